What follows belongs to an exercise in optimizing a design on an open flow for small area; a production flow would make more cautious choices. Where RTL was checked, it was by simulation tests only, not by an equivalence proof against the original. Runs are listed by start time; runs that overlapped did not see each other's results, and the first one shown may already differ from the original design. Not every run is shown, and edits may drop behaviour that the tests do not exercise. The RTL of run 1 was laid out without a check of its function.

## design.v

```verilog
module sio_engine (
    input  wire        clk,
    input  wire        rst,
    input  wire        rx_valid,
    input  wire        rx_err,
    input  wire [15:0] rx_word,
    output wire        rx_ready,
    output wire        tx_valid,
    output wire [7:0]  tx_byte,
    input  wire        tx_ready,
    output wire        div_valid,
    output wire [15:0] div_value,
    input  wire        mnt_valid,
    input  wire [3:0]  mnt_unit,
    input  wire        mnt_mount,
    input  wire        mnt_fixed,
    input  wire [1:0]  mnt_ssize,
    input  wire        mnt_ro,
    input  wire        mnt_first_valid,
    input  wire        mnt_blk512,
    input  wire [15:0] mnt_scount,
    input  wire [31:0] mnt_base,
    input  wire [31:0] mnt_len,
    output wire        idle,
    output wire        mem_req,
    output wire        mem_we,
    output wire [3:0]  mem_store,
    output wire [31:0] mem_addr,
    output wire [7:0]  mem_wdata,
    input  wire        mem_ack,
    input  wire [7:0]  mem_rdata,
    output wire        buf_en,
    output wire        buf_we,
    output wire [8:0]  buf_addr,
    output wire [7:0]  buf_wdata,
    input  wire [7:0]  buf_rdata
);
    localparam [7:0]  ACK      = 8'h41;
    localparam [7:0]  NAK      = 8'h4E;
    localparam [7:0]  COMPLETE = 8'h43;
    localparam [7:0]  ERROR    = 8'h45;
    localparam [3:0]  DEV_ID   = 4'h3;
    localparam [7:0]  CC_SPEED     = 8'h3F;
    localparam [7:0]  CC_FORMAT_SD = 8'h21;
    localparam [7:0]  CC_FORMAT_ED = 8'h22;
    localparam [7:0]  CC_PERCOM    = 8'h4E;
    localparam [7:0]  CC_FMC       = 8'h4D;
    localparam [7:0]  CC_STATUS    = 8'h53;
    localparam [7:0]  CC_READ      = 8'h52;
    localparam [7:0]  CC_WRITE     = 8'h50;
    localparam [7:0]  CC_WRITE_V   = 8'h57;
    localparam [15:0] DIV_DEFAULT = 16'h0028;
    localparam [15:0] DIV_FAST    = 16'h0006;
    localparam [2:0] H_NONE   = 3'd0;
    localparam [2:0] H_SPEED  = 3'd1;
    localparam [2:0] H_FORMAT = 3'd2;
    localparam [2:0] H_PERCOM = 3'd3;
    localparam [2:0] H_FMC    = 3'd4;
    localparam [2:0] H_STATUS = 3'd5;
    localparam [2:0] H_READ   = 3'd6;
    localparam [2:0] H_WRITE  = 3'd7;
    localparam [4:0] S_RX       = 5'd0;    
    localparam [4:0] S_CHK      = 5'd1;    
    localparam [4:0] S_DISP     = 5'd2;    
    localparam [4:0] S_SEND     = 5'd3;    
    localparam [4:0] S_BUFC     = 5'd4;    
    localparam [4:0] S_FMT_SEC  = 5'd5;    
    localparam [4:0] S_FMT_WR   = 5'd6;    
    localparam [4:0] S_FMT_BUF  = 5'd7;    
    localparam [4:0] S_RD_SEC   = 5'd8;    
    localparam [4:0] S_RD_MEM   = 5'd9;    
    localparam [4:0] S_WR_RX    = 5'd10;   
    localparam [4:0] S_WR_CK    = 5'd11;   
    localparam [4:0] S_WR_SEC   = 5'd12;   
    localparam [4:0] S_WR_BRD   = 5'd13;   
    localparam [4:0] S_WR_BLAT  = 5'd14;   
    localparam [4:0] S_WR_MEM   = 5'd15;   
    localparam [4:0] S_WV_BRD   = 5'd16;   
    localparam [4:0] S_WV_BLAT  = 5'd17;   
    localparam [4:0] S_WV_MEM   = 5'd18;   
    localparam [4:0] S_REP      = 5'd19;   
    localparam [4:0] S_REP_RD   = 5'd20;   
    localparam [4:0] S_REP_LAT  = 5'd21;   
    localparam [4:0] S_REP_CK   = 5'd22;   
    localparam [4:0] S_NEWDIV   = 5'd23;   
    function [7:0] cks_add;
        input [7:0] a;
        input [7:0] b;
        reg   [8:0] s;
        begin
            s       = {1'b0, a} + {1'b0, b};
            cks_add = s[7:0] + {7'd0, s[8]};
        end
    endfunction
    reg        u_mounted [1:15];
    reg        u_fixed   [1:15];
    reg [1:0]  u_ssize   [1:15];    
    reg        u_ro      [1:15];
    reg        u_fv      [1:15];
    reg        u_blk     [1:15];
    reg [15:0] u_scount  [1:15];
    reg [31:0] u_base    [1:15];
    reg [31:0] u_len     [1:15];
    reg [15:0] neg_div   [1:15];
    reg [4:0]  state;
    reg [4:0]  ret;
    reg [2:0]  pos;
    reg [7:0]  f_sel, f_cmd, f_aux1, f_aux2, f_chk;
    reg [3:0]  du;             
    reg [2:0]  hdl;            
    reg        wv;             
    reg [9:0]  a_bytes;
    reg        a_success;
    reg        a_newdiv;
    reg        a_respond;
    reg [7:0]  txb;
    reg [7:0]  acc;            
    reg [9:0]  bi;             
    reg [15:0] sec;            
    reg [16:0] remain;         
    reg        ok;             
    reg        vfail;          
    reg [7:0]  dbyte;          
    reg        div_v;
    reg [15:0] div_d;
    integer i;
    wire [3:0]  fu       = f_sel[3:0];
    wire        s_mnt    = (du == 4'd0) ? 1'b0  : u_mounted[du];
    wire        s_fixed  = (du == 4'd0) ? 1'b0  : u_fixed[du];
    wire [1:0]  s_ssize  = (du == 4'd0) ? 2'd0  : u_ssize[du];
    wire        s_ro     = (du == 4'd0) ? 1'b0  : u_ro[du];
    wire        s_fv     = (du == 4'd0) ? 1'b0  : u_fv[du];
    wire        s_blk    = (du == 4'd0) ? 1'b0  : u_blk[du];
    wire [15:0] s_scount = (du == 4'd0) ? 16'd0 : u_scount[du];
    wire [31:0] s_base   = (du == 4'd0) ? 32'd0 : u_base[du];
    wire [31:0] s_len    = (du == 4'd0) ? 32'd0 : u_len[du];
    wire [9:0]  s_ssize_bytes = 10'd128 << s_ssize;
    wire        class_a  = s_fixed | (s_ssize == 2'd2);
    wire        boot     = (sec <= 16'd3);
    wire [15:0] idx_a    = sec - {15'd0, s_fv};
    wire [3:0]  pitch_sh = s_blk ? 4'd9 : (4'd7 + {2'd0, s_ssize});
    wire [32:0] off_a    = {17'd0, idx_a} << pitch_sh;
    wire [32:0] off_b    = boot ? ({17'd0, sec - 16'd1} << 7)
                                : (33'd384 + ({17'd0, sec - 16'd4} << (4'd7 + {2'd0, s_ssize})));
    wire [32:0] phys     = {1'b0, s_base} + (class_a ? off_a : off_b);
    wire [9:0]  sz       = (!class_a && boot) ? 10'd128 : s_ssize_bytes;
    wire [9:0]  span     = s_blk ? 10'd512 : sz;
    wire        fits     = ({1'b0, phys} + {24'd0, span}) <= {2'd0, s_len};
    wire [1:0]  stride_sh = s_blk ? ((s_ssize == 2'd0) ? 2'd2 : 2'd1) : 2'd0;
    wire [31:0] byte_addr = phys[31:0] + ({22'd0, bi} << stride_sh);
    wire [15:0] n_cmd    = {f_aux2, f_aux1};
    wire        in_range = ({1'b0, n_cmd} >= {16'd0, s_fv}) &&
                           ({1'b0, n_cmd} <  ({16'd0, s_fv} + {1'b0, s_scount}));
    wire [7:0]  frame_cks = cks_add(cks_add(cks_add(f_sel, f_cmd), f_aux1), f_aux2);
    reg [2:0] lk;
    always @(*) begin
        case (f_cmd)
            CC_SPEED:     lk = H_SPEED;
            CC_FORMAT_SD: lk = H_FORMAT;
            CC_FORMAT_ED: lk = H_FORMAT;
            CC_PERCOM:    lk = H_PERCOM;
            CC_FMC:       lk = H_FMC;
            CC_STATUS:    lk = H_STATUS;
            CC_READ:      lk = H_READ;
            CC_WRITE:     lk = H_WRITE;
            CC_WRITE_V:   lk = H_WRITE;
            default:      lk = H_NONE;
        endcase
    end
    reg permitted;
    always @(*) begin
        case (lk)
            H_FORMAT: permitted = !s_ro;
            H_READ:   permitted = in_range;
            H_WRITE:  permitted = !s_ro && in_range;
            H_NONE:   permitted = 1'b0;
            default:  permitted = 1'b1;
        endcase
    end
    reg [7:0] cbyte;
    always @(*) begin
        cbyte = 8'h00;
        case (hdl)
            H_SPEED: cbyte = DIV_FAST[7:0];
            H_PERCOM: begin
                case (bi[3:0])
                    4'd0:  cbyte = 8'h01;
                    4'd1:  cbyte = 8'h03;
                    4'd2:  cbyte = s_scount[15:8];
                    4'd3:  cbyte = s_scount[7:0];
                    4'd4:  cbyte = 8'h00;
                    4'd5:  cbyte = (s_ssize == 2'd0) ? 8'h00 : 8'h04;
                    4'd6:  cbyte = {6'd0, s_ssize_bytes[9:8]};
                    4'd7:  cbyte = s_ssize_bytes[7:0];
                    4'd8:  cbyte = 8'hFF;
                    default: cbyte = 8'h00;
                endcase
            end
            H_STATUS: begin
                case (bi[1:0])
                    2'd0: cbyte = (s_ro ? 8'h08 : 8'h00) |
                                  ((s_ssize == 2'd1) ? 8'h20 : 8'h00) |
                                  (((s_ssize == 2'd0) && (s_scount == 16'd1040)) ? 8'h80 : 8'h00);
                    2'd1: cbyte = 8'hFF;
                    2'd2: cbyte = 8'hE0;
                    default: cbyte = 8'h00;
                endcase
            end
            default: cbyte = 8'h00;
        endcase
    end
    assign rx_ready  = (state == S_RX) || (state == S_WR_RX) || (state == S_WR_CK);
    assign tx_valid  = (state == S_SEND);
    assign tx_byte   = txb;
    assign div_valid = div_v;
    assign div_value = div_d;
    assign idle      = (state == S_RX) && (pos == 3'd1) && !div_v;
    assign mem_req   = (state == S_FMT_WR) || (state == S_RD_MEM) ||
                       (state == S_WR_MEM) || (state == S_WV_MEM);
    assign mem_we    = (state == S_FMT_WR) || (state == S_WR_MEM);
    assign mem_store = s_fixed ? 4'd0 : du;
    assign mem_addr  = byte_addr;
    assign mem_wdata = (state == S_WR_MEM) ? dbyte : 8'h00;
    reg        b_en, b_we;
    reg [8:0]  b_addr;
    reg [7:0]  b_wdata;
    always @(*) begin
        b_en = 1'b0; b_we = 1'b0; b_addr = bi[8:0]; b_wdata = 8'h00;
        case (state)
            S_BUFC:    begin b_en = 1'b1; b_we = 1'b1; b_wdata = cbyte; end
            S_FMT_BUF: begin b_en = 1'b1; b_we = 1'b1; b_wdata = (bi < 10'd2) ? 8'hFF : 8'h00; end
            S_RD_MEM:  begin b_en = mem_ack; b_we = mem_ack; b_wdata = mem_rdata; end
            S_WR_RX:   begin b_en = rx_valid && !rx_err; b_we = rx_valid && !rx_err; b_wdata = rx_word[7:0]; end
            S_WR_BRD, S_WV_BRD, S_REP_RD: b_en = 1'b1;
            default: ;
        endcase
    end
    assign buf_en    = b_en;
    assign buf_we    = b_we;
    assign buf_addr  = b_addr;
    assign buf_wdata = b_wdata;
    always @(posedge clk) begin
        if (rst) begin
            for (i = 1; i < 16; i = i + 1) begin
                u_mounted[i] <= 1'b0;
                neg_div[i]   <= DIV_DEFAULT;
            end
        end else begin
            if (state == S_NEWDIV && a_newdiv && du != 4'd0)
                neg_div[du] <= DIV_FAST;
            for (i = 1; i < 16; i = i + 1) begin
                if (mnt_valid && mnt_unit == i[3:0]) begin
                    u_mounted[i] <= mnt_mount;
                    u_fixed[i]   <= mnt_mount ? mnt_fixed       : 1'b0;
                    u_ssize[i]   <= mnt_mount ? mnt_ssize       : 2'd0;
                    u_ro[i]      <= mnt_mount ? mnt_ro          : 1'b0;
                    u_fv[i]      <= mnt_mount ? mnt_first_valid : 1'b1;
                    u_blk[i]     <= mnt_mount ? mnt_blk512      : 1'b0;
                    u_scount[i]  <= mnt_mount ? mnt_scount      : 16'd0;
                    u_base[i]    <= mnt_mount ? mnt_base        : 32'd0;
                    u_len[i]     <= mnt_mount ? mnt_len         : 32'd0;
                    neg_div[i]   <= DIV_DEFAULT;
                end
            end
        end
    end
    always @(posedge clk) begin
        if (rst) begin
            state     <= S_RX;
            ret       <= S_RX;
            pos       <= 3'd1;
            f_sel     <= 8'd0;
            f_cmd     <= 8'd0;
            f_aux1    <= 8'd0;
            f_aux2    <= 8'd0;
            f_chk     <= 8'd0;
            du        <= 4'd0;
            hdl       <= H_NONE;
            wv        <= 1'b0;
            a_bytes   <= 10'd0;
            a_success <= 1'b0;
            a_newdiv  <= 1'b0;
            a_respond <= 1'b0;
            txb       <= 8'd0;
            acc       <= 8'd0;
            bi        <= 10'd0;
            sec       <= 16'd0;
            remain    <= 17'd0;
            ok        <= 1'b0;
            vfail     <= 1'b0;
            dbyte     <= 8'd0;
            div_v     <= 1'b1;           
            div_d     <= DIV_DEFAULT;
        end else begin
            div_v <= 1'b0;
            case (state)
                S_RX: begin
                    if (rx_valid) begin
                        if (rx_err || rx_word[15:8] != {5'd0, pos}) begin
                            pos <= 3'd1;
                        end else begin
                            case (pos)
                                3'd1: f_sel  <= rx_word[7:0];
                                3'd2: f_cmd  <= rx_word[7:0];
                                3'd3: f_aux1 <= rx_word[7:0];
                                3'd4: f_aux2 <= rx_word[7:0];
                                default: f_chk <= rx_word[7:0];
                            endcase
                            if (pos == 3'd5) begin
                                pos   <= 3'd1;
                                state <= S_CHK;
                            end else begin
                                pos <= pos + 3'd1;
                            end
                        end
                    end
                end
                S_CHK: begin
                    if (frame_cks != f_chk) begin
                        txb   <= NAK;
                        ret   <= S_RX;
                        state <= S_SEND;
                    end else begin
                        if (fu != 4'd0) begin
                            div_v <= 1'b1;
                            div_d <= neg_div[fu];
                        end
                        du    <= fu;
                        state <= S_DISP;
                    end
                end
                S_DISP: begin
                    if (f_sel[7:4] != DEV_ID) begin
                        state <= S_RX;
                    end else if (du == 4'd0 || !s_mnt || !permitted) begin
                        hdl   <= H_NONE;
                        txb   <= ERROR;
                        ret   <= S_RX;
                        state <= S_SEND;
                    end else begin
                        hdl       <= lk;
                        wv        <= (f_cmd == CC_WRITE_V);
                        a_bytes   <= 10'd0;
                        a_success <= 1'b0;
                        a_newdiv  <= 1'b0;
                        a_respond <= 1'b0;
                        bi        <= 10'd0;
                        acc       <= 8'd0;
                        vfail     <= 1'b0;
                        sec       <= n_cmd;
                        txb       <= ACK;
                        state     <= S_SEND;
                        case (lk)
                            H_SPEED: begin
                                a_bytes <= 10'd1; a_success <= 1'b1; a_respond <= 1'b1;
                                a_newdiv <= 1'b1;
                                ret <= S_BUFC;
                            end
                            H_PERCOM: begin
                                a_bytes <= 10'd12; a_success <= 1'b1; a_respond <= 1'b1;
                                ret <= S_BUFC;
                            end
                            H_STATUS: begin
                                a_bytes <= 10'd4; a_success <= 1'b1; a_respond <= 1'b1;
                                ret <= S_BUFC;
                            end
                            H_FMC: begin
                                a_success <= 1'b1; a_respond <= 1'b1;
                                ret <= S_REP;
                            end
                            H_FORMAT: begin
                                sec    <= {15'd0, s_fv};
                                remain <= {1'b0, s_scount};
                                ok     <= 1'b1;
                                ret    <= S_FMT_SEC;
                            end
                            H_READ:  ret <= S_RD_SEC;
                            default: ret <= S_WR_RX;
                        endcase
                    end
                end
                S_SEND: begin
                    if (tx_ready)
                        state <= ret;
                end
                S_BUFC: begin
                    if (bi == a_bytes - 10'd1) begin
                        bi    <= 10'd0;
                        state <= S_REP;
                    end else begin
                        bi <= bi + 10'd1;
                    end
                end
                S_FMT_SEC: begin
                    bi <= 10'd0;
                    if (remain == 17'd0) begin
                        state <= S_FMT_BUF;
                    end else if (!fits) begin
                        ok    <= 1'b0;
                        state <= S_FMT_BUF;
                    end else begin
                        state <= S_FMT_WR;
                    end
                end
                S_FMT_WR: begin
                    if (mem_ack) begin
                        if (bi == sz - 10'd1) begin
                            sec    <= sec + 16'd1;
                            remain <= remain - 17'd1;
                            state  <= S_FMT_SEC;
                        end else begin
                            bi <= bi + 10'd1;
                        end
                    end
                end
                S_FMT_BUF: begin
                    if (bi == s_ssize_bytes - 10'd1) begin
                        bi        <= 10'd0;
                        a_bytes   <= s_ssize_bytes;
                        a_success <= ok;
                        a_respond <= 1'b1;
                        state     <= S_REP;
                    end else begin
                        bi <= bi + 10'd1;
                    end
                end
                S_RD_SEC: begin
                    a_bytes   <= sz;
                    a_respond <= 1'b1;
                    bi        <= 10'd0;
                    if (fits) begin
                        a_success <= 1'b1;
                        state     <= S_RD_MEM;
                    end else begin
                        a_success <= 1'b0;
                        state     <= S_REP;
                    end
                end
                S_RD_MEM: begin
                    if (mem_ack) begin
                        if (bi == sz - 10'd1) begin
                            bi    <= 10'd0;
                            state <= S_REP;
                        end else begin
                            bi <= bi + 10'd1;
                        end
                    end
                end
                S_WR_RX: begin
                    if (rx_valid) begin
                        if (rx_err) begin
                            state <= S_REP;         
                        end else begin
                            acc <= cks_add(acc, rx_word[7:0]);
                            if (bi == sz - 10'd1) begin
                                state <= S_WR_CK;
                            end else begin
                                bi <= bi + 10'd1;
                            end
                        end
                    end
                end
                S_WR_CK: begin
                    if (rx_valid) begin
                        if (rx_err) begin
                            state <= S_REP;
                        end else if (rx_word[7:0] != acc) begin
                            txb   <= NAK;
                            ret   <= S_REP;
                            state <= S_SEND;
                        end else begin
                            txb   <= ACK;
                            ret   <= S_WR_SEC;
                            state <= S_SEND;
                        end
                    end
                end
                S_WR_SEC: begin
                    a_respond <= 1'b1;
                    a_bytes   <= 10'd0;
                    bi        <= 10'd0;
                    if (fits) begin
                        state <= S_WR_BRD;
                    end else begin
                        a_success <= 1'b0;
                        state     <= S_REP;
                    end
                end
                S_WR_BRD:  state <= S_WR_BLAT;
                S_WR_BLAT: begin
                    dbyte <= buf_rdata;
                    state <= S_WR_MEM;
                end
                S_WR_MEM: begin
                    if (mem_ack) begin
                        if (bi == sz - 10'd1) begin
                            bi <= 10'd0;
                            if (wv) begin
                                state <= S_WV_BRD;
                            end else begin
                                a_success <= 1'b1;
                                state     <= S_REP;
                            end
                        end else begin
                            bi    <= bi + 10'd1;
                            state <= S_WR_BRD;
                        end
                    end
                end
                S_WV_BRD:  state <= S_WV_BLAT;
                S_WV_BLAT: begin
                    dbyte <= buf_rdata;
                    state <= S_WV_MEM;
                end
                S_WV_MEM: begin
                    if (mem_ack) begin
                        if (bi == sz - 10'd1) begin
                            bi        <= 10'd0;
                            a_success <= !(vfail || (mem_rdata != dbyte));
                            state     <= S_REP;
                        end else begin
                            if (mem_rdata != dbyte)
                                vfail <= 1'b1;
                            bi    <= bi + 10'd1;
                            state <= S_WV_BRD;
                        end
                    end
                end
                S_REP: begin
                    if (!a_respond) begin
                        state <= S_NEWDIV;
                    end else begin
                        txb   <= a_success ? COMPLETE : ERROR;
                        acc   <= 8'd0;
                        bi    <= 10'd0;
                        ret   <= (a_bytes != 10'd0) ? S_REP_RD : S_NEWDIV;
                        state <= S_SEND;
                    end
                end
                S_REP_RD: state <= S_REP_LAT;
                S_REP_LAT: begin
                    txb   <= buf_rdata;
                    acc   <= cks_add(acc, buf_rdata);
                    bi    <= bi + 10'd1;
                    ret   <= (bi == a_bytes - 10'd1) ? S_REP_CK : S_REP_RD;
                    state <= S_SEND;
                end
                S_REP_CK: begin
                    txb   <= acc;
                    ret   <= S_NEWDIV;
                    state <= S_SEND;
                end
                S_NEWDIV: begin
                    if (a_newdiv) begin
                        div_v <= 1'b1;
                        div_d <= DIV_FAST;
                    end
                    state <= S_RX;
                end
                default: state <= S_RX;
            endcase
        end
    end
endmodule
```

## run.sh

```bash
#!/bin/bash
# synth_recipe.tcl (not shown) runs the flow's synth.tcl, then flattens the netlist and writes it again
# the make line also repeats each setting of config.mk as NAME=value (left out here)
make -C /OpenROAD-flow-scripts/flow DESIGN_CONFIG=/design/flow/config.mk WORK_HOME=/design/flow/orfs CLKGATE_MAP_FILE= SYNTH_SCRIPT=/design/flow/synth_recipe.tcl finish
```

## config.mk

```make
export PLATFORM = sky130hd
export DESIGN_NAME = sio_engine
export DESIGN_NICKNAME = sio_engine
export VERILOG_FILES = /design/flow/design.v
export SDC_FILE = /design/flow/constraint.sdc
export NUM_CORES = 4
export LEC_CHECK = 0
export CAP_MARGIN = 20
export CORE_MARGIN = 2
export CORE_UTILIZATION = 40
export PLACE_DENSITY = 0.6
export SLEW_MARGIN = 20
```

## constraint.sdc

```tcl
create_clock -name core_clock -period 12.0 [get_ports {clk}]
set_input_delay 2.4000 -clock core_clock [delete_from_list [all_inputs] [get_ports {clk}]]
set_output_delay 2.4000 -clock core_clock [all_outputs]
set_load 0.01 [all_outputs]
```

==> results.py, run 1 <==
metrics = {
    "worst_setup_path": {
        "critPathMaxFanout": 31,
        "cpPeakStageDelay_ns": 0.56,
        "crit_slowest_cell": "dfxtp_4",
        "cp-start-kind": "flop",
        "rr_worst_depth": 42,
        "path_class": "reg -> out",
        "worstPathArrival_ns": 9.02,
        "cp-end-kind": "output port",
        "required_ns": 9.60,
    },
    "drt": {
        "drtIter0Drc": 6152,
        "wl_per_cell_um": 29.6,
        "vias": 49600,
        "ant_nets": 0,
        "routed_via_density": 6.20,
        "wl_met3_mm": 20.3,
        "wl_mm": 237,
        "highest_layer": "met5",
        "wl_met1_mm": 93.8,
        "route.met2.wl_mm": 113,
        "drt_first_pass_iters": 6,
        "drc": 0,
    },
    "cts": {
        "cts_tree": "done",
        "clock_path_buffers": 3,
        "clk_latency_ns": 0.85,
        "htree_num_levels": 4,
        "clockRootBuffer": "clkbuf_16",
        "numCtsBuffers": 157,
        "cts_sinks": 1481,
        "clkTransAtPathRegs_ns": 0.06,
        "postCtsHoldBufs": 0,
    },
    "global_routing": {
        "grt.overflow.total": 0,
        "track_usage_pct": 26.5,
        "grt_max_degree": 88,
        "grt_antenna_before_repair": 10,
        "grt_pass1_vias": 48200,
        "grt_pass1_wl_mm": 340,
    },
    "cells_and_area": {
        "drive_above_1_share_pct": 9.29,
        "fill_cells": 15200,
        "finalNetCount": 5956,
        "syn_to_final_growth_pct": 14.7,
    },
    "synth": {
        "ys.flop_type": "edfxtp_1",
        "yosys.area.top_type": "edfxtp_1",
        "ys_ff_latch": 1481,
        "ys_async_sr_fraction_pct": 0,
        "syn_inst": 5449,
        "synth_warnings": 97,
        "yosysTopAreaCellShare_pct": 56.4,
        "synth_edf_count": 1290,
        "yosys-top-cells-area": "edfxtp_1 (56%), dfxtp_1 (5.6%), ha_1 (3.1%)",
        "synth.avg_cell_area_um2": 12.6,
        "ys_types": 107,
        "ys_seq_area_share_pct": 61.9,
        "syn_area_um2": 68700,
    },
    "die": {
        "rows": 152,
        "ios": 223,
        "die_area_um2": 175000,
        "initial_core_util_pct": 40.2,
        "fp.dieW_um": 419,
        "core-area_um2": 171000,
        "die_y_um": 419,
    },
    "sta": {
        "tns_ns": 0,
        "slew_headroom_pct": 16.1,
        "rsz0062_at_grt": "no",
        "max_freq_ghz": 0.0875,
        "fin_skew_ns": 0.0661,
        "finalSetupViolCount": 0,
        "min_period_over_period_pct": 95.2,
        "timing_worst_slew_pin_value_ns": 1.25,
        "drv_slew": 0,
        "period_needed_ns": 11.42,
        "finalHoldViolCount": 0,
    },
    "placement": {
        "io_buffers": 210,
        "place_congestion": 0.927,
        "hpwl_mm": 145,
    },
    "worst_hold_path": {
        "hold_depth": 2,
        "hold_path_class": "reg -> reg",
    },
    "job": {
        "cap_violations": 0,
    },
    "outcome": {
        "outcome": "complete, no violations",
    },
}
==> cell type report <==
cell class	instances	area, um^2	share of cell area [%]
repair buffers	373	3450	4.38
inverters	98	368	0.466
flip-flops and latches	1481	42600	54.0
clock buffers	203	4170	5.28
well taps	2233	2790	3.54
diodes	4	10.0	0.0127
clock inverters	78	852	1.08
multi-input cells	3539	24600	31.2
==> final timing paths <==
check,from,to,slack (ns)
max,du[2]$_SDFFE_PP0P_,mem_addr[24],0.58
min,neg_div[1][2]$_SDFFE_PP0P_,neg_div[1][2]$_SDFFE_PP0P_,0.46
max reg2reg,du[2]$_SDFFE_PP0P_,a_success$_SDFFE_PP0P_,1.78
min reg2reg,neg_div[1][2]$_SDFFE_PP0P_,neg_div[1][2]$_SDFFE_PP0P_,0.46
==> routing by layer <==
metal / vias to the layer above / GRT usage (%)
met5: - / 0
met4: 8 / 9.80
met3: 432 / 4.69
met2: 2458 / 44.2
met1: 25000 / 34.4
li1: 21700 / -
==> through the flow <==
step | cell area [um^2] | worst slack [ns] | hold slack (ns) | utilization (%) | cells
2_1_floorplan | 68800 | 2.16 | 0.424 | - | 5471
3_3_place_gp | 73700 | 1.10 | 0.444 | 43.1 | 7721
3_5_place_dp | 73700 | 1.05 | 0.446 | 43.1 | 7721
4_1_cts | 78800 | 0.152 | 0.457 | 46.0 | 8002
5_1_grt | 78900 | 0.0300 | 0.470 | 46.1 | 8006
6_report | 78900 | 0.578 | 0.455 | 46.1 | 8009
==> critical path: cells and delay by family (launching register included) <==
kind                       cells  cell delay [ns]
xor gates and xnor gates       2             0.32
DFF                            1             0.56
and+or+nand+nor                8             1.31
AOI/OAI and AO/OA             13             3.24
adders and majority gates      3             1.16
buffers and inverters          6             1.63
==> what timing repair did <==
| item | in CTS | in global routing |
|---|---|---|
| endpoints found under the setup margin | 0 | 17 |
| setup buffers | 0 | 2 |
| gates resized for setup | 0 | 11 |
| hold endpoints to repair | 0 | 0 |
==> cell usage after synthesis, types with 18 or more instances <==
cell type / n
a211oi_1: 25
a21o_1: 49
a21oi_1: 358
a221oi_1: 100
a222oi_1: 72
a22o_1: 122
a22oi_1: 237
a31oi_1: 66
a32oi_1: 22
and2_1: 117
and3_1: 48
and4_1: 22
buf_1: 29
buf_2: 35
buf_4: 35
clkbuf_1: 246
dfxtp_1: 191
edfxtp_1: 1290
ha_1: 168
inv_1: 93
mux2_2: 23
mux2i_1: 118
mux4_2: 23
nand2_1: 317
nand2b_1: 46
nand3_1: 160
nand3b_1: 26
nand4_1: 65
nor2_1: 340
nor2b_1: 42
nor3_1: 92
nor3b_1: 19
nor4_1: 41
o211ai_1: 39
o21a_1: 21
o21ai_0: 191
or2_2: 18
or3_1: 22
xnor2_1: 137
xor2_1: 88
==> registers in the layout, summed over array words and instances, names as in the netlist, 10 cells and up, named ones only <==
name	flops
bi	10
neg_div	30
remain	17
sec	16
u_base	480
u_blk	15
u_fixed	15
u_fv	15
u_len	480
u_mounted	15
u_ro	15
u_scount	240
u_ssize	30
==> cells by family after synthesis <==
kind of cell	count (synthesis)	share of synthesized area, %
XOR/XNOR	226	2.90
buffers and inverters	451	2.80
adder cells (fa/ha/maj)	176	3.29
AND/OR/NAND/NOR	1427	10.6
multiplexers	164	2.85
AO/OA/AOI/OAI	1523	15.7
flip-flops	1481	61.9
other	1	0.00546
==> cell usage in the layout, fill, tap and decap left out, types with 100 or more instances in the layout <==
master	Yosys	routed
nor2_1	340	324
mux2i_1	118	118
nand2_1	317	317
clkbuf_16	0	160
clkdlybuf4s50_1	0	208
buf_4	35	154
o21ai_0	191	187
a22o_1	122	122
a21oi_1	358	358
nand3_1	160	159
xnor2_1	137	136
ha_1	168	167
a22oi_1	237	237
edfxtp_1	1290	1290
dfxtp_1	191	187
and2_1	117	116
a221oi_1	100	100
Power of run 1 is not shown: the default activity estimate is doubtful for this run.
==> inputs of run 2 (changes only) <==
==> design.v (replaced) <==
module sio_engine (
    input  wire        clk,
    input  wire        rst,
    input  wire        rx_valid,
    input  wire        rx_err,
    input  wire [15:0] rx_word,
    output wire        rx_ready,
    output wire        tx_valid,
    output wire [7:0]  tx_byte,
    input  wire        tx_ready,
    output wire        div_valid,
    output wire [15:0] div_value,
    input  wire        mnt_valid,
    input  wire [3:0]  mnt_unit,
    input  wire        mnt_mount,
    input  wire        mnt_fixed,
    input  wire [1:0]  mnt_ssize,
    input  wire        mnt_ro,
    input  wire        mnt_first_valid,
    input  wire        mnt_blk512,
    input  wire [15:0] mnt_scount,
    input  wire [31:0] mnt_base,
    input  wire [31:0] mnt_len,
    output wire        idle,
    output wire        mem_req,
    output wire        mem_we,
    output wire [3:0]  mem_store,
    output wire [31:0] mem_addr,
    output wire [7:0]  mem_wdata,
    input  wire        mem_ack,
    input  wire [7:0]  mem_rdata,
    output wire        buf_en,
    output wire        buf_we,
    output wire [8:0]  buf_addr,
    output wire [7:0]  buf_wdata,
    input  wire [7:0]  buf_rdata
);
    localparam [7:0]  CC_SPEED     = 8'h3F;
    localparam [7:0]  CC_FORMAT_SD = 8'h21;
    localparam [7:0]  CC_FORMAT_ED = 8'h22;
    localparam [7:0]  CC_PERCOM    = 8'h4E;
    localparam [7:0]  CC_FMC       = 8'h4D;
    localparam [7:0]  CC_STATUS    = 8'h53;
    localparam [7:0]  CC_READ      = 8'h52;
    localparam [7:0]  CC_WRITE     = 8'h50;
    localparam [7:0]  CC_WRITE_V   = 8'h57;
    localparam [2:0] H_NONE   = 3'd0;
    localparam [2:0] H_SPEED  = 3'd1;
    localparam [2:0] H_FORMAT = 3'd2;
    localparam [2:0] H_PERCOM = 3'd3;
    localparam [2:0] H_FMC    = 3'd4;
    localparam [2:0] H_STATUS = 3'd5;
    localparam [2:0] H_READ   = 3'd6;
    localparam [2:0] H_WRITE  = 3'd7;
    localparam [1:0] T_ACK = 2'd0;     
    localparam [1:0] T_NAK = 2'd1;     
    localparam [1:0] T_CMP = 2'd2;     
    localparam [1:0] T_ERR = 2'd3;     
    localparam [4:0] S_CLR    = 5'd0;    
    localparam [4:0] S_RX     = 5'd1;    
    localparam [4:0] S_INS    = 5'd2;    
    localparam [4:0] S_CHK    = 5'd3;    
    localparam [4:0] S_BUFC   = 5'd4;    
    localparam [4:0] S_SEC    = 5'd5;    
    localparam [4:0] S_MEM    = 5'd6;    
    localparam [4:0] S_BRD    = 5'd7;    
    localparam [4:0] S_FMT_BUF= 5'd8;    
    localparam [4:0] S_WR_RX  = 5'd9;    
    localparam [4:0] S_WR_CK  = 5'd10;   
    localparam [4:0] S_REP    = 5'd11;   
    localparam [4:0] S_REP_RD = 5'd12;   
    localparam [4:0] S_REP_TX = 5'd13;   
    localparam [4:0] S_REP_CK = 5'd14;   
    localparam [4:0] S_NEWDIV = 5'd15;   
    function [7:0] cks_add;
        input [7:0] a;
        input [7:0] b;
        reg   [8:0] s;
        begin
            s       = {1'b0, a} + {1'b0, b};
            cks_add = s[7:0] + {7'd0, s[8]};
        end
    endfunction
    localparam W = 70;
    reg [W-1:0] ring [0:14];
    reg [3:0]   hc;                
    wire [W-1:0] head = ring[14];
    wire        h_div    = head[69];
    wire        h_fixed  = head[68];
    wire [1:0]  h_ss     = head[67:66];
    wire        h_blk    = head[65];
    wire        h_fv     = head[64];
    wire        h_ro     = head[63];
    wire [15:0] h_scount = head[62:47];
    wire [30:0] h_base   = head[46:16];
    wire [15:0] h_m      = head[15:0];
    wire        h_mnt    = h_fixed | h_ss[1] | h_fv;
    reg [4:0]  state;
    reg [2:0]  pos;
    reg        sending;        
    reg [1:0]  tcode;
    reg [3:0]  du;             
    reg        devok;          
    reg [2:0]  hdl;
    reg        wv;             
    reg        vphase;         
    reg        success;
    reg [15:0] sec;
    reg [9:0]  bi;
    reg [7:0]  acc;
    reg [31:0] ma;
    reg        w_fixed;
    reg [1:0]  w_ss;
    reg        w_blk;
    reg        w_fv;           
    reg        w_ro;           
    wire here = (hc == du);
    wire [32:0] md     = {1'b0, mnt_len} - {2'b0, mnt_base};
    wire        m_b256 = !mnt_fixed && (mnt_ssize == 2'd1);
    wire [24:0] ma7    = md[31:7];
    wire [25:0] mb3    = {1'b0, ma7} + 26'd3;
    reg  [24:0] mq;
    always @(*) begin
        if (m_b256)
            mq = (ma7 < 25'd3) ? ma7 : mb3[25:1];
        else if (mnt_blk512 || mnt_ssize == 2'd2)
            mq = {2'd0, md[31:9]};
        else if (mnt_ssize == 2'd1)
            mq = {1'd0, md[31:8]};
        else
            mq = ma7;
    end
    wire [15:0] m_bound = md[32] ? 16'd0 :
                          (mq > {9'd0, mnt_scount}) ? mnt_scount : mq[15:0];
    wire        b256   = !w_fixed && (w_ss == 2'd1);
    wire        boot   = (sec[15:2] == 14'd0);
    wire [16:0] qd     = {1'b0, sec} - {16'd0, h_fv};
    wire [15:0] q      = qd[15:0];
    wire        in_range = !qd[16] && (q < h_scount);
    wire        fits   = (q < h_m);
    reg  [17:0] mofs;             
    always @(*) begin
        if (b256)
            mofs = boot ? {2'd0, q} : ({1'b0, q, 1'b0} - 18'd3);
        else if (w_blk || w_ss == 2'd2)
            mofs = {q, 2'b00};
        else if (w_ss == 2'd1)
            mofs = {1'b0, q, 1'b0};
        else
            mofs = {2'd0, q};
    end
    wire [24:0] phys_hi = {1'b0, h_base[30:7]} + {7'd0, mofs};
    wire [1:0]  ssz    = (b256 && boot) ? 2'd0 : w_ss;
    wire        last_sz = (bi[6:0] == 7'h7F) &&
                          ((ssz == 2'd0) || (ssz == 2'd1 && bi[7]) || (bi[8:7] == 2'b11));
    wire        last_ss = (bi[6:0] == 7'h7F) &&
                          ((w_ss == 2'd0) || (w_ss == 2'd1 && bi[7]) || (bi[8:7] == 2'b11));
    wire [1:0]  strsh  = w_blk ? ((w_ss == 2'd0) ? 2'd2 : 2'd1) : 2'd0;
    reg [2:0] lk;
    always @(*) begin
        case (rx_word[7:0])
            CC_SPEED:     lk = H_SPEED;
            CC_FORMAT_SD: lk = H_FORMAT;
            CC_FORMAT_ED: lk = H_FORMAT;
            CC_PERCOM:    lk = H_PERCOM;
            CC_FMC:       lk = H_FMC;
            CC_STATUS:    lk = H_STATUS;
            CC_READ:      lk = H_READ;
            CC_WRITE:     lk = H_WRITE;
            CC_WRITE_V:   lk = H_WRITE;
            default:      lk = H_NONE;
        endcase
    end
    reg permitted;
    always @(*) begin
        case (hdl)
            H_FORMAT: permitted = !h_ro;
            H_READ:   permitted = in_range;
            H_WRITE:  permitted = !h_ro && in_range;
            H_NONE:   permitted = 1'b0;
            default:  permitted = 1'b1;
        endcase
    end
    reg [7:0] cbyte;
    reg       clast;
    always @(*) begin
        cbyte = 8'h00;
        clast = 1'b0;
        case (hdl)
            H_SPEED: begin cbyte = 8'h06; clast = 1'b1; end
            H_PERCOM: begin
                clast = (bi[3:0] == 4'd11);
                case (bi[3:0])
                    4'd0:  cbyte = 8'h01;
                    4'd1:  cbyte = 8'h03;
                    4'd2:  cbyte = h_scount[15:8];
                    4'd3:  cbyte = h_scount[7:0];
                    4'd5:  cbyte = (w_ss == 2'd0) ? 8'h00 : 8'h04;
                    4'd6:  cbyte = {6'd0, w_ss == 2'd2, w_ss == 2'd1};
                    4'd7:  cbyte = {w_ss == 2'd0, 7'd0};
                    4'd8:  cbyte = 8'hFF;
                    default: cbyte = 8'h00;
                endcase
            end
            default: begin    
                clast = (bi[1:0] == 2'd3);
                case (bi[1:0])
                    2'd0: cbyte = {(w_ss == 2'd0) && (h_scount == 16'd1040), 1'b0,
                                   w_ss == 2'd1, 1'b0, h_ro, 3'd0};
                    2'd1: cbyte = 8'hFF;
                    2'd2: cbyte = 8'hE0;
                    default: cbyte = 8'h00;
                endcase
            end
        endcase
    end
    wire rep_last = (hdl == H_FORMAT) ? last_ss :
                    (hdl == H_READ)   ? last_sz : clast;
    wire [7:0] cks_in  = (state == S_REP_TX) ? buf_rdata : rx_word[7:0];
    wire [7:0] cks_sum = cks_add(acc, cks_in);
    wire rx_state = (state == S_RX) || (state == S_WR_RX) || (state == S_WR_CK);
    assign rx_ready  = rx_state && !sending;
    wire   rx_take   = rx_valid && rx_ready;
    assign tx_valid  = sending || (state == S_REP_TX) || (state == S_REP_CK);
    assign tx_byte   = (state == S_REP_TX) ? buf_rdata :
                       (state == S_REP_CK) ? acc :
                       {4'h4, tcode[1] ? {1'b0, tcode[0], !tcode[0], 1'b1}
                                       : {tcode[0], tcode[0], tcode[0], !tcode[0]}};
    wire chk_go   = (state == S_CHK) && !sending && (du == 4'd0 || here);
    wire newdiv   = (state == S_NEWDIV) && !sending && (hdl == H_SPEED);
    wire clr_div  = (state == S_CLR) && (hc == 4'd1);
    assign div_valid = (chk_go && du != 4'd0) || newdiv || clr_div;
    wire   div_fast  = newdiv || (h_div && !clr_div);
    assign div_value = {10'd0, !div_fast, 1'b0, !div_fast, div_fast, div_fast, 1'b0};
    assign idle      = (state == S_RX) && (pos == 3'd1) && !sending;
    assign mem_req   = (state == S_MEM);
    wire   fmt       = (hdl == H_FORMAT);
    assign mem_we    = fmt || (hdl == H_WRITE && !vphase);
    assign mem_store = w_fixed ? 4'd0 : du;
    assign mem_addr  = ma;
    assign mem_wdata = fmt ? 8'h00 : buf_rdata;
    reg        b_en, b_we;
    reg [7:0]  b_wdata;
    always @(*) begin
        b_en = 1'b0; b_we = 1'b0; b_wdata = 8'h00;
        case (state)
            S_BUFC:    begin b_en = here; b_we = 1'b1; b_wdata = cbyte; end
            S_FMT_BUF: begin b_en = 1'b1; b_we = 1'b1; b_wdata = (bi[9:1] == 9'd0) ? 8'hFF : 8'h00; end
            S_MEM:     begin b_en = mem_ack && (hdl == H_READ); b_we = 1'b1; b_wdata = mem_rdata; end
            S_WR_RX:   begin b_en = rx_valid && !rx_err; b_we = 1'b1; b_wdata = rx_word[7:0]; end
            S_BRD, S_REP_RD: b_en = 1'b1;
            default: ;
        endcase
    end
    assign buf_en    = b_en && !sending && !rst;
    assign buf_we    = b_we;
    assign buf_addr  = bi[8:0];
    assign buf_wdata = b_wdata;
    wire ins = (state == S_CLR) || ((state == S_INS) && here);
    wire set_fast = chk_go && devok && (hdl == H_SPEED) && h_mnt && du != 4'd0;
    wire [W-1:0] ins_entry = {1'b0, w_fixed, w_ss, w_blk, w_fv, w_ro, sec, ma[30:0], acc, bi[7:0]};
    wire [W-1:0] pass_entry = {h_div | set_fast, head[W-2:0]};
    integer k;
    always @(posedge clk) begin
        ring[0] <= ins ? ins_entry : pass_entry;
        for (k = 1; k < 15; k = k + 1)
            ring[k] <= ring[k-1];
    end
    always @(posedge clk) begin
        if (rst || hc == 4'd15)
            hc <= 4'd1;
        else
            hc <= hc + 4'd1;
    end
    always @(posedge clk) begin
        if (rst) begin
            state   <= S_CLR;
            pos     <= 3'd1;
            sending <= 1'b0;
            w_fixed <= 1'b0;
            w_ss    <= 2'd0;
            w_fv    <= 1'b0;
        end else if (sending) begin
            if (tx_ready)
                sending <= 1'b0;
        end else begin
            case (state)
                S_CLR: begin
                    if (hc == 4'd15)
                        state <= S_RX;
                end
                S_RX: begin
                    if (rx_valid) begin
                        if (rx_err || rx_word[15:8] != {5'd0, pos}) begin
                            pos <= 3'd1;
                        end else begin
                            acc <= (pos == 3'd1) ? rx_word[7:0] : cks_sum;
                            case (pos)
                                3'd1: begin
                                    du    <= rx_word[3:0];
                                    devok <= (rx_word[7:4] == 4'h3);
                                end
                                3'd2: begin
                                    hdl <= lk;
                                    wv  <= (rx_word[7:0] == CC_WRITE_V);
                                end
                                3'd3: sec[7:0]  <= rx_word[7:0];
                                3'd4: sec[15:8] <= rx_word[7:0];
                                default: ;
                            endcase
                            if (pos == 3'd5) begin
                                pos <= 3'd1;
                                if (rx_word[7:0] != acc) begin
                                    tcode   <= T_NAK;
                                    sending <= 1'b1;
                                end else begin
                                    state <= S_CHK;
                                end
                            end else begin
                                pos <= pos + 3'd1;
                            end
                        end
                    end else if (mnt_valid && pos == 3'd1 && mnt_unit != 4'd0) begin
                        du      <= mnt_unit;
                        w_fixed <= mnt_mount & mnt_fixed;
                        w_ss    <= mnt_mount ? mnt_ssize : 2'd0;
                        w_blk   <= mnt_blk512;
                        w_fv    <= mnt_mount & mnt_first_valid;
                        w_ro    <= mnt_ro;
                        sec     <= mnt_scount;
                        ma      <= mnt_base;
                        acc     <= m_bound[15:8];
                        bi      <= {2'd0, m_bound[7:0]};
                        state   <= S_INS;
                    end
                end
                S_INS: begin
                    if (here)
                        state <= S_RX;
                end
                S_CHK: begin
                    if (chk_go) begin
                        if (!devok) begin
                            state <= S_RX;
                        end else if (du == 4'd0 || !h_mnt || !permitted) begin
                            tcode   <= T_ERR;
                            sending <= 1'b1;
                            state   <= S_RX;
                        end else begin
                            tcode   <= T_ACK;
                            sending <= 1'b1;
                            w_fixed <= h_fixed;
                            w_ss    <= h_ss;
                            w_blk   <= h_blk;
                            success <= 1'b1;
                            vphase  <= 1'b0;
                            bi      <= 10'd0;
                            acc     <= 8'd0;
                            case (hdl)
                                H_SPEED, H_PERCOM, H_STATUS: state <= S_BUFC;
                                H_FMC:    state <= S_REP;
                                H_FORMAT: begin
                                    sec   <= {15'd0, h_fv};
                                    state <= S_SEC;
                                end
                                H_READ:   state <= S_SEC;
                                default:  state <= S_WR_RX;
                            endcase
                        end
                    end
                end
                S_BUFC: begin
                    if (here) begin
                        if (clast) begin
                            bi    <= 10'd0;
                            state <= S_REP;
                        end else begin
                            bi <= bi + 10'd1;
                        end
                    end
                end
                S_SEC: begin
                    if (here) begin
                        bi <= 10'd0;
                        ma <= {phys_hi, h_base[6:0]};
                        if (fmt) begin
                            if (!in_range) begin
                                state <= S_FMT_BUF;
                            end else if (!fits) begin
                                success <= 1'b0;
                                state   <= S_FMT_BUF;
                            end else begin
                                state <= S_MEM;
                            end
                        end else if (!fits) begin
                            success <= 1'b0;
                            state   <= S_REP;
                        end else begin
                            state <= (hdl == H_READ) ? S_MEM : S_BRD;
                        end
                    end
                end
                S_BRD: state <= S_MEM;
                S_MEM: begin
                    if (mem_ack) begin
                        if (hdl == H_WRITE && vphase && mem_rdata != buf_rdata)
                            success <= 1'b0;
                        if (last_sz) begin
                            bi <= 10'd0;
                            if (fmt) begin
                                sec   <= sec + 16'd1;
                                state <= S_SEC;
                            end else if (hdl == H_WRITE && wv && !vphase) begin
                                vphase <= 1'b1;
                                state  <= S_SEC;
                            end else begin
                                state <= S_REP;
                            end
                        end else begin
                            bi <= bi + 10'd1;
                            ma <= ma + ({29'd0, 3'd1} << strsh);
                            if (hdl == H_WRITE)
                                state <= S_BRD;
                        end
                    end
                end
                S_FMT_BUF: begin
                    if (last_ss) begin
                        bi    <= 10'd0;
                        state <= S_REP;
                    end else begin
                        bi <= bi + 10'd1;
                    end
                end
                S_WR_RX: begin
                    if (rx_valid) begin
                        if (rx_err) begin
                            state <= S_RX;
                        end else begin
                            acc <= cks_sum;
                            if (last_sz) begin
                                state <= S_WR_CK;
                            end else begin
                                bi <= bi + 10'd1;
                            end
                        end
                    end
                end
                S_WR_CK: begin
                    if (rx_valid) begin
                        if (rx_err) begin
                            state <= S_RX;
                        end else if (rx_word[7:0] != acc) begin
                            tcode   <= T_NAK;
                            sending <= 1'b1;
                            state   <= S_RX;
                        end else begin
                            tcode   <= T_ACK;
                            sending <= 1'b1;
                            state   <= S_SEC;
                        end
                    end
                end
                S_REP: begin
                    tcode   <= success ? T_CMP : T_ERR;
                    sending <= 1'b1;
                    acc     <= 8'd0;
                    bi      <= 10'd0;
                    state   <= (hdl == H_FMC || hdl == H_WRITE) ? S_NEWDIV : S_REP_RD;
                end
                S_REP_RD: state <= S_REP_TX;
                S_REP_TX: begin
                    if (tx_ready) begin
                        acc <= cks_sum;
                        bi  <= bi + 10'd1;
                        state <= rep_last ? S_REP_CK : S_REP_RD;
                    end
                end
                S_REP_CK: begin
                    if (tx_ready)
                        state <= S_NEWDIV;
                end
                default: begin    
                    state <= S_RX;
                end
            endcase
        end
    end
endmodule
==> results.py, run 2 <==
metrics = {
    "outcome": {
        "outcome": "complete, no violations",
    },
    "synth": {
        "ys_async_sr_fraction_pct": 0,
        "synth.avg_cell_area_um2": 11.6,
        "synth_edf_count": 81,
        "post-synth-top-count-cell": "dfxtp_1",
        "syn_inst": 3214,
        "synth-simple-area-share_pct": 9.78,
        "yosys.area.top_type": "dfxtp_1",
        "yosysTopAreaCellShare_pct": 57.5,
        "ys_seq_area_share_pct": 64.0,
        "ys.flop_type": "dfxtp_1",
        "synth_fa_ha_area_share_pct": 4.34,
        "synth_xor_area_share_pct": 3.79,
        "ys_types": 105,
        "synth.area.mux_share_pct": 2.56,
        "yosys-top-cells-area": "dfxtp_1 (57%), edfxtp_1 (6.6%), ha_1 (4.2%)",
        "synth-compound-area-share_pct": 11.7,
        "synth_warnings": 2,
        "synth_comb_area_leader": "compound AO/OA/AOI/OAI gates",
        "synth_common_cells": "dfxtp_1 (1066), nand2_1 (205), nor2_1 (175)",
        "syn_area_um2": 37100,
        "ys_ff_latch": 1147,
    },
    "cells_and_area": {
        "fill_cells": 8301,
        "drive_above_1_share_pct": 9.16,
        "largest-register": "ring",
        "layout_commonest_cell": "dfxtp_1",
        "instances_no_fill": 4739,
        "finalNetCount": 3668,
        "syn_to_final_growth_pct": 18.3,
        "mostFrequentLayoutCells": "dfxtp_1 (1066), clkdlybuf4s50_1 (210), nand2_1 (204), nor2_1 (173)",
        "largest_reg_flops": 1050,
        "reg.largest.list": "ring: 1050 flops, ma: 32 flops, sec: 16 flops",
    },
    "placement": {
        "dp_cells": 4550,
        "io_buffers": 210,
        "place_ws_ns": 1.97,
        "place_congestion": 0.917,
        "hpwl_mm": 68.2,
    },
    "cts": {
        "cts_tree": "done",
        "clk_latency_ns": 0.69,
        "cts_sinks": 1147,
        "post_cts_buffers": 0,
        "ctsResizeCount": 0,
        "htree_num_levels": 3,
        "numCtsBuffers": 102,
        "clkTransAtPathRegs_ns": 0.06,
        "clockRootBuffer": "clkbuf_16",
        "clock_path_buffers": 3,
        "postCtsHoldBufs": 0,
    },
    "worst_setup_path": {
        "cp-end-kind": "flop",
        "worstPathArrival_ns": 9.80,
        "rr_worst_depth": 22,
        "crit_path_start": "mnt_base[8]",
        "r2r_start": "sec[4]$_DFFE_PP_",
        "r2r_end": "ma[29]$_DFFE_PP_",
        "cp-endpoint": "acc[1]$_DFFE_PP_",
        "rrSetupSlack_ns": 5.02,
        "cp-start-kind": "input pin",
        "critPathMaxFanout": 18,
        "required_ns": 12.42,
        "path_class": "in -> reg",
    },
    "sta": {
        "timing_worst_slew_pin_value_ns": 1.03,
        "finalHoldViolCount": 0,
        "setup_slack_ns": 2.62,
        "fin_skew_ns": 0.0342,
        "rsz0062_at_grt": "no",
        "tns_ns": 0,
        "slew_headroom_pct": 30.1,
        "drv_slew": 0,
        "max_freq_ghz": 0.107,
        "whs_ns": 0.299,
        "finalSetupViolCount": 0,
        "min_period_over_period_pct": 78.2,
        "period_needed_ns": 9.38,
    },
    "die": {
        "die_y_um": 309,
        "ios": 223,
        "die_area_um2": 95300,
        "core-area_um2": 91800,
        "initial_core_util_pct": 40.4,
        "rows": 111,
        "fp.dieW_um": 309,
    },
    "drt": {
        "ant_nets": 0,
        "drtIter0Drc": 1935,
        "drc": 0,
        "drt_first_pass_iters": 6,
        "routed_via_density": 5.03,
        "vias": 23900,
        "wl_mm": 93.3,
        "wl_per_cell_um": 19.7,
    },
    "global_routing": {
        "grt.overflow.total": 0,
        "grt_antenna_before_repair": 9,
        "grt_pass1_wl_mm": 140,
        "track_usage_pct": 19.4,
        "grt_pass1_vias": 22700,
        "grt_max_degree": 55,
    },
    "job": {
        "cap_violations": 0,
    },
    "worst_hold_path": {
        "hold_path_class": "reg -> reg",
    },
}
run 2: cell types whose count changed after synthesis, sizes merged, moves of 113 or more:
cell    previous run  this run
edfxtp          1290        81
dfxtp            191      1066
a21oi            358       148
a22oi            238        50
clkbuf           247        78
nor2             343       175
a22o             122         6
nand2            318       205
run 2: critical path: stages:
cell and delay, ns:
clkdlybuf4s50_1 0.59, inv_1 0.07, ha_1 0.37, a21oi_1 0.24, nand2_1 0.15, a211oi_4 0.38
o21a_1 0.29, o31ai_1 0.09, a311o_1 0.31, a211o_1 0.30, or3_4 0.34, nor4_4 0.59
nand2b_1 0.62, o31ai_1 0.15, a21oi_1 0.25, inv_1 0.08, ha_1 0.31, nand4_1 0.09
or4_1 0.52, o221a_2 0.31, a222oi_1 0.22, o21ai_1 0.30, and2_1 0.33, a222oi_1 0.33
o221ai_1 0.17
run 2: logic make-up (layout without fill, tap and decap cells):
| logic type | Yosys count | in the layout |
|---|---|---|
| DFF | 1147 | 1147 |
| buffers and inverters | 312 | 581 |
| other | 1 | 14 |
| and+or+nand+nor | 736 | 736 |
| adders and majority gates | 127 | 127 |
| xor gates and xnor gates | 158 | 158 |
| AOI/OAI and AO/OA | 646 | 646 |
| muxes | 87 | 87 |
run 2: worst min-delay path by stage:
stage,startpoint,cells past startpoint,endpoint,slack (ns)
3_3_place_gp,ring[9][53]$_DFF_P_,0,ring[10][53]$_DFF_P_,0.31
6_report,ring[12][65]$_DFF_P_,0,ring[13][65]$_DFF_P_,0.30
5_1_grt,ring[6][31]$_DFF_P_,0,ring[7][31]$_DFF_P_,0.32
4_1_cts,ring[9][67]$_DFF_P_,0,ring[10][67]$_DFF_P_,0.31
3_5_place_dp,ring[10][30]$_DFF_P_,0,ring[11][30]$_DFF_P_,0.31
2_1_floorplan,ring[9][0]$_DFF_P_,0,ring[10][0]$_DFF_P_,0.31
run 2: final cells by class:
cell class / instances / area, um^2 / share of cell area, %
antenna: 1 / 2.50 / 0.00570
clock inverter: 45 / 617 / 1.40
timing repair buffer: 241 / 2330 / 5.31
clock buffer: 143 / 3030 / 6.90
sequential: 1147 / 23800 / 54.1
inverter: 152 / 571 / 1.30
multi-input combinational: 1767 / 12000 / 27.4
tap: 1243 / 1560 / 3.54
run 2: metal layers:
metal  global-route usage [%]  routed length [um]  vias to the layer above
met2                     30.1               41000                      773
met4                     5.40                2270                       16
met3                     4.17                6380                      165
li1                         -                   -                    11500
met1                     27.3               43500                    11400
met5                        0                  93                        -
run 2: stage by stage:
stage,area (um^2),util [%]
detailed placement,40300,43.9
global placement,40300,43.9
CTS,43900,47.8
global route,43900,47.9
floorplan,37200,-
finish,43900,47.9
Power of run 2 is not shown: the default activity estimate is doubtful for this run.
==> inputs of run 3 (changes only) <==
--- a/design.v
+++ b/design.v
@@ -81,20 +81,22 @@
             cks_add = s[7:0] + {7'd0, s[8]};
         end
     endfunction
-    localparam W = 70;
+    localparam W = 69;
     reg [W-1:0] ring [0:14];
     reg [3:0]   hc;                
     wire [W-1:0] head = ring[14];
-    wire        h_div    = head[69];
-    wire        h_fixed  = head[68];
-    wire [1:0]  h_ss     = head[67:66];
-    wire        h_blk    = head[65];
-    wire        h_fv     = head[64];
+    wire        h_div    = head[68];
+    wire [3:0]  h_code   = head[67:64];
     wire        h_ro     = head[63];
     wire [15:0] h_scount = head[62:47];
     wire [30:0] h_base   = head[46:16];
     wire [15:0] h_m      = head[15:0];
-    wire        h_mnt    = h_fixed | h_ss[1] | h_fv;
+    wire        h_mnt    = |h_code;
+    wire        h_blk    = (h_code[3:2] == 2'd3);
+    wire        h_fixed  = h_blk | h_code[0];
+    wire [1:0]  h_ss     = h_blk ? {1'b0, h_code[0]} : h_code[3:2];
+    wire        h_b256   = (h_code[3:2] == 2'd1) && !h_code[0];
+    wire        h_fv     = h_b256 | h_code[1];
     reg [4:0]  state;
     reg [2:0]  pos;
     reg        sending;        
@@ -109,45 +111,53 @@
     reg [9:0]  bi;
     reg [7:0]  acc;
     reg [31:0] ma;
-    reg        w_fixed;
-    reg [1:0]  w_ss;
+    reg        w_fixed;        
+    reg [1:0]  w_ss;           
     reg        w_blk;
     reg        w_fv;           
     reg        w_ro;           
     wire here = (hc == du);
     wire [32:0] md     = {1'b0, mnt_len} - {2'b0, mnt_base};
     wire        m_b256 = !mnt_fixed && (mnt_ssize == 2'd1);
-    wire [24:0] ma7    = md[31:7];
-    wire [25:0] mb3    = {1'b0, ma7} + 26'd3;
+    wire [24:0] mdec   = md[31:7] - 25'd1;
     reg  [24:0] mq;
     always @(*) begin
         if (m_b256)
-            mq = (ma7 < 25'd3) ? ma7 : mb3[25:1];
+            mq = {1'b0, mdec[24:1]};
         else if (mnt_blk512 || mnt_ssize == 2'd2)
             mq = {2'd0, md[31:9]};
         else if (mnt_ssize == 2'd1)
             mq = {1'd0, md[31:8]};
         else
-            mq = ma7;
+            mq = md[31:7];
     end
-    wire [15:0] m_bound = md[32] ? 16'd0 :
-                          (mq > {9'd0, mnt_scount}) ? mnt_scount : mq[15:0];
+    wire        m_small = m_b256 && (md[31:9] == 23'd0) && (md[8:7] != 2'd3);
+    wire [15:0] m_bound = md[32]          ? 16'd0 :
+                          m_small         ? {15'd0, md[8]} :
+                          (mq[24:16] != 9'd0) ? 16'hFFFF : mq[15:0];
+    wire        m_kb    = !md[32] && (!m_small || md[7]);
+    wire [3:0]  m_code  = !mnt_mount  ? 4'd0 :
+                          mnt_blk512  ? {2'd3, mnt_first_valid, mnt_ssize[0]} :
+                          m_b256      ? {2'd1, m_kb, 1'b0} :
+                                        {mnt_ssize, mnt_first_valid, mnt_fixed};
     wire        b256   = !w_fixed && (w_ss == 2'd1);
     wire        boot   = (sec[15:2] == 14'd0);
-    wire [16:0] qd     = {1'b0, sec} - {16'd0, h_fv};
-    wire [15:0] q      = qd[15:0];
-    wire        in_range = !qd[16] && (q < h_scount);
-    wire        fits   = (q < h_m);
+    wire [16:0] rc     = {1'b0, sec} + {1'b0, ~h_scount} + {16'd0, !h_fv};
+    wire        in_range = !rc[16] && !(h_fv && sec == 16'd0);
+    wire        nb256  = h_b256 && !boot;
+    wire [15:0] qv     = sec - (nb256 ? 16'd3 : {15'd0, h_fv});
+    wire [1:0]  kboot  = (h_m[15:1] != 15'd0) ? 2'd3 : {h_m[0], h_code[1]};
+    wire        fits   = (h_b256 && boot) ? (qv[1:0] < kboot) : (qv < h_m);
     reg  [17:0] mofs;             
     always @(*) begin
-        if (b256)
-            mofs = boot ? {2'd0, q} : ({1'b0, q, 1'b0} - 18'd3);
-        else if (w_blk || w_ss == 2'd2)
-            mofs = {q, 2'b00};
-        else if (w_ss == 2'd1)
-            mofs = {1'b0, q, 1'b0};
+        if (h_b256)
+            mofs = boot ? {2'd0, qv} : {1'b0, qv, 1'b1};
+        else if (h_blk || h_ss == 2'd2)
+            mofs = {qv, 2'b00};
+        else if (h_ss == 2'd1)
+            mofs = {1'b0, qv, 1'b0};
         else
-            mofs = {2'd0, q};
+            mofs = {2'd0, qv};
     end
     wire [24:0] phys_hi = {1'b0, h_base[30:7]} + {7'd0, mofs};
     wire [1:0]  ssz    = (b256 && boot) ? 2'd0 : w_ss;
@@ -258,7 +268,7 @@
     assign buf_wdata = b_wdata;
     wire ins = (state == S_CLR) || ((state == S_INS) && here);
     wire set_fast = chk_go && devok && (hdl == H_SPEED) && h_mnt && du != 4'd0;
-    wire [W-1:0] ins_entry = {1'b0, w_fixed, w_ss, w_blk, w_fv, w_ro, sec, ma[30:0], acc, bi[7:0]};
+    wire [W-1:0] ins_entry = {1'b0, w_ss, w_fv, w_fixed, w_ro, sec, ma[30:0], acc, bi[7:0]};
     wire [W-1:0] pass_entry = {h_div | set_fast, head[W-2:0]};
     integer k;
     always @(posedge clk) begin
@@ -322,10 +332,9 @@
                         end
                     end else if (mnt_valid && pos == 3'd1 && mnt_unit != 4'd0) begin
                         du      <= mnt_unit;
-                        w_fixed <= mnt_mount & mnt_fixed;
-                        w_ss    <= mnt_mount ? mnt_ssize : 2'd0;
-                        w_blk   <= mnt_blk512;
-                        w_fv    <= mnt_mount & mnt_first_valid;
+                        w_fixed <= m_code[0];
+                        w_ss    <= m_code[3:2];
+                        w_fv    <= m_code[1];
                         w_ro    <= mnt_ro;
                         sec     <= mnt_scount;
                         ma      <= mnt_base;
--- a/config.mk
+++ b/config.mk
@@ -8,5 +8,6 @@
 export CAP_MARGIN = 20
 export CORE_MARGIN = 2
 export CORE_UTILIZATION = 40
+export CTS_BUF_LIST = sky130_fd_sc_hd__clkbuf_8
 export PLACE_DENSITY = 0.6
 export SLEW_MARGIN = 20
==> results.py, run 3 <==
metrics = {
    "global_routing": {
        "grt.overflow.total": 0,
        "grt_max_degree": 74,
        "grt_pass1_vias": 22400,
        "grt_pass1_wl_mm": 137,
        "track_usage_pct": 19.5,
        "grt_antenna_before_repair": 3,
    },
    "synth": {
        "ys_ff_latch": 1132,
        "yosys-top-cells-area": "dfxtp_1 (58%), edfxtp_1 (6.8%), ha_1 (3.9%)",
        "yosysTopAreaCellShare_pct": 58.4,
        "yosys.area.top_type": "dfxtp_1",
        "ys_async_sr_fraction_pct": 0,
        "synth_edf_count": 81,
        "synth_common_cells": "dfxtp_1 (1051), nand2_1 (223), nor2_1 (162)",
        "ys_seq_area_share_pct": 65.2,
        "synth_warnings": 2,
        "ys_types": 100,
        "ys.flop_type": "dfxtp_1",
        "post-synth-top-count-cell": "dfxtp_1",
        "syn_area_um2": 36000,
        "synth.avg_cell_area_um2": 11.7,
        "syn_inst": 3090,
    },
    "worst_setup_path": {
        "worstPathArrival_ns": 5.09,
        "cp-end-kind": "output port",
        "critPathMaxFanout": 28,
        "cp-start-kind": "input pin",
        "rr_worst_depth": 22,
        "path_class": "in -> out",
        "required_ns": 9.60,
    },
    "drt": {
        "vias": 23300,
        "ant_nets": 0,
        "routed_via_density": 5.01,
        "drtIter0Drc": 1932,
        "wl_per_cell_um": 19.6,
        "drt_first_pass_iters": 6,
        "wl_mm": 91.3,
        "drc": 0,
    },
    "cells_and_area": {
        "seqCellArea_um2": 23500,
        "syn_to_final_growth_pct": 18.2,
        "layout_commonest_cell": "dfxtp_1",
        "fill_cells": 8162,
        "final_util_pct": 47.5,
        "drive_above_1_share_pct": 10.8,
        "mostFrequentLayoutCells": "dfxtp_1 (1051), nand2_1 (223), clkdlybuf4s50_1 (210), clkbuf_8 (203), inv_1 (179)",
        "multi_input_area_um2": 11300,
        "largest-register": "ring",
        "largest_reg_flops": 1035,
        "reg.largest.list": "ring: 1035 flops, ma: 32 flops, sec: 16 flops",
        "finalNetCount": 3591,
    },
    "die": {
        "core-area_um2": 89600,
        "rows": 110,
        "fp.dieW_um": 304,
        "ios": 223,
        "die_area_um2": 92500,
        "die_y_um": 304,
        "initial_core_util_pct": 40.2,
    },
    "placement": {
        "hpwl_mm": 66.6,
        "place_congestion": 0.942,
        "place_ws_ns": 4.52,
        "io_buffers": 210,
    },
    "sta": {
        "finalHoldViolCount": 0,
        "setup_slack_ns": 4.51,
        "timing_worst_slew_pin_value_ns": 1.16,
        "min_period_over_period_pct": 62.4,
        "finalSetupViolCount": 0,
        "max_freq_ghz": 0.134,
        "tns_ns": 0,
        "rsz0062_at_grt": "no",
        "drv_slew": 0,
        "period_needed_ns": 7.49,
        "fin_skew_ns": 0.0728,
        "slew_headroom_pct": 22.4,
    },
    "worst_hold_path": {
        "hold_path_class": "reg -> reg",
        "hold_depth": 0,
    },
    "cts": {
        "post_cts_buffers": 0,
        "clock_path_buffers": 3,
        "cts_tree": "done",
        "clockRootBuffer": "clkbuf_8",
        "postCtsHoldBufs": 0,
        "numCtsBuffers": 169,
        "htree_num_levels": 4,
        "ctsResizeCount": 0,
        "cts_sinks": 1132,
        "clk_latency_ns": 0.84,
        "clkTransAtPathRegs_ns": 0.06,
    },
    "job": {
        "cap_violations": 0,
    },
    "outcome": {
        "outcome": "complete, no violations",
    },
}
==> run 3: stage by stage <==
step | hold slack (ns) | instances | instance area, um^2
floorplan | 0.310 | 3102 | 36100
global placement | 0.310 | 4349 | 39000
detailed placement | 0.312 | 4349 | 39000
CTS | 0.277 | 4654 | 42600
global route | 0.280 | 4655 | 42600
finish | 0.282 | 4655 | 42600
==> run 3: kinds of logic after synthesis <==
| logic type | Yosys count | share of synthesized area (%) |
|---|---|---|
| other | 1 | 0.0104 |
| multiplexers | 90 | 2.71 |
| AO/OA/AOI/OAI | 601 | 11.0 |
| buffers and inverters | 289 | 3.67 |
| flip-flops | 1132 | 65.2 |
| XOR/XNOR | 151 | 3.73 |
| AND/OR/NAND/NOR | 709 | 9.56 |
| adder cells (fa/ha/maj) | 117 | 4.15 |
==> run 3: path summary, 6_finish.rpt <==
kind,start,end,slack (ns)
setup reg to reg,sec[4]$_DFFE_PP_,ma[26]$_DFFE_PP_,5.09
hold reg to reg,ring[8][2]$_DFF_P_,ring[9][2]$_DFF_P_,0.28
setup / recovery,rx_valid,buf_en,4.51
hold / removal,ring[8][2]$_DFF_P_,ring[9][2]$_DFF_P_,0.28
==> run 3: cell type report <==
type | count | area share, %
Tap cell | 1176 | 3.46
Clock buffer | 203 | 6.56
Clock inverter | 102 | 1.82
Multi-Input combinational cell | 1681 | 26.5
Sequential cell | 1132 | 55.1
Timing Repair Buffer | 235 | 5.38
Antenna cell | 1 | 0.00588
Inverter | 125 | 1.10
==> run 3: per-layer routing <==
| metal | GRT usage (%) | up-vias | part of all wire, % |
|---|---|---|---|
| met4 | 7.29 | 0 | 2.6 |
| met1 | 26.5 | 11200 | 46 |
| met5 | 0 | - | 0 |
| met3 | 4.00 | 139 | 5.4 |
| li1 | - | 11200 | - |
| met2 | 30.8 | 721 | 46 |
==> run 3: critical path, cell delays in order <==
cell	delay (ns)
clkdlybuf4s50_1	0.45
buf_4	0.41
inv_1	0.29
or3_1	0.44
a21oi_1	0.18
a21oi_1	0.06
nor3_1	0.23
clkdlybuf4s50_1	0.59
Power of run 3 is not shown: the default activity estimate is doubtful for this run.
==> inputs of run 4 (changes only) <==
--- a/config.mk
+++ b/config.mk
@@ -8,6 +8,6 @@
 export CAP_MARGIN = 20
 export CORE_MARGIN = 2
 export CORE_UTILIZATION = 40
-export CTS_BUF_LIST = sky130_fd_sc_hd__clkbuf_8
+export CTS_BUF_LIST = sky130_fd_sc_hd__clkbuf_4
 export PLACE_DENSITY = 0.6
 export SLEW_MARGIN = 20
==> results.py, run 4 <==
metrics = {
    "global_routing": {
        "grt_pass1_wl_mm": 139,
        "grt_antenna_before_repair": 4,
        "grt_pass1_vias": 23600,
        "grt.overflow.total": 0,
        "grt_max_degree": 74,
        "track_usage_pct": 19.8,
    },
    "synth": {
        "syn_area_um2": 36000,
        "synth.avg_cell_area_um2": 11.7,
        "ys_types": 100,
        "ys_async_sr_fraction_pct": 0,
        "yosys-top-cells-area": "dfxtp_1 (58%), edfxtp_1 (6.8%), ha_1 (3.9%)",
        "yosysTopAreaCellShare_pct": 58.4,
        "syn_inst": 3090,
        "synth_warnings": 2,
        "ys_ff_latch": 1132,
        "synth_common_cells": "dfxtp_1 (1051), nand2_1 (223), nor2_1 (162)",
        "yosys.area.top_type": "dfxtp_1",
        "post-synth-top-count-cell": "dfxtp_1",
        "synth_edf_count": 81,
        "ys_seq_area_share_pct": 65.2,
        "ys.flop_type": "dfxtp_1",
    },
    "cells_and_area": {
        "drive_above_1_share_pct": 15.7,
        "largest_reg_flops": 1035,
        "finalNetCount": 3718,
        "mostFrequentLayoutCells": "dfxtp_1 (1051), clkbuf_4 (418), nand2_1 (223), clkdlybuf4s50_1 (210), nor2_1 (161)",
        "largest-register": "ring",
        "syn_to_final_growth_pct": 18.4,
        "final_area_um2": 42600,
        "layout_commonest_cell": "dfxtp_1",
        "reg.largest.list": "ring: 1035 flops, ma: 32 flops, sec: 16 flops",
        "instances_no_fill": 4832,
    },
    "die": {
        "initial_core_util_pct": 40.2,
        "core-area_um2": 89600,
        "rows": 110,
        "die_area_um2": 92500,
        "die_y_um": 304,
        "fp.dieW_um": 304,
        "ios": 223,
    },
    "drt": {
        "vias": 24100,
        "routed_via_density": 4.99,
        "drc": 0,
        "drtIter0Drc": 1852,
        "wl_per_cell_um": 19.1,
        "ant_nets": 0,
        "drt_first_pass_iters": 6,
        "wl_mm": 92.2,
    },
    "sta": {
        "drv_slew": 0,
        "period_needed_ns": 7.50,
        "rsz0062_at_grt": "no",
        "min_period_over_period_pct": 62.5,
        "timing_worst_slew_pin_value_ns": 1.16,
        "slew_headroom_pct": 22.5,
        "finalSetupViolCount": 0,
        "max_freq_ghz": 0.133,
        "setup_slack_ns": 4.50,
        "fin_skew_ns": 0.151,
        "finalHoldViolCount": 0,
        "tns_ns": 0,
    },
    "outcome": {
        "outcome": "complete, no violations",
    },
    "worst_setup_path": {
        "critPathMaxFanout": 28,
        "cp-end-kind": "output port",
        "worstPathArrival_ns": 5.10,
        "crit_slowest_cell": "clkdlybuf4s50_1",
        "path_class": "in -> out",
        "r2r_start": "sec[5]$_DFFE_PP_",
        "rr_worst_depth": 22,
        "crit_path_cell_trace": "clkdlybuf4s50_1 -> buf_4 -> inv_1 -> or3_1 -> a21oi_1 -> a21oi_1 -> nor3_1 -> clkdlybuf4s50_1",
        "crit_path_start": "rx_valid",
        "cpPeakStageDelay_ns": 0.60,
        "cp-start-kind": "input pin",
        "required_ns": 9.60,
    },
    "placement": {
        "placement.cell_area_um2": 39000,
        "place_congestion": 0.942,
        "hpwl_mm": 66.6,
        "place_ws_ns": 4.52,
        "dp_cells": 4349,
        "io_buffers": 210,
    },
    "cts": {
        "cts_tree": "done",
        "post_cts_buffers": 0,
        "postCtsHoldBufs": 0,
        "clockRootBuffer": "clkbuf_4",
        "clock_path_buffers": 4,
        "htree_num_levels": 5,
        "ctsResizeCount": 0,
        "numCtsBuffers": 296,
        "cts_sinks": 1132,
        "clkTransAtPathRegs_ns": 0.08,
        "clk_latency_ns": 1.15,
    },
    "worst_hold_path": {
        "hp-start": "ring[2][66]$_DFF_P_",
        "hold_path_class": "reg -> reg",
        "hold_depth": 0,
    },
    "job": {
        "cap_violations": 0,
    },
}
-- run 4: cell families (layout without fill, tap and decap cells) --
family | count (synthesis) | in the layout | share of synthesized area (%)
flops | 1132 | 1132 | 65.2
simple gates | 709 | 709 | 9.56
compound gates | 601 | 601 | 11.0
buf+inv | 289 | 835 | 3.67
xor+xnor | 151 | 151 | 3.73
fa+ha+maj | 117 | 117 | 4.15
mux | 90 | 90 | 2.71
other cells | 1 | 21 | 0.0104
-- run 4: worst paths after layout --
| check | end | slack (ns) |
|---|---|---|
| worst max-delay path | buf_en | 4.50 |
| worst min-delay path | ring[3][66]$_DFF_P_ | 0.21 |
| worst max register to register | ma[26]$_DFFE_PP_ | 5.00 |
| worst min register to register | ring[3][66]$_DFF_P_ | 0.21 |
-- run 4: per-stage QoR --
| stage | hold WS [ns] | utilization (%) |
|---|---|---|
| after floorplan | 0.310 | - |
| after global placement | 0.310 | 43.5 |
| after detailed placement | 0.312 | 43.5 |
| after CTS | 0.211 | 47.6 |
| after global routing | 0.223 | 47.6 |
| final | 0.214 | 47.6 |
-- run 4: area by class of cell --
class / count / area (um^2)
diodes: 8 / 20.0
clock buffers: 418 / 3140
clock inverters: 57 / 473
fillers: 8248 / 47000
inverters: 125 / 469
multi-input cells: 1681 / 11300
flip-flops and latches: 1132 / 23500
well taps: 1176 / 1470
repair buffers: 235 / 2290
-- run 4: layer usage --
metal,vias up,track usage [%],part of all wire [%]
li1,11600,-,-
met1,11600,26.1,46
met2,766,31.1,46
met3,176,4.53,5.2
met4,0,8.97,3.3
met5,-,0,0
-- run 4: worst max-delay path, delay by kind of cell --
family          cells  cell delay (ns)
buf+inv             4             1.75
simple gates        2             0.68
compound gates      2             0.22
Power of run 4 is not shown: the default activity estimate is doubtful for this run.
==> inputs of run 5 (changes only) <==
--- a/design.v
+++ b/design.v
@@ -117,7 +117,7 @@
     reg        w_fv;           
     reg        w_ro;           
     wire here = (hc == du);
-    wire [32:0] md     = {1'b0, mnt_len} - {2'b0, mnt_base};
+    wire [32:0] md     = {1'b0, mnt_len} - {2'b0, 1'b0, mnt_base[30:0]};
     wire        m_b256 = !mnt_fixed && (mnt_ssize == 2'd1);
     wire [24:0] mdec   = md[31:7] - 25'd1;
     reg  [24:0] mq;
@@ -337,7 +337,7 @@
                         w_fv    <= m_code[1];
                         w_ro    <= mnt_ro;
                         sec     <= mnt_scount;
-                        ma      <= mnt_base;
+                        ma      <= {1'b0, mnt_base[30:0]};
                         acc     <= m_bound[15:8];
                         bi      <= {2'd0, m_bound[7:0]};
                         state   <= S_INS;
==> flow/run.sh (new file) <==
#!/bin/bash
# Own layout flow: the standard ORFS flow (standard.sh: the standard
# synthesis unchanged, floorplan, power grid, tap cells, placement, CTS,
# routing, finish) with two settings changed through the environment:
#  - the port buffers that global placement inserts are the smallest plain
#    buffer (sky130_fd_sc_hd__buf_1) instead of the cell buffer_ports picks
#    by default; every input and output port still gets its own buffer;
#  - clock tree synthesis clusters up to 30 sinks within 60 um per leaf
#    buffer and inserts no dummy loads, so the tree needs fewer buffers.
# The make output goes to standard_flow.log; ORFS keeps each tool's own log
# under orfs/logs.
set -euo pipefail
cd "$(dirname "$0")/.."
export BUFFER_PORTS_ARGS="-buffer_cell sky130_fd_sc_hd__buf_1"
export CTS_ARGS="-sink_clustering_enable -repair_clock_nets -dont_use_dummy_load -sink_clustering_size 30 -sink_clustering_max_diameter 60"
bash ./standard.sh > standard_flow.log 2>&1
==> standard.sh (new file) <==
#!/bin/bash
# synth_recipe.tcl (not shown) runs the flow's synth.tcl, then flattens the netlist and writes it again
# the make line also repeats each setting of config.mk as NAME=value (left out here)
make -C /OpenROAD-flow-scripts/flow DESIGN_CONFIG=/design/flow/config.mk WORK_HOME=/design/flow/orfs CLKGATE_MAP_FILE= SYNTH_SCRIPT=/design/flow/synth_recipe.tcl "${@:-finish}"
--- a/config.mk
+++ b/config.mk
@@ -8,6 +8,5 @@
 export CAP_MARGIN = 20
 export CORE_MARGIN = 2
 export CORE_UTILIZATION = 40
-export CTS_BUF_LIST = sky130_fd_sc_hd__clkbuf_4
 export PLACE_DENSITY = 0.6
 export SLEW_MARGIN = 20
removed: run.sh
==> results.py, run 5 <==
metrics = {
    "cts": {
        "clk_latency_ns": 0.66,
        "cts_sinks": 1132,
        "clockRootBuffer": "clkbuf_16",
        "clkTransAtPathRegs_ns": 0.10,
        "post_cts_buffers": 0,
        "cts_tree": "done",
        "ctsResizeCount": 0,
        "htree_num_levels": 2,
        "postCtsHoldBufs": 0,
        "clock_path_buffers": 3,
        "numCtsBuffers": 56,
    },
    "synth": {
        "post-synth-top-count-cell": "dfxtp_1",
        "yosysTopAreaCellShare_pct": 58.6,
        "yosys.area.top_type": "dfxtp_1",
        "ys_ff_latch": 1132,
        "synth_common_cells": "dfxtp_1 (1051), nor2_1 (186), nand2_1 (178)",
        "ys.flop_type": "dfxtp_1",
        "ys_seq_area_share_pct": 65.3,
        "synth_warnings": 2,
        "synth.avg_cell_area_um2": 11.8,
        "synth_edf_count": 81,
        "ys_async_sr_fraction_pct": 0,
        "yosys-top-cells-area": "dfxtp_1 (59%), edfxtp_1 (6.8%), ha_1 (3.9%)",
        "ys_types": 93,
        "syn_inst": 3055,
        "syn_area_um2": 35900,
    },
    "sta": {
        "period_needed_ns": 8.24,
        "rsz0062_at_grt": "no",
        "drv_slew": 0,
        "min_period_over_period_pct": 68.6,
        "slew_headroom_pct": 26.4,
        "finalSetupViolCount": 0,
        "setup_slack_ns": 3.76,
        "tns_ns": 0,
        "timing_worst_slew_pin_value_ns": 1.10,
        "max_freq_ghz": 0.121,
        "fin_skew_ns": 0.0643,
        "finalHoldViolCount": 0,
    },
    "drt": {
        "wl_met3_mm": 6.57,
        "drc": 0,
        "drtIter0Drc": 2274,
        "wl_met1_mm": 42.1,
        "highest_layer": "met5",
        "wl_mm": 88.8,
        "drt_first_pass_iters": 6,
        "wl_per_cell_um": 20.4,
        "routed_via_density": 5.15,
        "vias": 22400,
        "ant_nets": 0,
        "route.met2.wl_mm": 37.5,
    },
    "cells_and_area": {
        "syn_to_final_growth_pct": 8.48,
        "fill_cells": 8408,
        "finalNetCount": 3439,
        "largest-register": "ring",
        "drive_above_1_share_pct": 6.17,
        "multi_input_area_um2": 11200,
        "mostFrequentLayoutCells": "dfxtp_1 (1051), buf_1 (208), nor2_1 (184), nand2_1 (178), o21ai_0 (127)",
        "instances_no_fill": 4358,
        "reg.largest.list": "ring: 1035 flops, ma: 32 flops, sec: 16 flops",
        "layout_commonest_cell": "dfxtp_1",
        "seqCellArea_um2": 23500,
        "largest_reg_flops": 1035,
    },
    "worst_setup_path": {
        "cp-start-kind": "flop",
        "critPathBufInv": 0,
        "cp-end-kind": "flop",
        "path_common_cell": "nor2_1",
        "crit_family": "simple AND/OR/NAND/NOR gates",
        "crit_slowest_cell": "dfxtp_1",
        "cpPeakStageDelay_ns": 0.97,
        "path_class": "reg -> reg",
        "worstPathArrival_ns": 8.61,
        "critPathMaxFanout": 31,
        "required_ns": 12.37,
        "crit_path_cell_trace": "nor3b_1 -> nand2_1 -> fa_1 -> nor2_1 -> nand2_1 -> or3_1 -> nor3_1 -> xor2_1 -> nor2_1 -> nor2_1 -> ha_1 -> a21oi_1 -> o21ai_0 -> a211oi_1 -> o311ai_0 -> a21boi_0 -> o31ai_1 -> o41ai_1 -> nand2b_1 -> xor2_1 -> o21ai_0",
    },
    "global_routing": {
        "grt_antenna_before_repair": 11,
        "grt_max_degree": 50,
        "track_usage_pct": 18.8,
        "grt.overflow.total": 0,
        "grt_pass1_vias": 20600,
        "grt_pass1_wl_mm": 132,
    },
    "placement": {
        "io_buffers": 209,
        "place_congestion": 0.917,
        "dp_cells": 4301,
        "hpwl_mm": 65.3,
        "place_ws_ns": 4.04,
    },
    "die": {
        "core-area_um2": 88600,
        "initial_core_util_pct": 40.5,
        "rows": 109,
        "fp.dieW_um": 304,
        "die_y_um": 304,
        "ios": 223,
        "die_area_um2": 92200,
    },
    "worst_hold_path": {
        "hold_path_class": "reg -> reg",
    },
    "outcome": {
        "outcome": "complete, no violations",
    },
    "job": {
        "cap_violations": 0,
    },
}
==> run 5: changes by cell type in the layout (fill, tap and decap cells not counted), moves of 13 or more <==
cell | previous run | this run
o22ai_1 | 35 | 50
clkinv_1 | 34 | 0
clkbuf_4 | 418 | 0
nand2_1 | 223 | 178
xor2_1 | 66 | 80
o21ai_0 | 145 | 127
clkbuf_16 | 0 | 56
xnor2_1 | 82 | 69
buf_1 | 0 | 208
nor2b_1 | 22 | 35
clkdlybuf4s50_1 | 210 | 0
nor2_1 | 161 | 184
==> run 5: per-layer routing <==
metal / vias up / global-route usage (%)
met3: 161 / 3.74
met2: 817 / 27.9
met4: 18 / 5.44
li1: 10800 / -
met1: 10700 / 27.6
met5: - / 0
==> run 5: through the flow <==
stage | hold WS [ns] | area, um^2 | utilization (%)
2_1_floorplan | 0.310 | 36000 | -
3_3_place_gp | 0.310 | 37600 | 42.4
3_5_place_dp | 0.312 | 37600 | 42.4
4_1_cts | 0.274 | 39000 | 44.0
5_1_grt | 0.276 | 39000 | 44.0
6_report | 0.275 | 39000 | 44.0
==> run 5: layout make-up <==
cell class / count / share of cell area (%)
clock buffer: 56 / 3.60
tap: 1165 / 3.74
multi-input combinational: 1646 / 28.7
inverter: 123 / 1.18
sequential: 1132 / 60.2
timing repair buffer: 235 / 2.52
antenna: 1 / 0.00642
==> run 5: logic make-up (layout without fill, tap and decap cells) <==
| family | count (synthesis) | count (layout) | synth area share, % |
|---|---|---|---|
| muxes | 92 | 92 | 2.78 |
| buffers and inverters | 289 | 414 | 3.69 |
| xor gates and xnor gates | 153 | 153 | 3.81 |
| DFF | 1132 | 1132 | 65.3 |
| and+or+nand+nor | 695 | 695 | 9.48 |
| AOI/OAI and AO/OA | 578 | 578 | 10.8 |
| other | 1 | 14 | 0.0104 |
| adders and majority gates | 115 | 115 | 4.09 |
==> run 5: worst paths after layout <==
| path | to | from | cells after the start | slack (ns) |
|---|---|---|---|---|
| worst max-delay path | ma[26]$_DFFE_PP_ | ring[14][66]$_DFF_P_ | 21 | 3.76 |
| worst min-delay path | ring[7][28]$_DFF_P_ | ring[6][28]$_DFF_P_ | 0 | 0.28 |
| worst max register to register | ma[26]$_DFFE_PP_ | ring[14][66]$_DFF_P_ | 21 | 3.76 |
| worst min register to register | ring[7][28]$_DFF_P_ | ring[6][28]$_DFF_P_ | 0 | 0.28 |
Power of run 5 is not shown: the default activity estimate is doubtful for this run.
==> inputs of run 6 (changes only) <==
==> flow/run.sh (replaced) <==
#!/bin/bash
# Own layout flow: the standard ORFS flow (standard.sh) with three
# changes made through the environment, nothing else:
#  - synthesis maps the combinational logic with an area-oriented ABC script
#    (flow/abc_map.script in place of ORFS's abc_speed.script).  The rest of
#    the synthesis is the standard one (same Yosys passes, flip-flop mapping,
#    flattening and renaming), so the registers are the standard synthesis's;
#  - the port buffers that global placement inserts are the smallest plain
#    buffer (sky130_fd_sc_hd__buf_1); every input and output port still gets
#    its own buffer;
#  - clock tree synthesis clusters up to 30 sinks within 60 um per leaf
#    buffer and inserts no dummy loads, so the tree needs fewer buffers.
# The make output goes to standard_flow.log; ORFS keeps each tool's own log
# under orfs/logs.
set -euo pipefail
cd "$(dirname "$0")/.."
rm -rf orfs_scripts
cp -r "$FLOW_HOME/scripts" orfs_scripts
cp flow/abc_map.script orfs_scripts/abc_speed.script
export SCRIPTS_DIR="$PWD/orfs_scripts"
export BUFFER_PORTS_ARGS="-buffer_cell sky130_fd_sc_hd__buf_1"
export CTS_ARGS="-sink_clustering_enable -repair_clock_nets -dont_use_dummy_load -sink_clustering_size 30 -sink_clustering_max_diameter 60"
bash ./standard.sh > standard_flow.log 2>&1
==> flow/abc_map.script (new file) <==
&get -n
&st
&synch2
&nf -a
&st
&dch
&nf -a
&st
&dch
&nf -a
&put
topo
stime -c
==> results.py, run 6 <==
metrics = {
    "cts": {
        "htree_num_levels": 2,
        "clk_latency_ns": 0.68,
        "post_cts_buffers": 0,
        "clock_path_buffers": 3,
        "postCtsHoldBufs": 0,
        "cts_sinks": 1132,
        "numCtsBuffers": 59,
        "clkTransAtPathRegs_ns": 0.07,
        "ctsResizeCount": 0,
        "clockRootBuffer": "clkbuf_16",
        "cts_tree": "done",
    },
    "worst_setup_path": {
        "cpPeakStageDelay_ns": 0.80,
        "worstPathArrival_ns": 7.54,
        "rrSetupSlack_ns": 4.84,
        "cp-end-kind": "flop",
        "rr_worst_depth": 24,
        "required_ns": 12.29,
        "critPathMaxFanout": 16,
        "cp-start-kind": "input pin",
        "r2r_start": "ring[14][66]$_DFF_P_",
        "path_class": "in -> reg",
        "crit_path_cell_trace": "buf_1 -> clkinv_1 -> ha_1 -> and2_0 -> nand4_1 -> a311oi_1 -> nor2_1 -> o31ai_1 -> xor2_1 -> or4_1 -> nor4_1 -> buf_4 -> nand2_1 -> o41ai_1 -> o21ai_0 -> nor3_1 -> buf_4 -> o21ai_0 -> a21oi_1 -> o31ai_1",
        "crit_slowest_cell": "o31ai_1",
        "r2r_end": "ma[31]$_DFFE_PP_",
        "crit_path_start": "mnt_base[3]",
        "cp-endpoint": "acc[1]$_DFFE_PP_",
    },
    "sta": {
        "min_period_over_period_pct": 60.4,
        "rsz0062_at_grt": "no",
        "slew_headroom_pct": 23.0,
        "drv_slew": 0,
        "max_freq_ghz": 0.138,
        "period_needed_ns": 7.25,
        "timing_worst_slew_pin_value_ns": 1.15,
        "fin_skew_ns": 0.106,
        "finalSetupViolCount": 0,
        "tns_ns": 0,
        "finalHoldViolCount": 0,
    },
    "global_routing": {
        "grt_pass1_vias": 20700,
        "grt.overflow.total": 0,
        "grt_max_degree": 70,
        "grt_pass1_wl_mm": 128,
        "track_usage_pct": 19.1,
        "grt_antenna_before_repair": 11,
    },
    "worst_hold_path": {
        "hp-start": "ring[13][30]$_DFF_P_",
        "hold_path_class": "reg -> reg",
    },
    "job": {
        "cap_violations": 0,
    },
    "die": {
        "die_area_um2": 88700,
        "core-area_um2": 85400,
        "fp.dieW_um": 298,
        "initial_core_util_pct": 40.4,
        "die_y_um": 298,
        "rows": 107,
        "ios": 223,
    },
    "cells_and_area": {
        "largest_reg_flops": 1035,
        "syn_to_final_growth_pct": 10.4,
        "drive_above_1_share_pct": 3.03,
        "fill_cells": 8050,
        "finalNetCount": 3386,
        "reg.largest.list": "ring: 1035 flops, ma: 32 flops, sec: 16 flops",
        "mostFrequentLayoutCells": "dfxtp_1 (1051), buf_1 (208), a21oi_1 (185), nand2_1 (177), nor2_1 (164)",
        "largest-register": "ring",
        "layout_commonest_cell": "dfxtp_1",
    },
    "synth": {
        "synth.avg_cell_area_um2": 12.0,
        "syn_area_um2": 34500,
        "ys_seq_area_share_pct": 68.0,
        "post-synth-top-count-cell": "dfxtp_1",
        "yosys.area.top_type": "dfxtp_1",
        "ys_types": 70,
        "ys_async_sr_fraction_pct": 0,
        "ys.flop_type": "dfxtp_1",
        "synth_warnings": 2,
        "yosysTopAreaCellShare_pct": 60.9,
        "syn_inst": 2884,
        "yosys-top-cells-area": "dfxtp_1 (61%), edfxtp_1 (7.0%), ha_1 (4.0%)",
        "synth_edf_count": 81,
        "ys_ff_latch": 1132,
        "synth_common_cells": "dfxtp_1 (1051), a21oi_1 (185), nand2_1 (179)",
    },
    "drt": {
        "drtIter0Drc": 1686,
        "drt_first_pass_iters": 5,
        "drc": 0,
        "routed_via_density": 5.13,
        "wl_per_cell_um": 20.3,
        "wl_mm": 87.2,
        "ant_nets": 0,
        "vias": 22000,
    },
    "outcome": {
        "outcome": "complete, no violations",
    },
    "placement": {
        "hpwl_mm": 65.0,
        "place_congestion": 0.929,
        "io_buffers": 209,
    },
}
-- run 6: area by class of cell --
| class | instances | area [um^2] | area share [%] |
|---|---|---|---|
| inverters | 116 | 435 | 1.14 |
| diodes | 4 | 10.0 | 0.0262 |
| flip-flops and latches | 1132 | 23500 | 61.5 |
| clock buffers | 59 | 1480 | 3.87 |
| repair buffers | 239 | 1020 | 2.68 |
| well taps | 1144 | 1430 | 3.75 |
| multi-input cells | 1593 | 10300 | 27.0 |
-- run 6: per-stage QoR --
step,util [%],cell area (um^2),hold WS [ns],setup WS (ns),cells
after detailed placement,42.9,36600,0.312,4.40,4223
after floorplan,-,34600,0.310,4.68,2896
after global placement,42.9,36600,0.310,4.35,4223
after global routing,44.6,38100,0.275,4.33,4283
final,44.7,38100,0.267,4.75,4287
after CTS,44.6,38100,0.265,4.95,4282
-- run 6: layer usage --
layer,global-route usage [%],vias up,share of wire [%]
li1,-,10600,-
met1,26.0,10500,45
met2,29.5,700,44
met3,4.15,184,6.7
met4,7.66,12,4.1
met5,0,-,0.077
-- run 6: how the worst min path moves through the flow --
stage	end	slack (ns)	depth (start not counted)
final	ring[14][30]$_DFF_P_	0.27	0
after global routing	ring[9][4]$_DFF_P_	0.27	0
after CTS	ring[14][30]$_DFF_P_	0.27	0
after detailed placement	ring[10][41]$_DFF_P_	0.31	0
after global placement	ring[9][6]$_DFF_P_	0.31	0
after floorplan	ring[10][0]$_DFF_P_	0.31	0
-- run 6: cell families (layout without fill, tap and decap cells) --
group / after synthesis / in the layout / synth area share [%]
flip-flops: 1132 / 1132 / 68.0
multiplexers: 51 / 51 / 1.61
AND/OR/NAND/NOR: 672 / 672 / 9.51
adder cells (fa/ha/maj): 115 / 115 / 4.25
AO/OA/AOI/OAI: 643 / 643 / 11.7
buffers and inverters: 171 / 414 / 2.46
other: 1 / 17 / 0.0109
XOR/XNOR: 99 / 99 / 2.51
-- run 6: critical path, delay by kind of cell --
kind	cells	cell delay (ns)
xor gates and xnor gates	1	0.22
AOI/OAI and AO/OA	7	2.41
adders and majority gates	1	0.33
buffers and inverters	4	0.65
and+or+nand+nor	7	1.52
Power of run 6 is not shown: the default activity estimate is doubtful for this run.
==> inputs of run 7 (changes only) <==
--- a/design.v
+++ b/design.v
@@ -108,7 +108,7 @@
     reg        vphase;         
     reg        success;
     reg [15:0] sec;
-    reg [9:0]  bi;
+    reg [8:0]  bi;
     reg [7:0]  acc;
     reg [31:0] ma;
     reg        w_fixed;        
@@ -255,7 +255,7 @@
         b_en = 1'b0; b_we = 1'b0; b_wdata = 8'h00;
         case (state)
             S_BUFC:    begin b_en = here; b_we = 1'b1; b_wdata = cbyte; end
-            S_FMT_BUF: begin b_en = 1'b1; b_we = 1'b1; b_wdata = (bi[9:1] == 9'd0) ? 8'hFF : 8'h00; end
+            S_FMT_BUF: begin b_en = 1'b1; b_we = 1'b1; b_wdata = (bi[8:1] == 8'd0) ? 8'hFF : 8'h00; end
             S_MEM:     begin b_en = mem_ack && (hdl == H_READ); b_we = 1'b1; b_wdata = mem_rdata; end
             S_WR_RX:   begin b_en = rx_valid && !rx_err; b_we = 1'b1; b_wdata = rx_word[7:0]; end
             S_BRD, S_REP_RD: b_en = 1'b1;
@@ -339,7 +339,7 @@
                         sec     <= mnt_scount;
                         ma      <= {1'b0, mnt_base[30:0]};
                         acc     <= m_bound[15:8];
-                        bi      <= {2'd0, m_bound[7:0]};
+                        bi      <= {1'd0, m_bound[7:0]};
                         state   <= S_INS;
                     end
                 end
@@ -363,7 +363,7 @@
                             w_blk   <= h_blk;
                             success <= 1'b1;
                             vphase  <= 1'b0;
-                            bi      <= 10'd0;
+                            bi      <= 9'd0;
                             acc     <= 8'd0;
                             case (hdl)
                                 H_SPEED, H_PERCOM, H_STATUS: state <= S_BUFC;
@@ -381,16 +381,16 @@
                 S_BUFC: begin
                     if (here) begin
                         if (clast) begin
-                            bi    <= 10'd0;
+                            bi    <= 9'd0;
                             state <= S_REP;
                         end else begin
-                            bi <= bi + 10'd1;
+                            bi <= bi + 9'd1;
                         end
                     end
                 end
                 S_SEC: begin
                     if (here) begin
-                        bi <= 10'd0;
+                        bi <= 9'd0;
                         ma <= {phys_hi, h_base[6:0]};
                         if (fmt) begin
                             if (!in_range) begin
@@ -415,7 +415,7 @@
                         if (hdl == H_WRITE && vphase && mem_rdata != buf_rdata)
                             success <= 1'b0;
                         if (last_sz) begin
-                            bi <= 10'd0;
+                            bi <= 9'd0;
                             if (fmt) begin
                                 sec   <= sec + 16'd1;
                                 state <= S_SEC;
@@ -426,7 +426,7 @@
                                 state <= S_REP;
                             end
                         end else begin
-                            bi <= bi + 10'd1;
+                            bi <= bi + 9'd1;
                             ma <= ma + ({29'd0, 3'd1} << strsh);
                             if (hdl == H_WRITE)
                                 state <= S_BRD;
@@ -435,10 +435,10 @@
                 end
                 S_FMT_BUF: begin
                     if (last_ss) begin
-                        bi    <= 10'd0;
+                        bi    <= 9'd0;
                         state <= S_REP;
                     end else begin
-                        bi <= bi + 10'd1;
+                        bi <= bi + 9'd1;
                     end
                 end
                 S_WR_RX: begin
@@ -450,7 +450,7 @@
                             if (last_sz) begin
                                 state <= S_WR_CK;
                             end else begin
-                                bi <= bi + 10'd1;
+                                bi <= bi + 9'd1;
                             end
                         end
                     end
@@ -474,14 +474,14 @@
                     tcode   <= success ? T_CMP : T_ERR;
                     sending <= 1'b1;
                     acc     <= 8'd0;
-                    bi      <= 10'd0;
+                    bi      <= 9'd0;
                     state   <= (hdl == H_FMC || hdl == H_WRITE) ? S_NEWDIV : S_REP_RD;
                 end
                 S_REP_RD: state <= S_REP_TX;
                 S_REP_TX: begin
                     if (tx_ready) begin
                         acc <= cks_sum;
-                        bi  <= bi + 10'd1;
+                        bi  <= bi + 9'd1;
                         state <= rep_last ? S_REP_CK : S_REP_RD;
                     end
                 end
==> flow/abc_map.script (replaced) <==
&get -n
&st
&synch2
&nf -a -R 1000
&st
&dch
&nf -a -R 1000
&st
&dch
&nf -a -R 1000
&put
topo
stime -c
--- a/config.mk
+++ b/config.mk
@@ -7,6 +7,6 @@
 export LEC_CHECK = 0
 export CAP_MARGIN = 20
 export CORE_MARGIN = 2
-export CORE_UTILIZATION = 40
-export PLACE_DENSITY = 0.6
+export CORE_UTILIZATION = 60
+export PLACE_DENSITY = 0.75
 export SLEW_MARGIN = 20
==> results.py, run 7 <==
metrics = {
    "drt": {
        "vias": 22500,
        "drt_first_pass_iters": 8,
        "ant_nets": 0,
        "drtIter0Drc": 2282,
        "wl_per_cell_um": 22.8,
        "routed_via_density": 5.78,
        "wl_mm": 88.8,
        "drc": 0,
    },
    "cts": {
        "cts_sinks": 1131,
        "post_cts_buffers": 0,
        "clockRootBuffer": "clkbuf_16",
        "clk_latency_ns": 0.65,
        "clock_path_buffers": 3,
        "clkTransAtPathRegs_ns": 0.11,
        "htree_num_levels": 2,
        "cts_tree": "done",
        "ctsResizeCount": 0,
        "postCtsHoldBufs": 0,
        "numCtsBuffers": 52,
    },
    "cells_and_area": {
        "antenna_cells": 0,
        "layout_commonest_cell": "dfxtp_1",
        "mostFrequentLayoutCells": "dfxtp_1 (1051), buf_1 (208), a21oi_1 (191), nand2_1 (189), nor2_1 (182)",
        "largest_reg_flops": 1035,
        "finalNetCount": 3383,
        "syn_to_final_growth_pct": 8.29,
        "final_area_um2": 37200,
        "fill_cells": 4123,
        "largest-register": "ring",
        "reg.largest.list": "ring: 1035 flops, ma: 32 flops, sec: 16 flops",
        "drive_above_1_share_pct": 2.52,
    },
    "job": {
        "cap_violations": 0,
    },
    "sta": {
        "min_period_over_period_pct": 67.4,
        "slew_headroom_pct": 22.7,
        "rsz0062_at_grt": "no",
        "finalSetupViolCount": 0,
        "period_needed_ns": 8.09,
        "timing_worst_slew_pin_value_ns": 1.15,
        "finalHoldViolCount": 0,
        "drv_slew": 0,
        "fin_skew_ns": 0.0972,
        "max_freq_ghz": 0.124,
        "tns_ns": 0,
    },
    "worst_setup_path": {
        "worstPathArrival_ns": 8.47,
        "cp-end-kind": "flop",
        "path_class": "reg -> reg",
        "crit_slowest_cell": "or4_1",
        "required_ns": 12.39,
        "cp-start-kind": "flop",
        "rr_worst_depth": 35,
        "critPathMaxFanout": 12,
        "path_common_cell": "nand2_1",
        "cpPeakStageDelay_ns": 0.65,
    },
    "placement": {
        "place_congestion": 0.964,
        "placement.cell_area_um2": 35900,
        "hpwl_mm": 64.3,
        "io_buffers": 209,
    },
    "global_routing": {
        "grt_max_degree": 85,
        "grt.overflow.total": 0,
        "track_usage_pct": 29.7,
        "grt_pass1_wl_mm": 134,
        "grt_pass1_vias": 22500,
        "grt_antenna_before_repair": 3,
    },
    "synth": {
        "yosys-top-cells-area": "dfxtp_1 (61%), edfxtp_1 (7.0%), ha_1 (4.1%)",
        "yosys.area.top_type": "dfxtp_1",
        "yosysTopAreaCellShare_pct": 61.2,
        "ys_seq_area_share_pct": 68.2,
        "ys_ff_latch": 1131,
        "ys.flop_type": "dfxtp_1",
        "synth_common_cells": "dfxtp_1 (1051), a21oi_1 (191), nand2_1 (190)",
        "synth_warnings": 2,
        "synth_edf_count": 80,
        "ys_types": 61,
        "post-synth-top-count-cell": "dfxtp_1",
        "synth.avg_cell_area_um2": 11.9,
        "syn_inst": 2896,
        "syn_area_um2": 34400,
        "ys_async_sr_fraction_pct": 0,
    },
    "die": {
        "die_y_um": 243,
        "core-area_um2": 56500,
        "rows": 87,
        "die_area_um2": 59200,
        "fp.dieW_um": 243,
        "initial_core_util_pct": 60.8,
        "ios": 223,
    },
    "worst_hold_path": {
        "hold_depth": 0,
        "hold_path_class": "reg -> reg",
    },
    "outcome": {
        "outcome": "complete, no violations",
    },
}
## run 7: cell types whose count changed after synthesis, sizes merged, moves of 10 or more
cell / change
nor2: +17
o21ai: +10
nor2b: +13
xor2: -23
xnor2: +21
o21a: -12
nand2: +11
nor3: +13
nor4: -11
## run 7: logic make-up after synthesis
family / count (synthesis) / share of synthesized area, %
compound gates: 615 / 10.9
fa+ha+maj: 117 / 4.35
flops: 1131 / 68.2
simple gates: 710 / 9.92
buf+inv: 170 / 2.45
other cells: 1 / 0.0109
mux: 55 / 1.74
xor+xnor: 97 / 2.47
## run 7: area by class of cell
class	count	area, um^2	area share (%)
Sequential cell	1131	23400	63.0
Clock buffer	52	1300	3.50
Multi-Input combinational cell	1607	10200	27.3
Timing Repair Buffer	228	928	2.49
Inverter	116	435	1.17
Tap cell	756	946	2.54
## run 7: path summary, 6_finish.rpt
check	endpoint	slack [ns]	startpoint
setup / recovery	ma[30]$_DFFE_PP_	3.91	sec[9]$_DFFE_PP_
hold / removal	ring[2][66]$_DFF_P_	0.25	ring[1][66]$_DFF_P_
setup reg to reg	ma[30]$_DFFE_PP_	3.91	sec[9]$_DFFE_PP_
hold reg to reg	ring[2][66]$_DFF_P_	0.25	ring[1][66]$_DFF_P_
## run 7: worst max-delay path: cells and delay by family, from the launching register on
kind	cells	cell delay, ns
AO/OA/AOI/OAI	6	1.41
XOR/XNOR	1	0.26
adder cells (fa/ha/maj)	2	0.59
buffers and inverters	1	0.27
flip-flops	1	0.58
AND/OR/NAND/NOR	25	4.76
## run 7: per-layer routing
layer	GRT usage (%)	share of wire (%)	wire [um]	up-vias
met4	11.0	3.9	3420	6
li1	-	-	-	10500
met3	4.58	7.0	6210	197
met5	0	0.045	40	-
met1	40.3	43	37900	10800
met2	48.3	46	41300	949
## run 7: stage by stage
step	cells	hold slack (ns)	setup WS (ns)	utilization, %
after detailed placement	3838	0.312	3.72	63.6
after global placement	3838	0.310	3.77	63.6
after CTS	3890	0.262	4.13	65.9
after global routing	3890	0.266	3.34	65.9
final	3890	0.252	3.91	65.9
after floorplan	2908	0.310	4.73	-
Power of run 7 is not shown: the default activity estimate is doubtful for this run.
==> inputs of run 8 (changes only) <==
--- a/design.v
+++ b/design.v
@@ -114,8 +114,6 @@
     reg        w_fixed;        
     reg [1:0]  w_ss;           
     reg        w_blk;
-    reg        w_fv;           
-    reg        w_ro;           
     wire here = (hc == du);
     wire [32:0] md     = {1'b0, mnt_len} - {2'b0, 1'b0, mnt_base[30:0]};
     wire        m_b256 = !mnt_fixed && (mnt_ssize == 2'd1);
@@ -268,7 +266,7 @@
     assign buf_wdata = b_wdata;
     wire ins = (state == S_CLR) || ((state == S_INS) && here);
     wire set_fast = chk_go && devok && (hdl == H_SPEED) && h_mnt && du != 4'd0;
-    wire [W-1:0] ins_entry = {1'b0, w_ss, w_fv, w_fixed, w_ro, sec, ma[30:0], acc, bi[7:0]};
+    wire [W-1:0] ins_entry = {1'b0, w_ss, wv, w_fixed, w_blk, sec, ma[30:0], acc, bi[7:0]};
     wire [W-1:0] pass_entry = {h_div | set_fast, head[W-2:0]};
     integer k;
     always @(posedge clk) begin
@@ -289,7 +287,7 @@
             sending <= 1'b0;
             w_fixed <= 1'b0;
             w_ss    <= 2'd0;
-            w_fv    <= 1'b0;
+            wv      <= 1'b0;
         end else if (sending) begin
             if (tx_ready)
                 sending <= 1'b0;
@@ -334,8 +332,8 @@
                         du      <= mnt_unit;
                         w_fixed <= m_code[0];
                         w_ss    <= m_code[3:2];
-                        w_fv    <= m_code[1];
-                        w_ro    <= mnt_ro;
+                        wv      <= m_code[1];
+                        w_blk   <= mnt_ro;
                         sec     <= mnt_scount;
                         ma      <= {1'b0, mnt_base[30:0]};
                         acc     <= m_bound[15:8];
==> results.py, run 8 <==
metrics = {
    "outcome": {
        "outcome": "complete, no violations",
    },
    "worst_setup_path": {
        "cpPeakStageDelay_ns": 0.54,
        "path_common_cell": "o21ai_0",
        "required_ns": 12.25,
        "path_class": "in -> reg",
        "crit_slowest_cell": "xor2_1",
        "cp-start-kind": "input pin",
        "crit_path_start": "mnt_base[4]",
        "critPathMaxFanout": 16,
        "worstPathArrival_ns": 8.32,
        "crit_path_cell_trace": "buf_1 -> clkinv_1 -> ha_1 -> a21oi_1 -> o21ai_0 -> a41oi_1 -> nor3_1 -> or3_1 -> o21ai_0 -> xor2_1 -> nand4_1 -> nor2_1 -> nand3_1 -> or4_1 -> or3_1 -> nor3_1 -> xnor2_1 -> nand3_1 -> o21ai_0 -> nand2_1 -> a211o_1 -> a21oi_1 -> o22ai_1",
        "crit_family": "simple AND/OR/NAND/NOR gates",
        "critPathBufInv": 2,
        "cp-end-kind": "flop",
        "r2r_start": "ring[14][67]$_DFF_P_",
    },
    "cells_and_area": {
        "drive_above_1_share_pct": 2.64,
        "antenna_cells": 0,
        "largest-register": "ring",
        "layout_commonest_cell": "dfxtp_1",
        "mostFrequentLayoutCells": "dfxtp_1 (1051), nand2_1 (218), buf_1 (208), a21oi_1 (192), nor2_1 (186)",
        "multi_input_area_um2": 10100,
        "seqCellArea_um2": 23400,
        "reg.largest.list": "ring: 1035 flops, ma: 32 flops, sec: 16 flops",
        "syn_to_final_growth_pct": 8.45,
        "finalNetCount": 3393,
        "final_area_um2": 37200,
        "fill_cells": 4241,
        "largest_reg_flops": 1035,
    },
    "drt": {
        "vias": 22300,
        "wl_per_cell_um": 22.0,
        "drtIter0Drc": 2100,
        "wl_mm": 86.0,
        "routed_via_density": 5.72,
        "ant_nets": 0,
        "drt_first_pass_iters": 6,
        "drc": 0,
    },
    "cts": {
        "ctsResizeCount": 0,
        "numCtsBuffers": 52,
        "postCtsHoldBufs": 0,
        "clkTransAtPathRegs_ns": 0.10,
        "clockRootBuffer": "clkbuf_16",
        "cts_sinks": 1129,
        "clk_latency_ns": 0.65,
        "htree_num_levels": 2,
        "post_cts_buffers": 0,
        "clock_path_buffers": 3,
        "cts_tree": "done",
    },
    "sta": {
        "min_period_over_period_pct": 67.2,
        "period_needed_ns": 8.07,
        "drv_slew": 0,
        "slew_headroom_pct": 29.6,
        "rsz0062_at_grt": "no",
        "finalHoldViolCount": 0,
        "fin_skew_ns": 0.0991,
        "max_freq_ghz": 0.124,
        "timing_worst_slew_pin_value_ns": 1.05,
        "finalSetupViolCount": 0,
        "tns_ns": 0,
    },
    "die": {
        "rows": 87,
        "die_area_um2": 59100,
        "core-area_um2": 56400,
        "die_y_um": 243,
        "initial_core_util_pct": 60.8,
        "ios": 223,
        "fp.dieW_um": 243,
    },
    "placement": {
        "hpwl_mm": 61.7,
        "place_congestion": 0.902,
        "io_buffers": 209,
        "placement.cell_area_um2": 35900,
    },
    "synth": {
        "post-synth-top-count-cell": "dfxtp_1",
        "ys.flop_type": "dfxtp_1",
        "yosysTopAreaCellShare_pct": 61.4,
        "yosys.area.top_type": "dfxtp_1",
        "synth_warnings": 2,
        "synth_common_cells": "dfxtp_1 (1051), nand2_1 (218), a21oi_1 (193)",
        "syn_area_um2": 34300,
        "synth.avg_cell_area_um2": 11.8,
        "yosys-top-cells-area": "dfxtp_1 (61%), edfxtp_1 (6.8%), ha_1 (4.1%)",
        "synth_edf_count": 78,
        "ys_async_sr_fraction_pct": 0,
        "ys_types": 66,
        "syn_inst": 2902,
        "ys_seq_area_share_pct": 68.2,
        "ys_ff_latch": 1129,
    },
    "global_routing": {
        "grt_antenna_before_repair": 0,
        "grt_max_degree": 70,
        "track_usage_pct": 28.4,
        "grt.overflow.total": 0,
        "grt_pass1_vias": 21800,
        "grt_pass1_wl_mm": 128,
    },
    "job": {
        "cap_violations": 0,
    },
    "worst_hold_path": {
        "hp-start": "ring[10][7]$_DFF_P_",
        "hold_path_class": "reg -> reg",
    },
}
==> run 8: changes by cell type after synthesis, moves of 14 or more <==
cell / change
xor2_1: +18
nor3_1: -25
nand2_1: +28
xnor2_1: -17
a22oi_1: -14
==> run 8: kinds of logic after synthesis <==
kind of cell	count (synthesis)	share of synthesized area (%)
simple gates	717	9.90
other cells	1	0.0109
mux	49	1.55
xor+xnor	98	2.50
fa+ha+maj	115	4.29
buf+inv	180	2.56
compound gates	613	11.0
flops	1129	68.2
==> run 8: metrics by stage <==
step / hold slack [ns] / cells / utilization (%) / setup slack [ns]
3_5_place_dp: 0.312 / 3850 / 63.6 / 3.55
6_report: 0.259 / 3902 / 65.9 / 3.93
3_3_place_gp: 0.310 / 3850 / 63.6 / 3.63
2_1_floorplan: 0.310 / 2914 / - / 4.58
5_1_grt: 0.254 / 3902 / 65.9 / 3.28
4_1_cts: 0.261 / 3902 / 65.9 / 4.11
==> run 8: worst paths after layout <==
kind	to	slack (ns)	cells past startpoint
setup reg to reg	ma[30]$_DFFE_PP_	4.13	38
hold reg to reg	ring[11][7]$_DFF_P_	0.26	0
setup / recovery	acc[4]$_DFFE_PP_	3.93	23
hold / removal	ring[11][7]$_DFF_P_	0.26	0
==> run 8: per-layer routing <==
layer	GRT usage (%)	wire [um]	vias to the layer above
li1	-	-	10500
met1	37.6	37100	10700
met2	46.8	40100	917
met3	4.15	5050	218
met4	12.0	3770	0
met5	0	0	-
==> run 8: cell type report <==
type                       count  share of cell area, %
timing repair buffer         234                   2.62
inverter                     126                   1.27
sequential                  1129                   62.9
tap                          756                   2.54
multi-input combinational   1605                   27.2
clock buffer                  52                   3.50
Power of run 8 is not shown: the default activity estimate is doubtful for this run.

separate check: timing with driven ports:
No port has a modelled driver above. Below, the same layouts with a new extraction and two added sets of constraints. Step 1, drivers: a clkbuf_16 drives clk and a buf_2 each remaining input, both assumed. Step 2, shift: input delay + t, output delay - t, t = (earliest + latest rising clock arrival at the registers) / 2. This alone moves slack from input paths to output paths. Slacks: ideal ports / drivers / drivers and shift; pairs: ideal ports / drivers.
run | shift t [ns] | setup WS [ns] | worst setup path at the end | latest minus earliest clock arrival (ns) | worst slew at a driven data input, ns
run 1 | 0.906 | 0.578 / 0.490 / 1.396 | register to output | 0.075 / 0.074 | 0.18
run 2 | 0.732 | 2.621 / 2.657 / 1.925 | input to register | 0.039 / 0.038 | 0.14
run 3 | 0.867 | 4.511 / 4.485 / 4.485 | input to output | 0.074 / 0.074 | 0.07
run 4 | 1.129 | 4.499 / 4.473 / 4.473 | input to output | 0.151 / 0.152 | 0.06
run 5 | 0.694 | 3.764 / 3.764 / 3.764 | register to register | 0.074 / 0.075 | 0.11
run 6 | 0.690 | 4.748 / 4.793 / 4.103 | input to register | 0.107 / 0.107 | 0.17
run 7 | 0.650 | 3.915 / 3.915 / 3.574 | input to register | 0.121 / 0.121 | 0.09
run 8 | 0.668 | 3.934 / 3.976 / 3.308 | input to register | 0.101 / 0.101 | 0.06
After both steps setup and hold are still met in every run listed. For run 2, which loses most, drivers alone change the setup slack by +0.036 ns; drivers and shift together by -0.696 ns.
